This is an optimization exercise on Yosys and OpenROAD, whose aim is small area, a short achievable clock period and few clock cycles per item, not a production implementation.
Only simulation tests tie the RTL to the original design; equivalence was not proved.
The runs stand in the order in which they began. Some may have run side by side, so a run need not build on the results above it, and the first need not be the original design.
Some runs may be left out. An edit can pass the tests and still lose a function that they never use.
The clock cells of runs 8 to 13 come from the design's own scripts or RTL, not from TritonCTS.
The flow treats the clock pin as an ideal source. Dropping or thinning the clock tree relies on that and would not hold on a real chip.
No activity file was given, so power comes from the tool's default toggle rates.

<file path="flow/config.mk">
export PLATFORM = sky130hd
export DESIGN_NAME = b2bdu_mc_c
export DESIGN_NICKNAME = b2bdu_mc_c
export VERILOG_FILES = /design/flow/design.v
export SDC_FILE = /design/flow/constraint.sdc
export NUM_CORES = 4
export LEC_CHECK = 0
export CAP_MARGIN = 20
export CORE_MARGIN = 2
export CORE_UTILIZATION = 40
export PLACE_DENSITY = 0.6
export SLEW_MARGIN = 20
</file>
<file path="flow/run.sh">
#!/bin/bash
# synth_recipe.tcl (not shown) runs the flow's synth.tcl, then flattens the netlist and writes it again
# the make line also repeats each setting of config.mk as NAME=value (left out here)
make -C /OpenROAD-flow-scripts/flow DESIGN_CONFIG=/design/flow/config.mk WORK_HOME=/design/flow/orfs CLKGATE_MAP_FILE= SYNTH_SCRIPT=/design/flow/synth_recipe.tcl finish
</file>
<file path="flow/design.v">
module mc_cf (
    input  wire [1:0] p,
    input  wire [7:0] a,
    input  wire [7:0] b,
    output wire [7:0] y
);
    wire [7:0] u = (p == 2'd3) ? b : a;
    wire [7:0] v = (p == 2'd2) ? b : a;
    wire [7:0] w = (p == 2'd0) ? a : b;
    wire [10:0] sum = {2'b00, u, 1'b0} + {3'b000, v} + {3'b000, w} + 11'd2;
    assign y = sum[9:2];
endmodule
module b2bdu_mc_c (
    input  wire       clk,
    input  wire       rst,         
    input  wire       in_valid,
    output wire       in_ready,
    input  wire [7:0] in_pix,      
    input  wire [1:0] in_px,       
    input  wire [1:0] in_py,       
    output wire       out_valid,
    input  wire       out_ready,
    output wire [7:0] out_pix      
);
    reg  [3:0] col, row;           
    reg  [1:0] px, py;
    reg  [7:0] cur, prev;          
    reg        pend;               
    reg        pend_h;             
    reg        pend_v;             
    reg  [7:0] lb [0:7];           
    reg  [7:0] o_pix, s_pix;       
    reg        o_v, s_v;
    reg        rdy;
    assign in_ready  = rdy;
    assign out_valid = o_v;
    assign out_pix   = o_pix;
    wire in_fire = in_valid & rdy;
    wire pop     = o_v & out_ready;
    wire proc    = pend & ~s_v;            
    wire push    = proc & pend_h & pend_v;
    wire [7:0] u, d;
    mc_cf u_h (.p(px), .a(prev),  .b(cur), .y(u));
    mc_cf u_v (.p(py), .a(lb[7]), .b(u),   .y(d));
    wire pend_n = in_fire | (pend & ~proc);
    wire s_v_n  = s_v ? ~pop : (o_v & ~pop & push);
    wire o_v_n  = s_v | push | (o_v & ~pop);
    integer k;
    always @(posedge clk) begin
        if (rst) begin
            col  <= 4'd0;
            row  <= 4'd0;
            pend <= 1'b0;
            o_v  <= 1'b0;
            s_v  <= 1'b0;
            rdy  <= 1'b1;
        end else begin
            if (in_fire) begin
                if (col == 4'd8) begin
                    col <= 4'd0;
                    row <= (row == 4'd8) ? 4'd0 : row + 4'd1;
                end else begin
                    col <= col + 4'd1;
                end
            end
            pend <= pend_n;
            o_v  <= o_v_n;
            s_v  <= s_v_n;
            rdy  <= ~pend_n | ~s_v_n;
        end
    end
    always @(posedge clk) begin
        if (in_fire) begin
            cur    <= in_pix;
            prev   <= cur;
            pend_h <= (col != 4'd0);
            pend_v <= (row != 4'd0);
            if (col == 4'd0 && row == 4'd0) begin
                px <= in_px;
                py <= in_py;
            end
        end
        if (proc & pend_h) begin
            lb[0] <= u;
            for (k = 1; k < 8; k = k + 1)
                lb[k] <= lb[k - 1];
        end
        if (pop | ~o_v)
            o_pix <= s_v ? s_pix : d;
        if (~s_v)
            s_pix <= d;
    end
endmodule
</file>
<file path="flow/constraint.sdc">
create_clock -name core_clock -period 15.0 [get_ports {clk}]
set_input_delay 3.0000 -clock core_clock [delete_from_list [all_inputs] [get_ports {clk}]]
set_output_delay 3.0000 -clock core_clock [all_outputs]
set_load 0.01 [all_outputs]
</file>
==> metrics.md, run 1 <==
| Metric | Value |
|---|---|
| Skew-Pair Late Insertion Delay | a little over 0.4 ns |
| Post-synthesis cell count | 395 |
| Pins Over Slew Limit | 0 |
| Synth unique cells | just under 50 |
| Syn_area_per_cell | between 10 and 15 um^2 |
| CTS tree | built |
| Met3 WL | about 340 um |
| VDD IR max | between 0.00009 and 0.0001 V |
| I/O pins | 26 |
| Met2 WL | between 4000 and 5000 um |
| Yosys reg bits | ~110 |
| PD cells | 196 mW/mm^2 |
| Initial Util | 41.2% |
| All-Layer GR Usage | 13.7% |
| Smallest hold slack | ~0.41 ns |
| Die height | between 100 and 150 um |
| Worst-case hold path end point | lb[5][1] |
| Relative slew slack | between 30% and 40% |
| Post-CTS Resized | 0 |
| ANT cells | 0 |
| Max-Cap Viols | 0 |
| Routed length per instance | 14.3 um |
| Hold-fix buffers at CTS | 0 |
| CP startpoint | px[1] |
| Setup violations, final | 0 |
| Share of post-route cells with drive strength above 1 | a little over 10% |
| Antenna violations before repair | 0 |
| Area Growth Syn to Fin | 19.1% |
| First-pass GRT wire length | ~15000 um |
| Tmin final | about 5.7 ns |
| Arrival time worst endpoint | approximately 5.9 ns |
| Clock skew | a little over 0.007 ns |
| FF-to-FF setup slack | between 9 and 10 ns |
| Worst-path fanout max | 7 |
| Clk sinks | 114 |
| CTS buffer count | 17 |
| Sequential fraction of design power | between 30 and 40% |
| Layout net count | between 400 and 500 |
| FFs w/ async S/R, synth | 0% |
| Ranking of synthesized cells by area | edfxtp_1 54%, dfxtp_1 7.6%, mux2i_1 6.7% |
| Clock Pin Slew Worst Setup and Hold Paths | 0.06 ns |
| Vias | 3055 |
| Largest net degree at the start of global routing | 65 |
| Clock Power Share | between 30% and 40% |
| Most common cell after layout, fill and taps aside | edfxtp_1 |
| F_max | 175 MHz |
| Setup repair after global routing missed its margin | false |
| Critical Path Source Type | flip-flop |
| Critical path class | flip-flop to flip-flop |
| Min-Delay Path Class | flip-flop to flip-flop |
| Most frequent cells in the layout | 94 x edfxtp_1, 47 x inv_1, 35 x mux2i_1 |
| Core Region | roughly 0.013 mm^2 |
| Mapped Nets | ~450 |
| DRC viols | 0 |
| Antenna-violating nets left | 0 |
| Top layer in use | met4 |
| Post-Syn Area | about 0.0052 mm^2 |
| Leakage | 2.37 nW |
| Status | timing/DRC/antenna clean |
| GP Congestion | 0.863 |
| Switching fraction of total power | 33.2% |
| Die area | about 0.014 mm^2 |
| CP Capture Type | flip-flop |
| Tcrit/Tclk final | a little under two fifths |
| Routed length on met1 | between 4000 and 5000 um |
| Clock Path Buffers | 2 |
| Post-CTS setup buffer count | 0 |
| Slew @ Worst Pin | between 0.8 and 0.9 ns |
| TritonRoute pass-1 iters | 4 |
| Worst hold stages | 0 |
| Internal Power | roughly 820 uW |
| HPWL after DPL | between 6000 and 7000 um |
| Syn. warnings | 3 |
| Routed WL | roughly 9000 um |
| Cell taking the most area after synthesis | edfxtp_1 |
| EDFF count, synth | 94 |
| Drt initial violations | between 150 and 200 |
| Num rows | 41 |
| Combinational share of power | a little over a third |
| Post-route setup TNS | 0 ns |
| Top_reg_cell synth | edfxtp_1 |
| Fillcell total | roughly 1200 |
| H-tree Lvls | 4 |
| Final-report hold violation count | 0 |
| Vias per inst | approximately 5 |
| Gr ovfl total | 0 |
| Number of buffers added on ports | 25 |
| Root Driver | clkbuf_16 |
| Worst R2R End | o_pix[6] |
| Worst R2R Start | px[1] |
| Seq/Total Area, Yosys | 61.5% |
| R2R depth | 20 |
| Hold_sp | lb[4][1] |
| DIE WIDTH | approximately 120 um |
| Crit path required time | ~15 ns |
| Psw | roughly 410 uW |
| Synth top area share | roughly 54% |
| Vias in the first global route | just over 3000 |
==> how the worst max path moves through the flow <==
stage	endpoint	slack [ns]
4_1_cts	o_pix[6]	9.26
2_1_floorplan	o_pix[7]	9.90
5_1_grt	o_pix[6]	8.78
6_report	o_pix[6]	9.27
3_5_place_dp	o_pix[6]	9.24
3_3_place_gp	o_pix[3]	9.42
==> metal layers <==
layer / track usage, % / vias up
li1: - / 1501
met5: 0 / -
met2: 21.0 / 48
met4: 6.92 / 0
met1: 17.4 / 1492
met3: 4.34 / 14
==> worst max-delay path, cell delays in order (launching register included) <==
cell	delay (ns)
edfxtp_1	0.45
nor2_1	0.63
mux2i_1	0.22
fa_1	0.56
inv_1	0.05
ha_1	0.37
nor3_1	0.19
nor2_1	0.09
and3_1	0.23
a41o_1	0.28
xor2_1	0.38
mux2i_1	0.18
fa_1	0.56
inv_1	0.04
ha_1	0.35
nand2_1	0.10
nor2_1	0.14
and3_1	0.17
nand3_1	0.10
a31oi_1	0.25
o31ai_1	0.11
==> power groups by stage <==
stage / registers (mW) / clock network [mW] / logic (mW)
2_1_floorplan: 0.427 / 0 / 0.317
3_3_place_gp: 0.423 / 0 / 0.429
3_5_place_dp: 0.424 / 0 / 0.437
4_1_cts: 0.418 / 0.384 / 0.438
5_1_grt: 0.420 / 0.397 / 0.490
6_report: 0.417 / 0.372 / 0.435
==> sequential cells by signal, indices dropped and copies added, names as in the netlist <==
signal and cells:
pend 1, s_pix 8, prev 8, cur 8, lb 64, pend_h 1
col 4, row 4, pend_v 1, o_pix 8, px 2, py 2
o_v 1, s_v 1, rdy 1
==> per-stage QoR <==
step                setup WS (ns)  area [um^2]  std cells  power [mW]  utilization, %
floorplan                    9.90         5250        395       0.744               -
global placement             9.42         5680        585       0.851            44.7
detailed placement           9.24         5680        585       0.861            44.7
CTS                          9.26         6250        617        1.24            49.1
global route                 8.78         6250        617        1.31            49.1
finish                       9.27         6250        617        1.22            49.1
==> cell usage after synthesis, drive strengths merged (2+ instances only) <==
master	instances
nor3	7
mux2i	36
fa	12
o21ai	12
buf	3
nand4	2
o211ai	3
nor2	21
ha	22
clkbuf	5
and3	7
nand3	3
edfxtp	94
nor2b	6
mux2	3
a31oi	9
dfxtp	20
a21o	3
inv	47
nand2b	5
xor2	7
nand2	23
and2	2
a21oi	20
xnor2	5
==> logic make-up (layout without fill, tap and decap cells) <==
kind of cell	Yosys count	in the layout	share of synthesized area [%]
simple gates	81	81	7.40
mux	39	39	7.59
buf+inv	55	105	4.15
flops	114	114	61.5
compound gates	60	60	7.59
xor+xnor	12	12	2.00
fa+ha+maj	34	34	9.83
==> layout make-up <==
class / count / area, um^2 / area share [%]
Sequential cell: 114 / 3220 / 51.6
Clock buffer: 17 / 425 / 6.81
Clock inverter: 15 / 136 / 2.18
Inverter: 47 / 176 / 2.82
Timing Repair Buffer: 26 / 258 / 4.13
Multi-Input combinational cell: 226 / 1810 / 29.0
Tap cell: 172 / 215 / 3.45
Testbench counts, summed over its fixed seeds: cycles 38,888, blocks 480.
==> inputs of run 2 (changes only) <==
==> flow/design.v (replaced) <==
module mc_cf (
    input  wire       p3,
    input  wire       p2,
    input  wire       p0,
    input  wire [7:0] a,
    input  wire [7:0] b,
    output wire [7:0] y
);
    wire [7:0] u = p3 ? b : a;
    wire [7:0] v = p2 ? b : a;
    wire [7:0] w = p0 ? a : b;
    wire [10:0] sum = {2'b00, u, 1'b0} + {3'b000, v} + {3'b000, w} + 11'd2;
    assign y = sum[9:2];
endmodule
module b2bdu_mc_c (
    input  wire       clk,
    input  wire       rst,         
    input  wire       in_valid,
    output wire       in_ready,
    input  wire [7:0] in_pix,      
    input  wire [1:0] in_px,       
    input  wire [1:0] in_py,       
    output wire       out_valid,
    input  wire       out_ready,
    output wire [7:0] out_pix      
);
    reg  [3:0] col, row;           
    reg  [7:0] cur, prev;
    reg        p_v;                
    reg        p_h;                
    reg        p_o;                
    reg        x3, x2, x0;         
    reg  [1:0] py;                 
    reg  [7:0] hu;
    reg        h_v;                
    reg        h_o;                
    reg        hy3, hy2, hy0;      
    reg  [7:0] lb [0:7];           
    reg  [7:0] o_pix, s_pix;
    reg        o_v, s_v;
    reg        rdy;
    assign in_ready  = rdy;
    assign out_valid = o_v;
    assign out_pix   = o_pix;
    wire in_fire = in_valid & rdy;
    wire pop     = o_v & out_ready;
    wire h_go    = h_v & ~s_v;             
    wire h_free  = ~h_v | ~s_v;            
    wire p_go    = p_v & h_free;           
    wire push    = h_go & h_o;
    wire [7:0] u, d;
    mc_cf u_h (.p3(x3),  .p2(x2),  .p0(x0),  .a(prev),  .b(cur), .y(u));
    mc_cf u_v (.p3(hy3), .p2(hy2), .p0(hy0), .a(lb[7]), .b(hu),  .y(d));
    wire p_v_n = in_fire | (p_v & ~p_go);
    wire h_v_n = (p_go & p_h) | (h_v & ~h_go);
    wire s_v_n = s_v ? ~pop : (o_v & ~pop & push);
    wire o_v_n = s_v | push | (o_v & ~pop);
    wire [3:0] col_inc = (col == 4'd8) ? 4'd0 : col + 4'd1;
    wire [3:0] row_inc = (col != 4'd8) ? row : (row == 4'd8) ? 4'd0 : row + 4'd1;
    integer k;
    always @(posedge clk) begin
        if (rst) begin
            col   <= 4'd0;
            row   <= 4'd0;
            p_v   <= 1'b0;
            h_v   <= 1'b0;
            o_v   <= 1'b0;
            s_v   <= 1'b0;
            rdy   <= 1'b1;
        end else begin
            if (in_fire) begin
                col   <= col_inc;
                row   <= row_inc;
            end
            p_v <= p_v_n;
            h_v <= h_v_n;
            o_v <= o_v_n;
            s_v <= s_v_n;
            rdy <= ~p_v_n | ~h_v_n | ~s_v_n;
        end
    end
    always @(posedge clk) begin
        if (in_fire) begin
            cur  <= in_pix;
            prev <= cur;
            p_h  <= (col != 4'd0);
            p_o  <= (row != 4'd0);
            if (col == 4'd0 && row == 4'd0) begin
                x3 <= (in_px == 2'd3);
                x2 <= (in_px == 2'd2);
                x0 <= (in_px == 2'd0);
                py <= in_py;
            end
        end
        if (p_go & p_h) begin
            hu  <= u;
            h_o <= p_o;
            hy3 <= (py == 2'd3);
            hy2 <= (py == 2'd2);
            hy0 <= (py == 2'd0);
        end
        if (h_go) begin
            lb[0] <= hu;
            for (k = 1; k < 8; k = k + 1)
                lb[k] <= lb[k - 1];
        end
        if (pop | ~o_v)
            o_pix <= s_v ? s_pix : d;
        if (~s_v)
            s_pix <= d;
    end
endmodule
==> metrics.md, run 2 <==
| Metric | Value |
|---|---|
| CP Capture Type | flip-flop |
| Post-synth top cells | 107 x edfxtp_1, 35 x mux2_2, 22 x ha_1 |
| Clock Pin Slew Worst Setup and Hold Paths | 0.06 ns (about the same) |
| Synth top area share | 57.3% (+3.5 points) |
| PD cells | 155 mW/mm^2 (-21%) |
| Routed WL | 8240 um (-6.4%) |
| Gr ovfl total | 0 (unchanged) |
| PnR Total Power | 1.03 mW (-16%) |
| Share of post-route cells with drive strength above 1 | 18.4% (+8.2 points) |
| Layout net count | 451 (-6.4%) |
| CTS buffer count | 17 (unchanged) |
| Max reg flops | 64 (unchanged) |
| Status | timing/DRC/antenna clean |
| FFs w/ async S/R, synth | 0% (unchanged) |
| Critical Path Source Type | input pin |
| Relative slew slack | 46.8% (+6.9 points) |
| All-Layer GR Usage | 12.3% (-1.4 points) |
| Clock Path Buffers | 2 (unchanged) |
| Vias per inst | 4.85 (-2.1%) |
| VDD IR max | 0.0000852 V (-12%) |
| Ranking of synthesized cells by area | edfxtp_1 57%, dfxtp_1 7.5%, mux2_2 7.0% |
| Number of buffers added on ports | 25 (unchanged) |
| Hold-fix buffers at CTS | 0 (unchanged) |
| Clock skew | 0.00689 ns (-0.000234 ns) |
| Most common cell after layout, fill and taps aside | edfxtp_1 |
| FF-to-FF setup slack | 11.69 ns (+2.42 ns) |
| ANT cells | 0 (unchanged) |
| Mapped Nets | 418 (-6.1%) |
| Psw | 255 uW (-37%) |
| Top_reg_cell synth | edfxtp_1 |
| Clock Power Share | 40.3% (+9.9 points) |
| Area Growth Syn to Fin | 18.8% |
| Post-CTS setup buffer count | 0 (unchanged) |
| Initial Util | 40.7% (-0.53 points) |
| Skew-Pair Late Insertion Delay | 0.42 ns (about the same) |
| Clk sinks | 128 (+12%) |
| First-pass GRT wire length | 13700 um (-7.1%) |
| EDFF count, synth | 107 (+14%) |
| Leakage | 2.38 nW (+0.38%) |
| Reg with most FFs | lb |
| Die area | 0.0150 mm^2 (+6.6%) |
| Most frequent cells in the layout | 107 x edfxtp_1, 35 x mux2_2, 25 x clkdlybuf4s50_1 |
| Core Region | 0.0138 mm^2 (+8.3%) |
| Yosys reg bits | 128 (+12%) |
| Tmin final | 4.84 ns (-0.886 ns) |
| Tcrit/Tclk final | 32.3% (-5.9 points) |
| DIE WIDTH | 122 um (+3.3%) |
| H-tree Lvls | 4 (unchanged) |
| Antenna violations before repair | 0 (unchanged) |
| Combinational share of power | 16.7% (-19 points) |
| Worst-path fanout max | 24 (+17) |
| Die height | 122 um (+3.3%) |
| Cell taking the most area after synthesis | edfxtp_1 |
| Crit path required time | 15.29 ns (+0.17 ns) |
| Syn. warnings | 3 (unchanged) |
| Arrival time worst endpoint | 5.13 ns (-0.72 ns) |
| Min-Delay Path Class | flip-flop to flip-flop |
| I/O pins | 26 (unchanged) |
| Final core utilization | 48.4% (-0.74 points) |
| F_max | 207 MHz (+18%) |
| Max-Cap Viols | 0 (unchanged) |
| Syn_area_per_cell | 15.2 um^2 (+15%) |
| Synth unique cells | 50 (+2.0%) |
| Switching fraction of total power | 24.8% (-8.4 points) |
| Setup violations, final | 0 (unchanged) |
| Vias in the first global route | 2867 (-6.1%) |
| Vias | 2878 (-5.8%) |
| Slew @ Worst Pin | 0.799 ns (-0.0959 ns) |
| Setup repair after global routing missed its margin | false |
| Pins Over Slew Limit | 0 (unchanged) |
| Drt initial violations | 190 (+18%) |
| CTS tree | built |
| Sequential fraction of design power | 43.0% (+8.9 points) |
| HPWL after DPL | 5440 um (-11%) |
| Num rows | 43 (+4.9%) |
| Seq/Total Area, Yosys | 64.8% (+3.4 points) |
| Root Driver | clkbuf_16 |
| Post-Syn Area | 0.00561 mm^2 (+6.9%) |
| Post-CTS Resized | 0 (unchanged) |
| Final-report hold violation count | 0 (unchanged) |
| Routed length per instance | 13.9 um (-2.8%) |
| Largest net degree at the start of global routing | 65 (unchanged) |
| Post-synthesis cell count | 368 (-6.8%) |
| DRC viols | 0 (unchanged) |
| Internal Power | 775 uW (-5.2%) |
| Critical path class | input pin to flip-flop |
| Most numerous cell in the Yosys netlist | edfxtp_1 |
| TritonRoute pass-1 iters | 4 (unchanged) |
| Antenna-violating nets left | 0 (unchanged) |
| Post-route setup TNS | 0 ns (unchanged) |
| GP Congestion | 0.733 (-15%) |
==> run 2: final timing paths <==
path                               start  depth (start not counted)       end
worst max-delay path            in_valid                          7    row[2]
worst min-delay path            lb[0][3]                          0  lb[1][3]
worst max register to register        x0                          8     hu[7]
worst min register to register  lb[0][3]                          0  lb[1][3]
==> run 2: power groups by stage <==
stage	clock (mW)	sequential (mW)	combinational, mW
finish	0.416	0.443	0.172
global route	0.439	0.446	0.193
CTS	0.426	0.443	0.175
detailed placement	0	0.450	0.174
global placement	0	0.449	0.172
floorplan	0	0.450	0.122
==> run 2: worst max-delay path, stage by stage <==
cell	delay [ns]
clkdlybuf4s50_1	0.40
nand2_1	0.15
clkinv_1	0.64
and3_1	0.56
nand2_1	0.13
mux2i_1	0.19
nor2_1	0.05
==> run 2: through the flow <==
step | cell area [um^2] | setup slack, ns | hold slack (ns) | cells
global placement | 6040 | 9.75 | 0.401 | 562
CTS | 6660 | 10.12 | 0.419 | 594
finish | 6660 | 10.16 | 0.417 | 594
floorplan | 5610 | 10.42 | 0.400 | 368
global route | 6660 | 9.95 | 0.422 | 594
detailed placement | 6040 | 9.67 | 0.405 | 562
==> run 2: cells by family after synthesis <==
group / Yosys count / share of synthesized area [%]
AOI/OAI and AO/OA: 51 / 6.36
xor gates and xnor gates: 14 / 2.19
adders and majority gates: 34 / 9.20
buffers and inverters: 25 / 1.83
DFF: 128 / 64.8
muxes: 48 / 9.44
and+or+nand+nor: 68 / 6.16
==> run 2: routing by layer <==
metal	global-route usage, %	wire [um]	part of all wire (%)	vias to the layer above
li1	-	-	-	1444
met1	15.7	3980	48	1375
met2	17.9	3740	45	37
met3	4.18	283	3.4	22
met4	7.90	239	2.9	0
met5	0	0	0	-
==> run 2: final cells by class <==
class	count	area (um^2)
clock inverters	12	114
fillers	1217	7110
inverters	13	48.8
multi-input cells	215	1880
well taps	180	225
flip-flops and latches	128	3630
clock buffers	20	500
repair buffers	26	258
Testbench counts for the RTL of run 2, summed over its fixed seeds: cycles 38,896, blocks 480.
==> inputs of run 3 (changes only) <==
--- a/flow/config.mk
+++ b/flow/config.mk
@@ -9,4 +9,6 @@
 export CORE_MARGIN = 2
 export CORE_UTILIZATION = 40
+export CTS_BUF_LIST = sky130_fd_sc_hd__clkbuf_4 sky130_fd_sc_hd__clkbuf_8
+export CTS_CLUSTER_SIZE = 30
 export PLACE_DENSITY = 0.6
 export SLEW_MARGIN = 20
==> metrics.md, run 3 <==
| Metric | Value |
|---|---|
| Syn_area_per_cell | 15.2 um^2 (unchanged) |
| Die area | 0.0150 mm^2 (unchanged) |
| Critical path class | input pin to flip-flop |
| Cell taking the most area after synthesis | edfxtp_1 |
| ANT cells | 0 (unchanged) |
| Most numerous cell in the Yosys netlist | edfxtp_1 |
| Crit path required time | 15.31 ns (+0.02 ns) |
| Crit-path cells | clkdlybuf4s50_1 > nand2_1 > clkinv_1 > and3_1 > nand2_1 > mux2i_1 > nor2_1 |
| Root Driver | clkbuf_8 |
| Leakage | 2.30 nW (-3.4%) |
| Skew-Pair Late Insertion Delay | 0.43 ns (about the same) |
| Tmin final | 4.81 ns (-0.0306 ns) |
| Yosys reg bits | 128 (unchanged) |
| Initial Util | 40.7% (unchanged) |
| VDD IR max | 0.0000767 V (-9.9%) |
| Mapped Nets | 418 (unchanged) |
| H-tree Lvls | 4 (unchanged) |
| Fillcell total | 1232 (+1.2%) |
| Pins Over Slew Limit | 0 (unchanged) |
| Relative slew slack | 47.3% (+0.51 points) |
| Routed WL | 8150 um (-1.2%) |
| Post-Syn Area | 0.00561 mm^2 (unchanged) |
| Drt initial violations | 179 (-5.8%) |
| Placed standard-cell area | 0.00604 mm^2 (unchanged) |
| Crit-path slowest cell | clkinv_1 |
| GP Congestion | 0.733 (unchanged) |
| Worst-path fanout max | 24 (unchanged) |
| Share of post-route cells with drive strength above 1 | 18.4% (unchanged) |
| Crit path top cell by count | nand2_1 |
| Post-route setup TNS | 0 ns (unchanged) |
| Antenna violations before repair | 0 (unchanged) |
| Clock Path Buffers | 2 (unchanged) |
| Core Region | 0.0138 mm^2 (unchanged) |
| CTS buffer count | 17 (unchanged) |
| Layout net count | 451 (unchanged) |
| Final core utilization | 47.1% (-1.3 points) |
| Final-report hold violation count | 0 (unchanged) |
| Routed length per instance | 13.7 um (-1.2%) |
| CP Capture Type | flip-flop |
| Largest net degree at the start of global routing | 65 (unchanged) |
| Tcrit/Tclk final | 32.1% (-0.20 points) |
| Worst R2R End | hu[7] |
| Antenna-violating nets left | 0 (unchanged) |
| Num rows | 43 (unchanged) |
| PD cells | 144 mW/mm^2 (-6.8%) |
| DRC viols | 0 (unchanged) |
| Finished Cell Area | 0.00648 mm^2 (-2.6%) |
| Min-Delay Path Class | flip-flop to flip-flop |
| Number of buffers added on ports | 25 (unchanged) |
| Post-synth top cells | 107 x edfxtp_1, 35 x mux2_2, 22 x ha_1 |
| Clk sinks | 128 (unchanged) |
| Post-synthesis cell count | 368 (unchanged) |
| Syn. warnings | 3 (unchanged) |
| Worst R2R Start | x0 |
| Area Growth Syn to Fin | 15.7% |
| F_max | 208 MHz (+0.64%) |
| EDFF count, synth | 107 (unchanged) |
| Max-Cap Viols | 0 (unchanged) |
| Arrival time worst endpoint | 5.12 ns (about the same) |
| Hold-fix buffers at CTS | 0 (unchanged) |
| Vias in the first global route | 2875 (+0.28%) |
| HPWL after DPL | 5440 um (unchanged) |
| Synth top area share | 57.3% (unchanged) |
| FFs w/ async S/R, synth | 0% (unchanged) |
| Slew @ Worst Pin | 0.791 ns (-0.00764 ns) |
| DIE WIDTH | 122 um (unchanged) |
| Worst setup path endpoint | row[2] |
| Reg with most FFs | lb |
| Clock Pin Slew Worst Setup and Hold Paths | 0.07 ns (about the same) |
| Vias per inst | 4.82 (-0.42%) |
| Ranking of synthesized cells by area | edfxtp_1 57%, dfxtp_1 7.5%, mux2_2 7.0% |
| Post-CTS Resized | 0 (unchanged) |
| Seq/Total Area, Yosys | 64.8% (unchanged) |
| Slowest Stage Delay on Critical Path | 0.63 ns (about the same) |
| Synth unique cells | 50 (unchanged) |
| Gr ovfl total | 0 (unchanged) |
| Status | timing/DRC/antenna clean |
| I/O pins | 26 (unchanged) |
| Post-CTS setup buffer count | 0 (unchanged) |
| Vias | 2866 (-0.42%) |
| Setup repair after global routing missed its margin | false |
| Setup violations, final | 0 (unchanged) |
| First-pass GRT wire length | 13700 um (-0.26%) |
| R2R depth | 8 (unchanged) |
| Most frequent cells in the layout | 107 x edfxtp_1, 35 x mux2_2, 25 x clkdlybuf4s50_1 |
| All-Layer GR Usage | 12.2% (-0.075 points) |
| Max reg flops | 64 (unchanged) |
| Top_reg_cell synth | edfxtp_1 |
| Critical Path Source Type | input pin |
| CP startpoint | in_valid |
| CTS tree | built |
| Die height | 122 um (unchanged) |
| Most common cell after layout, fill and taps aside | edfxtp_1 |
| PnR Total Power | 935 uW (-9.2%) |
| Clock skew | 0.00988 ns (+0.00299 ns) |
| TritonRoute pass-1 iters | 5 (+1) |
| FF-to-FF setup slack | 11.68 ns (about the same) |
==> run 3: cell counts after synthesis <==
Identical to the previous run, type by type.
==> run 3: final cells by class <==
cell class | count | area (um^2) | share of cell area, %
clock buffers | 17 | 234 | 3.61
clock inverters | 15 | 204 | 3.15
inverters | 13 | 48.8 | 0.753
multi-input cells | 215 | 1880 | 29.0
flip-flops and latches | 128 | 3630 | 56.0
well taps | 180 | 225 | 3.47
repair buffers | 26 | 258 | 3.98
==> run 3: worst min path at each step <==
stage,to,cells past startpoint,start,slack (ns)
3_5_place_dp,lb[1][3],0,lb[0][3],0.40
2_1_floorplan,h_o,0,p_o,0.40
3_3_place_gp,lb[1][2],0,lb[0][2],0.40
6_report,lb[1][3],0,lb[0][3],0.42
5_1_grt,lb[4][2],0,lb[3][2],0.43
4_1_cts,lb[1][3],0,lb[0][3],0.42
==> run 3: where the power goes <==
part,internal [mW],total [mW],switching [mW]
registers,0.427,0.442,0.0151
logic,0.0874,0.172,0.0846
clock network,0.183,0.321,0.138
==> run 3: critical path, delay by kind of cell <==
kind	cells	cell delay [ns]
buf+inv	2	1.03
simple gates	4	0.89
mux	1	0.19
==> run 3: stage by stage <==
step	setup slack, ns	hold WS [ns]	instances
2_1_floorplan	10.42	0.400	368
3_3_place_gp	9.75	0.401	562
3_5_place_dp	9.67	0.405	562
4_1_cts	10.17	0.421	594
5_1_grt	10.0	0.428	594
6_report	10.19	0.420	594
==> run 3: cells by family (layout without fill, tap and decap cells) <==
kind of cell / count (synthesis) / after routing / share of synthesized area, %
flip-flops: 128 / 128 / 64.8
AND/OR/NAND/NOR: 68 / 68 / 6.16
AO/OA/AOI/OAI: 51 / 51 / 6.36
multiplexers: 48 / 48 / 9.44
adder cells (fa/ha/maj): 34 / 34 / 9.20
buffers and inverters: 25 / 71 / 1.83
XOR/XNOR: 14 / 14 / 2.19
==> run 3: layer usage <==
layer  vias to the layer above  routed length, um  track usage [%]
met3                        17                260             4.32
met2                        35               3770             17.7
li1                       1440                  -                -
met4                         0                185             7.26
met5                         -                  0                0
met1                      1374               3930             15.8
==> inputs of run 4 (changes only) <==
--- a/flow/design.v
+++ b/flow/design.v
@@ -25,9 +25,7 @@
     output wire [7:0] out_pix      
 );
-    reg  [3:0] col, row;           
     reg  [7:0] cur, prev;
     reg        p_v;                
-    reg        p_h;                
-    reg        p_o;                
+    reg  [3:0] col, row;           
     reg        x3, x2, x0;         
     reg  [1:0] py;                 
@@ -43,33 +41,39 @@
     assign out_valid = o_v;
     assign out_pix   = o_pix;
-    wire in_fire = in_valid & rdy;
     wire pop     = o_v & out_ready;
     wire h_go    = h_v & ~s_v;             
     wire h_free  = ~h_v | ~s_v;            
     wire p_go    = p_v & h_free;           
+    wire p_h     = (col != 4'd0);          
+    wire p_o     = (row != 4'd0);          
     wire push    = h_go & h_o;
+    wire last    = (col == 4'd8) & (row == 4'd8);
+    wire zero    = (col == 4'd0) & (row == 4'd0);
+    wire beat0   = p_v ? last : zero;
     wire [7:0] u, d;
     mc_cf u_h (.p3(x3),  .p2(x2),  .p0(x0),  .a(prev),  .b(cur), .y(u));
     mc_cf u_v (.p3(hy3), .p2(hy2), .p0(hy0), .a(lb[7]), .b(hu),  .y(d));
-    wire p_v_n = in_fire | (p_v & ~p_go);
+    wire p_v_n = ~rdy | in_valid;
     wire h_v_n = (p_go & p_h) | (h_v & ~h_go);
     wire s_v_n = s_v ? ~pop : (o_v & ~pop & push);
     wire o_v_n = s_v | push | (o_v & ~pop);
-    wire [3:0] col_inc = (col == 4'd8) ? 4'd0 : col + 4'd1;
-    wire [3:0] row_inc = (col != 4'd8) ? row : (row == 4'd8) ? 4'd0 : row + 4'd1;
     integer k;
     always @(posedge clk) begin
         if (rst) begin
-            col   <= 4'd0;
-            row   <= 4'd0;
-            p_v   <= 1'b0;
-            h_v   <= 1'b0;
-            o_v   <= 1'b0;
-            s_v   <= 1'b0;
-            rdy   <= 1'b1;
+            col <= 4'd0;
+            row <= 4'd0;
+            p_v <= 1'b0;
+            h_v <= 1'b0;
+            o_v <= 1'b0;
+            s_v <= 1'b0;
+            rdy <= 1'b1;
         end else begin
-            if (in_fire) begin
-                col   <= col_inc;
-                row   <= row_inc;
+            if (p_go) begin
+                if (col == 4'd8) begin
+                    col <= 4'd0;
+                    row <= (row == 4'd8) ? 4'd0 : row + 4'd1;
+                end else begin
+                    col <= col + 4'd1;
+                end
             end
             p_v <= p_v_n;
@@ -81,15 +85,13 @@
     end
     always @(posedge clk) begin
-        if (in_fire) begin
-            cur  <= in_pix;
+        if (rdy)
+            cur <= in_pix;
+        if (p_go)
             prev <= cur;
-            p_h  <= (col != 4'd0);
-            p_o  <= (row != 4'd0);
-            if (col == 4'd0 && row == 4'd0) begin
-                x3 <= (in_px == 2'd3);
-                x2 <= (in_px == 2'd2);
-                x0 <= (in_px == 2'd0);
-                py <= in_py;
-            end
+        if (in_valid & rdy & beat0) begin
+            x3 <= (in_px == 2'd3);
+            x2 <= (in_px == 2'd2);
+            x0 <= (in_px == 2'd0);
+            py <= in_py;
         end
         if (p_go & p_h) begin
--- a/flow/config.mk
+++ b/flow/config.mk
@@ -9,6 +9,4 @@
 export CORE_MARGIN = 2
 export CORE_UTILIZATION = 40
-export CTS_BUF_LIST = sky130_fd_sc_hd__clkbuf_4 sky130_fd_sc_hd__clkbuf_8
-export CTS_CLUSTER_SIZE = 30
 export PLACE_DENSITY = 0.6
 export SLEW_MARGIN = 20
==> metrics.md, run 4 <==
| Metric | Value |
|---|---|
| Crit path buffers/inverters | 1 (-1) |
| Clock Path Buffers | 2 (unchanged) |
| Min-Delay Path Class | flip-flop to flip-flop |
| Post-Syn Area | 0.00566 mm^2 (+0.92%) |
| Clk sinks | 126 (-1.6%) |
| DIE WIDTH | 123 um (+0.44%) |
| Largest family of logic cells by synthesized area | multiplexers |
| Crit-path cells | clkdlybuf4s50_1 |
| I/O pins | 26 (unchanged) |
| CP startpoint | rdy |
| VDD IR max | 0.0000884 V (+15%) |
| Setup violations, final | 0 (unchanged) |
| All-Layer GR Usage | 12.7% (+0.46 points) |
| CTS buffer count | 17 (unchanged) |
| Syn. warnings | 3 (unchanged) |
| Slowest Stage Delay on Critical Path | 0.63 ns (about the same) |
| Arrival time worst endpoint | 1.63 ns (-3.49 ns) |
| Gr ovfl total | 0 (unchanged) |
| Post-CTS setup buffer count | 0 (unchanged) |
| Syn_area_per_cell | 14.9 um^2 (-2.0%) |
| Most frequent cells in the layout | 105 x edfxtp_1, 38 x mux2_2, 25 x clkdlybuf4s50_1 |
| R2R depth | 8 (unchanged) |
| Leakage | 2.32 nW (+1.1%) |
| Post-synthesis simple-gate area fraction | 7.70% (+1.5 points) |
| ANT cells | 0 (unchanged) |
| Ranking of synthesized cells by area | edfxtp_1 56%, mux2_2 7.6%, dfxtp_1 7.4% |
| Routed length per instance | 14.1 um (+2.5%) |
| Worst-path fanout max | 11 (-54%) |
| Max-Cap Viols | 0 (unchanged) |
| Multi-input gate area | 0.00198 mm^2 (+5.4%) |
| CTS tree | built |
| Hold_sp | lb[0][4] |
| Critical Path Source Type | flip-flop |
| Post-synth top cells | 105 x edfxtp_1, 38 x mux2_2, 22 x ha_1 |
| Share of post-route cells with drive strength above 1 | 17.4% (-0.99 points) |
| Crit-path slowest cell | clkdlybuf4s50_1 |
| Adder-cell share of the synthesized area | 9.11% (-0.083 points) |
| Top_reg_cell synth | edfxtp_1 |
| Final core utilization | 47.7% (+0.61 points) |
| PD cells | 137 mW/mm^2 (-5.0%) |
| Crit path max-delay family | buffers and inverters |
| Tcrit/Tclk final | 30.9% (-1.2 points) |
| Most numerous cell in the Yosys netlist | edfxtp_1 |
| Vias in the first global route | 3020 (+5.0%) |
| First-pass GRT wire length | 14200 um (+4.1%) |
| Post-route setup TNS | 0 ns (unchanged) |
| GP Congestion | 0.771 (+5.2%) |
| Storage element area | 0.00357 mm^2 (-1.7%) |
| CP Capture Type | primary output |
| Clock skew | 0.00797 ns (-0.00191 ns) |
| Relative slew slack | 46.7% (-0.58 points) |
| Worst R2R End | o_pix[5] |
| H-tree Lvls | 4 (unchanged) |
| Die height | 123 um (+0.44%) |
| Tmin final | 4.63 ns (-0.178 ns) |
| Antenna violations before repair | 0 (unchanged) |
| Most common cell after layout, fill and taps aside | edfxtp_1 |
| Routed WL | 8520 um (+4.6%) |
| Layout net count | 463 (+2.7%) |
| Die area | 0.0151 mm^2 (+0.88%) |
| Final-report hold violation count | 0 (unchanged) |
| Clock Pin Slew Worst Setup and Hold Paths | 0.05 ns (-0.02 ns) |
| Pins Over Slew Limit | 0 (unchanged) |
| Post-synthesis compound-gate area fraction | 6.86% (+0.50 points) |
| Antenna-violating nets left | 0 (unchanged) |
| FFs w/ async S/R, synth | 0% (unchanged) |
| Post-CTS Resized | 0 (unchanged) |
| Post-synthesis cell count | 379 (+3.0%) |
| Reg with most FFs | lb |
| Largest net degree at the start of global routing | 65 (unchanged) |
| Cell taking the most area after synthesis | edfxtp_1 |
| Initial Util | 40.9% (+0.21 points) |
| Smallest hold slack | 0.408 ns (-0.0124 ns) |
| Area Growth Syn to Fin | 16.6% |
| Hold-fix buffers at CTS | 0 (unchanged) |
| Vias per inst | 4.95 (+2.7%) |
| HPWL after DPL | 5860 um (+7.8%) |
| Number of buffers added on ports | 25 (unchanged) |
| Slew @ Worst Pin | 0.800 ns (+0.00864 ns) |
| Core Region | 0.0138 mm^2 (+0.39%) |
| Fillcell total | 1217 (-1.2%) |
| Crit path required time | 12.00 ns (-3.31 ns) |
| Mapped Nets | 429 (+2.6%) |
| Yosys reg bits | 126 (-1.6%) |
| Num rows | 43 (unchanged) |
| F_max | 216 MHz (+3.8%) |
| Worst-case hold path end point | lb[1][4] |
| Root Driver | clkbuf_16 |
| DRC viols | 0 (unchanged) |
| EDFF count, synth | 105 (-1.9%) |
| Vias | 3002 (+4.7%) |
| Placed standard-cell area | 0.00608 mm^2 (+0.62%) |
| Worst hold stages | 0 (unchanged) |
| Synth top area share | 55.7% (-1.6 points) |
| Critical path class | flip-flop to primary output |
| Multiplexer share of the synthesized area | 9.38% (-0.064 points) |
| Setup repair after global routing missed its margin | false |
| Skew-Pair Late Insertion Delay | 0.42 ns (about the same) |
| Max reg flops | 64 (unchanged) |
| Status | timing/DRC/antenna clean |
| XOR/XNOR share of the synthesized area | 1.86% (-0.33 points) |
| PnR Total Power | 904 uW (-3.4%) |
| Finished Cell Area | 0.00659 mm^2 (+1.7%) |
| Synth unique cells | 48 (-4.0%) |
| Worst R2R Start | hy0 |
| FF-to-FF setup slack | 11.70 ns (+0.02 ns) |
| Drt initial violations | 186 (+3.9%) |
| TritonRoute pass-1 iters | 4 (-1) |
| Seq/Total Area, Yosys | 63.2% (-1.6 points) |
[run 4: changes by cell type after synthesis, moves of 3 or more]
cell,previous run,this run
o31ai_1,3,0
mux2_2,35,38
nor2_1,12,18
a211oi_1,2,5
and3_1,4,0
o21ai_0,8,12
xnor2_1,9,6
a21oi_1,15,18
mux2i_1,12,8
[run 4: cells by family (layout without fill, tap and decap cells)]
group                    after synthesis  count (layout)
buffers and inverters                 22              69
AND/OR/NAND/NOR                       78              78
flip-flops                           126             126
adder cells (fa/ha/maj)               34              34
XOR/XNOR                              12              12
multiplexers                          47              47
AO/OA/AOI/OAI                         60              60
[run 4: stage by stage]
step	worst slack (ns)	std cells
2_1_floorplan	11.09	379
3_3_place_gp	10.55	574
3_5_place_dp	10.49	574
4_1_cts	10.32	606
5_1_grt	10.24	606
6_report	10.37	606
[run 4: where the power goes]
group	switching [mW]	total [mW]	internal [mW]
Clock	0.131	0.354	0.223
Sequential	0.0118	0.421	0.410
Combinational	0.0631	0.128	0.0654
[run 4: area by class of cell]
class	count	share of cell area (%)
clock buffers	30	7.65
clock inverters	2	0.152
inverters	11	0.626
multi-input cells	231	30.1
flip-flops and latches	126	54.2
well taps	180	3.42
repair buffers	26	3.91
[run 4: worst max path at each step]
stage	endpoint	slack, ns	cells after the start
floorplan	py[0]	11.09	2
global route	in_ready	10.24	1
CTS	in_ready	10.32	1
global placement	x0	10.55	3
finish	in_ready	10.37	1
detailed placement	x0	10.49	3
[run 4: per-layer routing]
layer / wire length, um / global-route usage (%)
met1: 4020 / 15.9
met2: 4040 / 19.3
met3: 311 / 4.94
met4: 140 / 6.03
met5: 0 / 0
Testbench counts for the RTL of run 4, summed over its fixed seeds: cycles 38,896, blocks 480.
==> inputs of run 5 (changes only) <==
==> flow/flow/run.sh (new file) <==
#!/bin/bash
set -euo pipefail
export BUFFER_PORTS_ARGS="-buffer_cell sky130_fd_sc_hd__buf_1"
export CTS_ARGS="-sink_clustering_enable -repair_clock_nets -dont_use_dummy_load -sink_clustering_size 30 -buf_list sky130_fd_sc_hd__clkbuf_8"
bash standard.sh > standard.log 2>&1
==> flow/standard.sh (new file) <==
#!/bin/bash
# synth_recipe.tcl (not shown) runs the flow's synth.tcl, then flattens the netlist and writes it again
# the make line also repeats each setting of config.mk as NAME=value (left out here)
make -C /OpenROAD-flow-scripts/flow DESIGN_CONFIG=/design/flow/config.mk WORK_HOME=/design/flow/orfs CLKGATE_MAP_FILE= SYNTH_SCRIPT=/design/flow/synth_recipe.tcl "${@:-finish}"
removed: flow/run.sh
==> metrics.md, run 5 <==
| Metric | Value |
|---|---|
| Status | timing/DRC/antenna clean |
| Ranking of synthesized cells by area | edfxtp_1 56%, mux2_2 7.6%, dfxtp_1 7.4% |
| Post-CTS Resized | 0 (unchanged) |
| H-tree Lvls | 4 (unchanged) |
| ANT cells | 0 (unchanged) |
| Reg with most FFs | lb |
| Synth unique cells | 48 (unchanged) |
| TritonRoute pass-1 iters | 4 (unchanged) |
| Root Driver | clkbuf_8 |
| Yosys reg bits | 126 (unchanged) |
| DRC viols | 0 (unchanged) |
| Storage element area | 0.00357 mm^2 (unchanged) |
| Die height | 123 um (unchanged) |
| Clock Pin Slew Worst Setup and Hold Paths | 0.06 ns (about the same) |
| I/O pins | 26 (unchanged) |
| Mapped Nets | 429 (unchanged) |
| Critical Path Source Type | flip-flop |
| Antenna-violating nets left | 0 (unchanged) |
| Skew-Pair Late Insertion Delay | 0.42 ns (about the same) |
| Worst hold stages | 0 (unchanged) |
| Syn_area_per_cell | 14.9 um^2 (unchanged) |
| Post-route setup TNS | 0 ns (unchanged) |
| Post-CTS setup buffer count | 0 (unchanged) |
| Drt initial violations | 181 (-2.7%) |
| Dpl cells | 574 (unchanged) |
| GP Congestion | 0.757 (-1.8%) |
| Fillcell total | 1220 (+0.25%) |
| Post-Syn Area | 0.00566 mm^2 (unchanged) |
| Final-report hold violation count | 0 (unchanged) |
| PD cells | 121 mW/mm^2 (-12%) |
| Largest net degree at the start of global routing | 65 (unchanged) |
| Worst-case hold path end point | lb[6][0] |
| Number of buffers added on ports | 25 (unchanged) |
| F_max | 238 MHz (+10%) |
| Slew @ Worst Pin | 0.811 ns (+0.0118 ns) |
| Crit path required time | 12.00 ns (about the same) |
| Antenna violations before repair | 0 (unchanged) |
| Core Region | 0.0138 mm^2 (unchanged) |
| Slowest Stage Delay on Critical Path | 0.59 ns (-0.04 ns) |
| Gr ovfl total | 0 (unchanged) |
| Arrival time worst endpoint | 1.20 ns (-0.43 ns) |
| Clk sinks | 126 (unchanged) |
| Routed length per instance | 14.2 um (+0.90%) |
| Worst R2R End | o_pix[5] |
| Share of post-route cells with drive strength above 1 | 16.8% (-0.58 points) |
| Max reg flops | 64 (unchanged) |
| Most common cell after layout, fill and taps aside | edfxtp_1 |
| CP Capture Type | primary output |
| Seq/Total Area, Yosys | 63.2% (unchanged) |
| Max-Cap Viols | 0 (unchanged) |
| DIE WIDTH | 123 um (unchanged) |
| Most frequent cells in the layout | 105 x edfxtp_1, 38 x mux2_2, 25 x buf_1 |
| HPWL after DPL | 5720 um (-2.4%) |
| Final core utilization | 44.5% (-3.2 points) |
| FF-to-FF setup slack | 11.64 ns (-0.06 ns) |
| Syn. warnings | 3 (unchanged) |
| Area Growth Syn to Fin | 8.85% |
| Min-Delay Path Class | flip-flop to flip-flop |
| Relative slew slack | 45.9% (-0.79 points) |
| Post-synthesis cell count | 379 (unchanged) |
| Crit path max-delay family | flip-flops |
| Vias | 2948 (-1.8%) |
| Synth top area share | 55.7% (unchanged) |
| Pins Over Slew Limit | 0 (unchanged) |
| R2R depth | 8 (unchanged) |
| Die area | 0.0151 mm^2 (unchanged) |
| Smallest hold slack | 0.406 ns (-0.00140 ns) |
| First-pass GRT wire length | 14200 um (-0.63%) |
| Layout net count | 463 (unchanged) |
| EDFF count, synth | 105 (unchanged) |
| Setup repair after global routing missed its margin | false |
| Vias in the first global route | 2960 (-2.0%) |
| Post-synth top cells | 105 x edfxtp_1, 38 x mux2_2, 22 x ha_1 |
| Initial Util | 40.9% (unchanged) |
| Tmin final | 4.20 ns (-0.429 ns) |
| Worst-path fanout max | 11 (unchanged) |
| Top_reg_cell synth | edfxtp_1 |
| Vias per inst | 4.99 (+0.69%) |
| Critical path class | flip-flop to primary output |
| Crit-path slowest cell | dfxtp_1 |
| Clock Path Buffers | 2 (unchanged) |
| CTS tree | built |
| VDD IR max | 0.0000629 V (-29%) |
| Crit-path cells | buf_1 |
| Hold-fix buffers at CTS | 0 (unchanged) |
| Clock skew | 0.0133 ns (+0.00528 ns) |
| Worst R2R Start | hy0 |
| Routed WL | 8380 um (-1.6%) |
| Final non-filler cell total | 591 (-2.5%) |
| Crit path buffers/inverters | 1 (unchanged) |
| Hold_sp | lb[5][0] |
| Leakage | 2.13 nW (-8.5%) |
| All-Layer GR Usage | 12.5% (-0.15 points) |
| Setup violations, final | 0 (unchanged) |
| Cell taking the most area after synthesis | edfxtp_1 |
| Tcrit/Tclk final | 28.0% (-2.9 points) |
| Num rows | 43 (unchanged) |
| Multi-input gate area | 0.00198 mm^2 (unchanged) |
| FFs w/ async S/R, synth | 0% (unchanged) |
| CTS buffer count | 17 (unchanged) |
| Most numerous cell in the Yosys netlist | edfxtp_1 |
[run 5: cell counts after synthesis]
No cell type changed its count.
[run 5: worst max-delay path by stage]
| stage | slack [ns] | startpoint | to | cells after the start |
|---|---|---|---|---|
| 2_1_floorplan | 11.09 | in_valid | py[0] | 2 |
| 3_3_place_gp | 10.94 | in_valid | x0 | 3 |
| 3_5_place_dp | 10.82 | in_valid | py[0] | 3 |
| 4_1_cts | 10.74 | rdy | in_ready | 1 |
| 5_1_grt | 10.65 | rdy | in_ready | 1 |
| 6_report | 10.80 | rdy | in_ready | 1 |
[run 5: through the flow]
step | total power, mW | setup slack, ns | area [um^2]
2_1_floorplan | 0.519 | 11.09 | 5660
3_3_place_gp | 0.543 | 10.94 | 5920
3_5_place_dp | 0.546 | 10.82 | 5920
4_1_cts | 0.754 | 10.74 | 6160
5_1_grt | 0.787 | 10.65 | 6160
6_report | 0.743 | 10.80 | 6160
[run 5: cells by family after synthesis]
group                    Yosys count  share of synthesized area (%)
AO/OA/AOI/OAI                     60                           6.86
XOR/XNOR                          12                           1.86
adder cells (fa/ha/maj)           34                           9.11
buffers and inverters             22                           1.92
flip-flops                       126                           63.2
multiplexers                      47                           9.38
AND/OR/NAND/NOR                   78                           7.70
[run 5: layer usage]
| metal | global-route usage (%) | part of all wire [%] | vias up |
|---|---|---|---|
| met5 | 0 | 0 | - |
| met4 | 4.74 | 1.3 | 0 |
| met3 | 5.49 | 4.9 | 9 |
| met2 | 18.4 | 45 | 49 |
| met1 | 16.4 | 48 | 1425 |
| li1 | - | - | 1465 |
[run 5: report_power, final]
group | total, mW | leakage [nW] | internal (mW) | switching [mW]
clock network | 0.206 | 0.122 | 0.0994 | 0.106
registers | 0.420 | 1.15 | 0.409 | 0.0116
logic | 0.117 | 0.850 | 0.0530 | 0.0640
[run 5: final cells by class]
| type | instances | share of cell area, % |
|---|---|---|
| Inverter | 11 | 0.671 |
| Multi-Input combinational cell | 231 | 32.2 |
| Clock buffer | 17 | 3.80 |
| Timing Repair Buffer | 26 | 1.65 |
| Sequential cell | 126 | 58.0 |
| Tap cell | 180 | 3.66 |
==> inputs of run 6 (changes only) <==
--- a/flow/design.v
+++ b/flow/design.v
@@ -37,8 +37,9 @@
     reg  [7:0] o_pix, s_pix;
     reg        o_v, s_v;
-    reg        rdy;
+    reg        rdy;                
     assign in_ready  = rdy;
     assign out_valid = o_v;
     assign out_pix   = o_pix;
+    wire rdy_c   = ~p_v | ~h_v | ~s_v;     
     wire pop     = o_v & out_ready;
     wire h_go    = h_v & ~s_v;             
@@ -54,5 +55,5 @@
     mc_cf u_h (.p3(x3),  .p2(x2),  .p0(x0),  .a(prev),  .b(cur), .y(u));
     mc_cf u_v (.p3(hy3), .p2(hy2), .p0(hy0), .a(lb[7]), .b(hu),  .y(d));
-    wire p_v_n = ~rdy | in_valid;
+    wire p_v_n = ~rdy_c | in_valid;
     wire h_v_n = (p_go & p_h) | (h_v & ~h_go);
     wire s_v_n = s_v ? ~pop : (o_v & ~pop & push);
@@ -85,9 +86,9 @@
     end
     always @(posedge clk) begin
-        if (rdy)
+        if (rdy_c)
             cur <= in_pix;
         if (p_go)
             prev <= cur;
-        if (in_valid & rdy & beat0) begin
+        if (in_valid & rdy_c & beat0) begin
             x3 <= (in_px == 2'd3);
             x2 <= (in_px == 2'd2);
==> metrics.md, run 6 <==
| Metric | Value |
|---|---|
| Status | timing/DRC/antenna clean |
| Clk sinks | 126 (unchanged) |
| Fillcell total | 1188 (-2.6%) |
| Syn. warnings | 3 (unchanged) |
| Worst R2R End | o_pix[6] |
| Setup repair after global routing missed its margin | false |
| Post-synthesis cell count | 358 (-5.5%) |
| Post-Syn Area | 0.00547 mm^2 (-3.3%) |
| PD cells | 121 mW/mm^2 (+0.44%) |
| Reg with most FFs | lb |
| Most common cell after layout, fill and taps aside | edfxtp_1 |
| Number of buffers added on ports | 25 (unchanged) |
| Synth unique cells | 41 (-15%) |
| Multiplexer share of the synthesized area | 9.67% (+0.29 points) |
| Crit path buffers/inverters | 1 (unchanged) |
| Worst-path fanout max | 4 (-7) |
| FF-to-FF setup slack | 11.79 ns (+0.15 ns) |
| Clock Pin Slew Worst Setup and Hold Paths | 0.07 ns (about the same) |
| Antenna violations before repair | 0 (unchanged) |
| Critical Path Source Type | flip-flop |
| Antenna-violating nets left | 0 (unchanged) |
| Cell taking the most area after synthesis | edfxtp_1 |
| Slew @ Worst Pin | 0.950 ns (+0.138 ns) |
| Clock Path Buffers | 2 (unchanged) |
| Max reg flops | 64 (unchanged) |
| H-tree Lvls | 4 (unchanged) |
| Post-CTS setup buffer count | 0 (unchanged) |
| CTS buffer count | 17 (unchanged) |
| CP Capture Type | primary output |
| Post-synth top cells | 105 x edfxtp_1, 39 x mux2_2, 22 x ha_1 |
| TritonRoute pass-1 iters | 6 (+2) |
| Vias | 2748 (-6.8%) |
| Area Growth Syn to Fin | 9.51% |
| Max-Cap Viols | 0 (unchanged) |
| Post-Place Worst Slack | 10.93 ns (+0.110 ns) |
| Seq/Total Area, Yosys | 65.3% (+2.1 points) |
| Top_reg_cell synth | edfxtp_1 |
| Crit-path cells | buf_1 |
| Ranking of synthesized cells by area | edfxtp_1 58%, mux2_2 8.0%, dfxtp_1 7.7% |
| GP Congestion | 0.739 (-2.3%) |
| Vias per inst | 4.84 (-3.0%) |
| Final core utilization | 45.1% (+0.55 points) |
| Crit path required time | 12.00 ns (about the same) |
| XOR/XNOR share of the synthesized area | 2.24% (+0.38 points) |
| Gr ovfl total | 0 (unchanged) |
| Slowest Stage Delay on Critical Path | 0.38 ns (-0.21 ns) |
| Num rows | 42 (-2.3%) |
| CTS tree | built |
| Vias in the first global route | 2726 (-7.9%) |
| Die height | 121 um (-1.6%) |
| Adder-cell share of the synthesized area | 9.42% (+0.31 points) |
| Arrival time worst endpoint | 0.98 ns (-0.22 ns) |
| Skew-Pair Late Insertion Delay | 0.43 ns (about the same) |
| Tcrit/Tclk final | 26.5% (-1.5 points) |
| Worst hold stages | 0 (unchanged) |
| Hold-fix buffers at CTS | 0 (unchanged) |
| Most numerous cell in the Yosys netlist | edfxtp_1 |
| Tmin final | 3.98 ns (-0.224 ns) |
| All-Layer GR Usage | 11.9% (-0.70 points) |
| Post-synthesis simple-gate area fraction | 5.74% (-2.0 points) |
| Root Driver | clkbuf_8 |
| Drt initial violations | 188 (+3.9%) |
| Most frequent cells in the layout | 105 x edfxtp_1, 39 x mux2_2, 25 x buf_1 |
| Worst R2R Start | hy0 |
| Hold_sp | lb[1][3] |
| Leakage | 2.07 nW (-2.5%) |
| FFs w/ async S/R, synth | 0% (unchanged) |
| Initial Util | 41.2% (+0.25 points) |
| Post-CTS Resized | 0 (unchanged) |
| Final-report hold violation count | 0 (unchanged) |
| Syn_area_per_cell | 15.3 um^2 (+2.4%) |
| Core Region | 0.0133 mm^2 (-3.8%) |
| Setup violations, final | 0 (unchanged) |
| HPWL after DPL | 5480 um (-4.2%) |
| Die area | 0.0146 mm^2 (-3.1%) |
| I/O pins | 26 (unchanged) |
| Pins Over Slew Limit | 0 (unchanged) |
| Post-route setup slack | 11.02 ns (+0.224 ns) |
| Layout net count | 444 (-4.1%) |
| Routed WL | 7840 um (-6.5%) |
| Min-Delay Path Class | flip-flop to flip-flop |
| Post-route setup TNS | 0 ns (unchanged) |
| Yosys reg bits | 126 (unchanged) |
| Mapped Nets | 408 (-4.9%) |
| Crit-path slowest cell | dfxtp_1 |
| Relative slew slack | 36.4% (-9.5 points) |
| Share of post-route cells with drive strength above 1 | 15.6% (-1.2 points) |
| Critical path class | flip-flop to primary output |
| ANT cells | 0 (unchanged) |
| First-pass GRT wire length | 12900 um (-9.0%) |
| F_max | 251 MHz (+5.6%) |
| Crit path max-delay family | flip-flops |
| Worst-case hold path end point | lb[2][3] |
| Largest net degree at the start of global routing | 65 (unchanged) |
| VDD IR max | 0.0000602 V (-4.4%) |
| DIE WIDTH | 121 um (-1.6%) |
| EDFF count, synth | 105 (unchanged) |
| R2R depth | 8 (unchanged) |
| Worst path depth | 1 (unchanged) |
| Largest family of logic cells by synthesized area | multiplexers |
| Post-synthesis compound-gate area fraction | 5.97% (-0.89 points) |
| DRC viols | 0 (unchanged) |
| Synth top area share | 57.6% (+1.9 points) |
| Routed length per instance | 13.8 um (-2.7%) |
| Clock skew | 0.0234 ns (+0.0102 ns) |
-- run 6: area by class of cell --
type	count	area (um^2)	area share, %
flip-flops and latches	126	3570	59.6
multi-input cells	210	1820	30.3
clock buffers	17	234	3.90
well taps	176	220	3.67
repair buffers	26	101	1.69
inverters	13	48.8	0.814
-- run 6: logic make-up after synthesis --
family | count (synthesis)
DFF | 126
muxes | 48
adders and majority gates | 34
and+or+nand+nor | 63
AOI/OAI and AO/OA | 51
xor gates and xnor gates | 14
buffers and inverters | 22
-- run 6: per-layer routing --
| metal | global-route usage [%] | vias up | share of wire [%] |
|---|---|---|---|
| met1 | 15.1 | 1309 | 48 |
| li1 | - | 1396 | - |
| met3 | 4.79 | 10 | 3.5 |
| met4 | 5.67 | 0 | 1.4 |
| met5 | 0 | - | 0 |
| met2 | 17.5 | 33 | 47 |
-- run 6: worst max path at each step --
stage	start	to	slack [ns]
floorplan	s_v	lb[0][0]	11.15
detailed placement	in_valid	x2	10.93
global route	o_v	out_valid	10.96
CTS	o_v	out_valid	10.98
global placement	in_valid	x0	10.97
finish	o_v	out_valid	11.02
-- run 6: stage by stage --
| step | cell area (um^2) | hold slack [ns] | std cells | power (mW) |
|---|---|---|---|---|
| final | 5990 | 0.403 | 568 | 0.727 |
| after global routing | 5990 | 0.417 | 568 | 0.767 |
| after CTS | 5990 | 0.403 | 568 | 0.739 |
| after detailed placement | 5760 | 0.405 | 551 | 0.533 |
| after global placement | 5760 | 0.401 | 551 | 0.531 |
| after floorplan | 5470 | 0.400 | 358 | 0.507 |
-- run 6: power by group --
group | switching [mW] | total, mW | leakage [nW] | internal [mW]
logic | 0.0556 | 0.104 | 0.799 | 0.0489
clock network | 0.104 | 0.203 | 0.122 | 0.0991
registers | 0.0105 | 0.419 | 1.15 | 0.409
total | 0.170 | 0.727 | 2.07 | 0.557
Testbench counts for the RTL of run 6, summed over its fixed seeds: cycles 38,896, blocks 480.
==> inputs of run 7 (changes only) <==
--- a/flow/config.mk
+++ b/flow/config.mk
@@ -6,4 +6,5 @@
 export NUM_CORES = 4
 export LEC_CHECK = 0
+export ABC_AREA = 1
 export CAP_MARGIN = 20
 export CORE_MARGIN = 2
==> metrics.md, run 7 <==
| Metric | Value |
|---|---|
| Core Region | 0.0138 mm^2 (+4.0%) |
| Critical path class | flip-flop to primary output |
| Relative slew slack | 46.0% (+9.5 points) |
| EDFF count, synth | 105 (unchanged) |
| Syn_area_per_cell | 11.0 um^2 (-28%) |
| Setup violations, final | 0 (unchanged) |
| Share of post-route cells with drive strength above 1 | 5.30% (-10 points) |
| Cell taking the most area after synthesis | edfxtp_1 |
| Worst-path fanout max | 1 (-3) |
| H-tree Lvls | 4 (unchanged) |
| Routed WL | 8800 um (+12%) |
| Crit-path cells | buf_1 |
| Reg with most FFs | lb |
| Tmin final | 3.94 ns (-0.0420 ns) |
| Critical Path Source Type | flip-flop |
| Post-CTS setup buffer count | 0 (unchanged) |
| Tcrit/Tclk final | 26.2% (-0.28 points) |
| Finished Cell Area | 0.00617 mm^2 (+3.0%) |
| Yosys reg bits | 126 (unchanged) |
| Die area | 0.0151 mm^2 (+2.9%) |
| Placed standard-cell area | 0.00594 mm^2 (+3.1%) |
| VDD IR max | 0.0000627 V (+4.1%) |
| CTS buffer count | 17 (unchanged) |
| Final-report hold violation count | 0 (unchanged) |
| Crit path buffers/inverters | 1 (unchanged) |
| PD cells | 119 mW/mm^2 (-1.7%) |
| Crit path required time | 12.00 ns (about the same) |
| R2R depth | 10 (+2) |
| Root Driver | clkbuf_8 |
| Crit path max-delay family | flip-flops |
| Worst path depth | 1 (unchanged) |
| Antenna violations before repair | 0 (unchanged) |
| Crit-path slowest cell | edfxtp_1 |
| Antenna-violating nets left | 0 (unchanged) |
| Most numerous cell in the Yosys netlist | nand2_1 |
| Largest net degree at the start of global routing | 65 (unchanged) |
| Syn. warnings | 3 (unchanged) |
| Die height | 123 um (+1.5%) |
| Mapped Nets | 561 (+38%) |
| Drt initial violations | 312 (+66%) |
| HPWL after DPL | 6330 um (+16%) |
| F_max | 254 MHz (+1.1%) |
| Worst hold stages | 0 (unchanged) |
| Num rows | 43 (+2.4%) |
| Post-Place Worst Slack | 11.17 ns (+0.240 ns) |
| Clock skew | 0.0197 ns (-0.00372 ns) |
| Top_reg_cell synth | edfxtp_1 |
| Setup repair after global routing missed its margin | false |
| Fillcell total | 1268 (+6.7%) |
| Layout net count | 599 (+35%) |
| CTS tree | built |
| DRC viols | 0 (unchanged) |
| FFs w/ async S/R, synth | 0% (unchanged) |
| Post-CTS Resized | 0 (unchanged) |
| Post-Syn Area | 0.00564 mm^2 (+3.0%) |
| Pins Over Slew Limit | 0 (unchanged) |
| Synth top area share | 55.9% (-1.7 points) |
| Routed length per instance | 12.1 um (-12%) |
| CP Capture Type | primary output |
| Vias in the first global route | 3333 (+22%) |
| Area Growth Syn to Fin | 9.47% (about the same) |
| DIE WIDTH | 123 um (+1.5%) |
| Gr ovfl total | 0 (unchanged) |
| Initial Util | 40.8% (-0.38 points) |
| Slew @ Worst Pin | 0.811 ns (-0.139 ns) |
| Most frequent cells in the layout | 130 x nand2_1, 105 x edfxtp_1, 69 x inv_1 |
| Hold-fix buffers at CTS | 0 (unchanged) |
| Most common cell after layout, fill and taps aside | nand2_1 |
| Post-synthesis cell count | 511 (+43%) |
| Status | timing/DRC/antenna clean |
| TritonRoute pass-1 iters | 5 (-1) |
| Smallest hold slack | 0.401 ns (-0.00218 ns) |
| Min-Delay Path Class | flip-flop to flip-flop |
| ANT cells | 0 (unchanged) |
| Max reg flops | 64 (unchanged) |
| Number of buffers added on ports | 25 (unchanged) |
| Synth unique cells | 31 (-24%) |
| Seq/Total Area, Yosys | 63.4% (-1.9 points) |
| I/O pins | 26 (unchanged) |
| Slowest Stage Delay on Critical Path | 0.38 ns (about the same) |
| Leakage | 2.48 nW (+20%) |
| Skew-Pair Late Insertion Delay | 0.44 ns (about the same) |
| Post-route setup TNS | 0 ns (unchanged) |
| Max-Cap Viols | 0 (unchanged) |
| Ranking of synthesized cells by area | edfxtp_1 56%, nand2_1 8.7%, dfxtp_1 7.5% |
| Vias per inst | 4.74 (-2.1%) |
| All-Layer GR Usage | 13.2% (+1.3 points) |
| Clk sinks | 126 (unchanged) |
| Post-synth top cells | 130 x nand2_1, 105 x edfxtp_1, 69 x inv_1 |
| Clock Path Buffers | 2 (unchanged) |
| Post-route setup slack | 11.06 ns (+0.0420 ns) |
| First-pass GRT wire length | 15000 um (+17%) |
| Arrival time worst endpoint | 0.94 ns (-0.04 ns) |
| Vias | 3443 (+25%) |
| Clock Pin Slew Worst Setup and Hold Paths | 0.07 ns (about the same) |
| GP Congestion | 0.788 (+6.5%) |
## run 7: cell count changes after synthesis, moves of 4 or more
cell      delta
mux2i_1      -9
nor2b_1      -9
mux2_2      -39
o21ai_0     +44
xnor2_1      -9
inv_1       +56
nand2b_1     -4
nor2_1      +11
nand3_1     +16
nand2_1    +110
## run 7: path summary, 6_finish.rpt
kind | start | end | slack, ns
max reg2reg | x0 | hu[5] | 12.19
max | o_pix[5] | out_pix[5] | 11.06
min | lb[0][6] | lb[1][6] | 0.40
min reg2reg | lb[0][6] | lb[1][6] | 0.40
## run 7: cells by family (layout without fill, tap and decap cells)
| family | Yosys count | after routing | synth area share [%] |
|---|---|---|---|
| buffers and inverters | 78 | 114 | 5.39 |
| adder cells (fa/ha/maj) | 34 | 34 | 9.14 |
| XOR/XNOR | 6 | 6 | 0.932 |
| AO/OA/AOI/OAI | 86 | 86 | 8.37 |
| flip-flops | 126 | 126 | 63.4 |
| AND/OR/NAND/NOR | 181 | 181 | 12.8 |
## run 7: metrics by stage
step	power, mW	instances	util [%]
3_3_place_gp	0.534	710	43.0
6_report	0.735	727	44.6
5_1_grt	0.781	727	44.6
2_1_floorplan	0.509	511	-
4_1_cts	0.747	727	44.6
3_5_place_dp	0.538	710	43.0
## run 7: metal layers
layer	vias up	part of all wire [%]	GRT usage [%]
li1	1782	-	-
met1	1603	47	16.4
met2	46	48	20.7
met3	12	3.9	4.46
met4	0	1.5	6.03
met5	-	0	0
## run 7: final cells by class
class / instances / area [um^2] / share of cell area [%]
inverters: 70 / 263 / 4.26
multi-input cells: 307 / 1770 / 28.7
repair buffers: 27 / 109 / 1.76
well taps: 180 / 225 / 3.65
clock buffers: 17 / 234 / 3.79
flip-flops and latches: 126 / 3570 / 57.9
## run 7: power breakdown
group / total [mW] / switching (mW) / internal [mW]
clock network: 0.206 / 0.107 / 0.0992
logic: 0.114 / 0.0705 / 0.0430
registers: 0.415 / 0.00953 / 0.406
==> inputs of run 8 (changes only) <==
--- a/flow/design.v
+++ b/flow/design.v
@@ -90,5 +90,5 @@
         if (p_go)
             prev <= cur;
-        if (in_valid & rdy_c & beat0) begin
+        if (rdy_c & beat0) begin
             x3 <= (in_px == 2'd3);
             x2 <= (in_px == 2'd2);
==> flow/flow/run.sh (replaced) <==
#!/bin/bash
set -euo pipefail
export BUFFER_PORTS_ARGS="-buffer_cell sky130_fd_sc_hd__buf_1"
export PRE_CTS_TCL="$PWD/flow/mytree.tcl"
export MY_CTS_NBUF=4
export MY_CTS_BUF=sky130_fd_sc_hd__clkbuf_16
bash standard.sh > standard.log 2>&1
==> flow/flow/mytree.tcl (new file) <==
proc build_clock_tree {nbuf master_name} {
  set block [ord::get_db_block]
  set db [ord::get_db]
  set master [$db findMaster $master_name]
  set clk [$block findNet clk]
  set sinks {}
  foreach it [$clk getITerms] {
    if {[[$it getMTerm] getSigType] eq "CLOCK" || [[$it getMTerm] getName] eq "CLK"} {
      set box [[$it getInst] getBBox]
      lappend sinks [list $it [expr {([$box xMin]+[$box xMax])/2}] [expr {([$box yMin]+[$box yMax])/2}]]
    }
  }
  set n [llength $sinks]
  # initial centres: spread along sorted x then y
  set xs [lsort -integer [lmap s $sinks {lindex $s 1}]]
  set ys [lsort -integer [lmap s $sinks {lindex $s 2}]]
  set cx {}; set cy {}
  set g [expr {int(sqrt($nbuf))}]
  for {set k 0} {$k < $nbuf} {incr k} {
    set i [expr {$k % $g}]; set j [expr {$k / $g}]
    lappend cx [lindex $xs [expr {int(($i+0.5)*$n/$g)}]]
    lappend cy [lindex $ys [expr {int(($j+0.5)*$n/(($nbuf+$g-1)/$g))}]]
  }
  set cap [expr {($n + $nbuf - 1) / $nbuf}]
  for {set iter 0} {$iter < 30} {incr iter} {
    # balanced assignment: each sink to nearest centre with room, greedy by distance
    set pairs {}
    set si 0
    foreach s $sinks {
      for {set k 0} {$k < $nbuf} {incr k} {
        set d [expr {abs([lindex $s 1]-[lindex $cx $k]) + abs([lindex $s 2]-[lindex $cy $k])}]
        lappend pairs [list $d $si $k]
      }
      incr si
    }
    set pairs [lsort -integer -index 0 $pairs]
    set asg [lrepeat $n -1]; set cnt [lrepeat $nbuf 0]
    foreach p $pairs {
      lassign $p d si k
      if {[lindex $asg $si] >= 0 || [lindex $cnt $k] >= $cap} continue
      lset asg $si $k; lset cnt $k [expr {[lindex $cnt $k]+1}]
    }
    set sx [lrepeat $nbuf 0]; set sy [lrepeat $nbuf 0]
    for {set si 0} {$si < $n} {incr si} {
      set k [lindex $asg $si]
      lset sx $k [expr {[lindex $sx $k] + [lindex $sinks $si 1]}]
      lset sy $k [expr {[lindex $sy $k] + [lindex $sinks $si 2]}]
    }
    for {set k 0} {$k < $nbuf} {incr k} {
      if {[lindex $cnt $k] > 0} {
        lset cx $k [expr {[lindex $sx $k] / [lindex $cnt $k]}]
        lset cy $k [expr {[lindex $sy $k] / [lindex $cnt $k]}]
      }
    }
  }
  for {set k 0} {$k < $nbuf} {incr k} {
    set inst [odb::dbInst_create $block $master "clkbuf_m_$k"]
    $inst setLocation [lindex $cx $k] [lindex $cy $k]
    $inst setPlacementStatus PLACED
    set net [odb::dbNet_create $block "clknet_m_$k"]
    $net setSigType CLOCK
    [$inst findITerm A] connect $clk
    [$inst findITerm X] connect $net
    set bufs($k) $net
  }
  for {set si 0} {$si < $n} {incr si} {
    set it [lindex $sinks $si 0]
    $it disconnect
    $it connect $bufs([lindex $asg $si])
  }
  puts "build_clock_tree: $n sinks on $nbuf x $master_name, counts [lrepeat 1 $cnt]"
}

build_clock_tree $::env(MY_CTS_NBUF) $::env(MY_CTS_BUF)
rename clock_tree_synthesis ""
proc clock_tree_synthesis {args} {
  puts "clock_tree_synthesis skipped: the tree was built by PRE_CTS_TCL"
  set_propagated_clock [all_clocks]
}
--- a/flow/config.mk
+++ b/flow/config.mk
@@ -6,5 +6,4 @@
 export NUM_CORES = 4
 export LEC_CHECK = 0
-export ABC_AREA = 1
 export CAP_MARGIN = 20
 export CORE_MARGIN = 2
==> metrics.md, run 8 <==
| Metric | Value |
|---|---|
| HPWL after DPL | 5290 um (-16%) |
| Worst-path fanout max | 4 (+3) |
| First-pass GRT wire length | 12700 um (-16%) |
| TritonRoute pass-1 iters | 4 (-1) |
| GP Congestion | 0.718 (-8.9%) |
| Slowest Stage Delay on Critical Path | 0.39 ns (about the same) |
| Drt initial violations | 246 (-21%) |
| Multi-input gate area | 0.00180 mm^2 (+1.7%) |
| Post-CTS Resized | 0 (unchanged) |
| Syn_area_per_cell | 15.3 um^2 (+39%) |
| Min-Delay Path Class | flip-flop to flip-flop |
| DRC viols | 0 (unchanged) |
| Num rows | 42 (-2.3%) |
| Crit path required time | 12.00 ns (about the same) |
| Synth unique cells | 41 (+32%) |
| Pins Over Slew Limit | 0 (unchanged) |
| Most numerous cell in the Yosys netlist | edfxtp_1 |
| Hold-fix buffers at CTS | 0 (unchanged) |
| Crit-path cells | buf_1 |
| Max-Cap Viols | 0 (unchanged) |
| Worst hold stages | 0 (unchanged) |
| Die area | 0.0146 mm^2 (-3.1%) |
| Storage element area | 0.00357 mm^2 (unchanged) |
| Fillcell total | 1178 (-7.1%) |
| Most common cell after layout, fill and taps aside | edfxtp_1 |
| Yosys reg bits | 126 (unchanged) |
| R2R depth | 8 (-2) |
| F_max | 268 MHz (+5.5%) |
| FFs w/ async S/R, synth | 0% (unchanged) |
| Final-report hold violation count | 0 (unchanged) |
| CP Capture Type | primary output |
| Vias | 2664 (-23%) |
| Leakage | 2.00 nW (-19%) |
| Post-synth top cells | 105 x edfxtp_1, 39 x mux2_2, 22 x ha_1 |
| Setup repair after global routing missed its margin | false |
| Relative slew slack | 45.6% (-0.37 points) |
| Top_reg_cell synth | edfxtp_1 |
| Number of buffers added on ports | 25 (unchanged) |
| Critical Path Source Type | flip-flop |
| Antenna violations before repair | 0 (unchanged) |
| Reg with most FFs | lb |
| Routed length per instance | 13.8 um (+14%) |
| Worst-case hold path end point | lb[1][1] |
| Clock Pin Slew Worst Setup and Hold Paths | 0.11 ns (+0.04 ns) |
| Arrival time worst endpoint | 0.73 ns (-0.21 ns) |
| Routed WL | 7640 um (-13%) |
| Cell taking the most area after synthesis | edfxtp_1 |
| Placed standard-cell area | 0.00574 mm^2 (-3.4%) |
| Critical path class | flip-flop to primary output |
| Tcrit/Tclk final | 24.9% (-1.4 points) |
| DIE WIDTH | 121 um (-1.6%) |
| Largest net degree at the start of global routing | 65 (unchanged) |
| EDFF count, synth | 105 (unchanged) |
| PD cells | 116 mW/mm^2 (-2.3%) |
| Max reg flops | 64 (unchanged) |
| Crit-path slowest cell | dfxtp_1 |
| Share of post-route cells with drive strength above 1 | 12.8% (+7.5 points) |
| Setup violations, final | 0 (unchanged) |
| ANT cells | 0 (unchanged) |
| Most frequent cells in the layout | 105 x edfxtp_1, 39 x mux2_2, 25 x buf_1 |
| Seq/Total Area, Yosys | 65.5% (+2.1 points) |
| Crit path max-delay family | flip-flops |
| Area Growth Syn to Fin | 6.99% |
| Clock skew | 0.0106 ns (-0.00907 ns) |
| VDD IR max | 0.0000586 V (-6.4%) |
| Post-Syn Area | 0.00546 mm^2 (-3.2%) |
| All-Layer GR Usage | 10.5% (-2.7 points) |
| Ranking of synthesized cells by area | edfxtp_1 58%, mux2_2 8.0%, dfxtp_1 7.7% |
| I/O pins | 26 (unchanged) |
| Antenna-violating nets left | 0 (unchanged) |
| Vias in the first global route | 2564 (-23%) |
| Worst R2R End | o_pix[6] |
| Mapped Nets | 406 (-28%) |
| Gr ovfl total | 0 (unchanged) |
| Vias per inst | 4.83 (+1.9%) |
| FF-to-FF setup slack | 11.73 ns (-0.46 ns) |
| Tmin final | 3.73 ns (-0.206 ns) |
| Slew @ Worst Pin | 0.811 ns (+0.000840 ns) |
| Status | timing/DRC/antenna clean |
| Synth top area share | 57.8% (+1.9 points) |
| Initial Util | 41.1% (+0.27 points) |
| Core Region | 0.0133 mm^2 (-3.8%) |
| Hold_sp | lb[0][1] |
| Finished Cell Area | 0.00584 mm^2 (-5.4%) |
| Crit path buffers/inverters | 1 (unchanged) |
| Post-CTS setup buffer count | 0 (unchanged) |
| Skew-Pair Late Insertion Delay | 0.17 ns (-0.27 ns) |
| Syn. warnings | 3 (unchanged) |
| Die height | 121 um (-1.6%) |
| Post-synthesis cell count | 356 (-30%) |
| Worst R2R Start | hy0 |
| Post-route setup TNS | 0 ns (unchanged) |
| Layout net count | 428 (-29%) |
[run 8: layout make-up]
class	instances	area share [%]
buffer	4	1.71
inverter	12	0.771
multi-input combinational	208	30.8
sequential	126	61.2
tap	176	3.77
timing repair buffer	26	1.74
[run 8: worst max path at each step]
stage,startpoint,cells after the start,endpoint,slack [ns]
detailed placement,rst,3,rdy,11.16
global route,o_v,1,out_valid,11.23
global placement,out_ready,2,o_pix[3],11.25
finish,o_v,1,out_valid,11.27
CTS,o_v,1,out_valid,11.26
floorplan,s_v,2,lb[0][0],11.14
[run 8: power breakdown]
group          switching, mW  internal [mW]  leakage [nW]
Clock                 0.0788         0.0496        0.0493
Combinational         0.0664         0.0598         0.801
Sequential            0.0128          0.412          1.16
[run 8: kinds of logic after synthesis]
family	count (synthesis)	share of synthesized area, %
buffers and inverters	22	1.70
and+or+nand+nor	63	5.66
DFF	126	65.5
adders and majority gates	34	9.45
muxes	49	9.88
AOI/OAI and AO/OA	48	5.59
xor gates and xnor gates	14	2.25
[run 8: routing by layer]
layer  vias to the layer above  share of wire, %  global-route usage, %
met1                      1280                51                   15.9
met2                        16                46                   17.1
met5                         -                 0                      0
met3                         8               1.7                  0.660
li1                       1360                 -                      -
met4                         0               1.1                   1.31
[run 8: through the flow]
stage                     power [mW]  worst slack [ns]  std cells  hold slack [ns]  util (%)
after CTS                      0.689             11.26        552            0.432      43.9
final                          0.680             11.27        552            0.421      43.9
after global routing           0.719             11.23        552            0.436      43.9
after floorplan                0.530             11.14        356            0.400         -
after detailed placement       0.562             11.16        548            0.405      43.2
after global placement         0.558             11.25        548            0.402      43.2
Testbench counts for the RTL of run 8, summed over its fixed seeds: cycles 38,896, blocks 480.
==> inputs of run 9 (changes only) <==
--- a/flow/design.v
+++ b/flow/design.v
@@ -1,14 +1,11 @@
 module mc_cf (
-    input  wire       p3,
-    input  wire       p2,
-    input  wire       p0,
+    input  wire [1:0] p,
     input  wire [7:0] a,
     input  wire [7:0] b,
     output wire [7:0] y
 );
-    wire [7:0] u = p3 ? b : a;
-    wire [7:0] v = p2 ? b : a;
-    wire [7:0] w = p0 ? a : b;
-    wire [10:0] sum = {2'b00, u, 1'b0} + {3'b000, v} + {3'b000, w} + 11'd2;
+    wire [7:0] u = p[1] ? b : a;
+    wire [7:0] w = p[0] ? b : a;
+    wire [10:0] sum = {2'b00, u, 1'b0} + {3'b000, a} + {3'b000, w} + 11'd2;
     assign y = sum[9:2];
 endmodule
@@ -28,10 +25,10 @@
     reg        p_v;                
     reg  [3:0] col, row;           
-    reg        x3, x2, x0;         
+    reg  [1:0] px;                 
     reg  [1:0] py;                 
     reg  [7:0] hu;
     reg        h_v;                
     reg        h_o;                
-    reg        hy3, hy2, hy0;      
+    reg  [1:0] hpy;                
     reg  [7:0] lb [0:7];           
     reg  [7:0] o_pix, s_pix;
@@ -53,6 +50,6 @@
     wire beat0   = p_v ? last : zero;
     wire [7:0] u, d;
-    mc_cf u_h (.p3(x3),  .p2(x2),  .p0(x0),  .a(prev),  .b(cur), .y(u));
-    mc_cf u_v (.p3(hy3), .p2(hy2), .p0(hy0), .a(lb[7]), .b(hu),  .y(d));
+    mc_cf u_h (.p(px),  .a(prev),  .b(cur), .y(u));
+    mc_cf u_v (.p(hpy), .a(lb[7]), .b(hu),  .y(d));
     wire p_v_n = ~rdy_c | in_valid;
     wire h_v_n = (p_go & p_h) | (h_v & ~h_go);
@@ -91,7 +88,5 @@
             prev <= cur;
         if (rdy_c & beat0) begin
-            x3 <= (in_px == 2'd3);
-            x2 <= (in_px == 2'd2);
-            x0 <= (in_px == 2'd0);
+            px <= in_px;
             py <= in_py;
         end
@@ -99,7 +94,5 @@
             hu  <= u;
             h_o <= p_o;
-            hy3 <= (py == 2'd3);
-            hy2 <= (py == 2'd2);
-            hy0 <= (py == 2'd0);
+            hpy <= py;
         end
         if (h_go) begin
==> metrics.md, run 9 <==
| Metric | Value |
|---|---|
| Synth unique cells | 40 (-2.4%) |
| FF-to-FF setup slack | 11.85 ns (+0.12 ns) |
| Mapped Nets | 382 (-5.9%) |
| Relative slew slack | 48.3% (+2.7 points) |
| Largest net degree at the start of global routing | 65 (unchanged) |
| Share of post-route cells with drive strength above 1 | 9.60% (-3.2 points) |
| Leakage | 1.92 nW (-4.3%) |
| Storage element area | 0.00351 mm^2 (-1.7%) |
| R2R depth | 8 (unchanged) |
| ANT cells | 0 (unchanged) |
| Max reg flops | 64 (unchanged) |
| Worst R2R Start | hpy[0] |
| Tmin final | 3.73 ns (-0.00440 ns) |
| Post-CTS Resized | 0 (unchanged) |
| Final-report hold violation count | 0 (unchanged) |
| Smallest hold slack | 0.429 ns (+0.00718 ns) |
| Critical Path Source Type | flip-flop |
| Slew @ Worst Pin | 0.771 ns (-0.0407 ns) |
| Drt initial violations | 152 (-38%) |
| Worst R2R End | o_pix[6] |
| All-Layer GR Usage | 10.0% (-0.48 points) |
| Gr ovfl total | 0 (unchanged) |
| Hold_sp | lb[3][4] |
| Core Region | 0.0127 mm^2 (-4.7%) |
| CP startpoint | o_v |
| FFs w/ async S/R, synth | 0% (unchanged) |
| Setup repair after global routing missed its margin | false |
| DIE WIDTH | 118 um (-2.3%) |
| Die area | 0.0139 mm^2 (-4.5%) |
| Die height | 118 um (-2.3%) |
| Antenna violations before repair | 0 (unchanged) |
| Cell taking the most area after synthesis | edfxtp_1 |
| Status | timing/DRC/antenna clean |
| Most numerous cell in the Yosys netlist | edfxtp_1 |
| Clock skew | 0.0113 ns (+0.000704 ns) |
| Num rows | 41 (-2.4%) |
| TritonRoute pass-1 iters | 4 (unchanged) |
| Clock Power Share | 20.5% (+1.6 points) |
| Skew-Pair Late Insertion Delay | 0.17 ns (about the same) |
| Crit path required time | 12.00 ns (about the same) |
| Top_reg_cell synth | edfxtp_1 |
| Vias per inst | 4.83 (+0.18%) |
| Fillcell total | 1157 (-1.8%) |
| Most frequent cells in the layout | 103 x edfxtp_1, 25 x mux2_2, 25 x buf_1 |
| Syn_area_per_cell | 15.7 um^2 (+2.3%) |
| Layout net count | 406 (-5.1%) |
| Min-Delay Path Class | flip-flop to flip-flop |
| Sequential fraction of design power | 64.8% (+2.3 points) |
| Worst path depth | 1 (unchanged) |
| Most common cell after layout, fill and taps aside | edfxtp_1 |
| Switching fraction of total power | 21.9% (-1.3 points) |
| Crit-path slowest cell | dfxtp_1 |
| Syn. warnings | 3 (unchanged) |
| Slowest Stage Delay on Critical Path | 0.39 ns (about the same) |
| Internal Power | 490 uW (-6.1%) |
| Vias | 2543 (-4.5%) |
| Number of buffers added on ports | 25 (unchanged) |
| F_max | 268 MHz (+0.12%) |
| Hold-fix buffers at CTS | 0 (unchanged) |
| Routed length per instance | 13.6 um (-1.9%) |
| Post-CTS setup buffer count | 0 (unchanged) |
| Yosys reg bits | 124 (-1.6%) |
| Arrival time worst endpoint | 0.73 ns (about the same) |
| GP Congestion | 0.755 (+5.2%) |
| Worst setup path endpoint | out_valid |
| Reg with most FFs | lb |
| Synth top area share | 59.4% (+1.7 points) |
| Setup violations, final | 0 (unchanged) |
| PD cells | 112 mW/mm^2 (-3.6%) |
| Post-route setup TNS | 0 ns (unchanged) |
| EDFF count, synth | 103 (-1.9%) |
| Vias in the first global route | 2483 (-3.2%) |
| Combinational share of power | 14.6% (-4.0 points) |
| Post-synthesis cell count | 332 (-6.7%) |
| Routed WL | 7150 um (-6.5%) |
| Seq/Total Area, Yosys | 67.5% (+2.0 points) |
| Area Growth Syn to Fin | 7.38% |
| Ranking of synthesized cells by area | edfxtp_1 59%, dfxtp_1 8.1%, mux2_2 5.4% |
| HPWL after DPL | 5020 um (-5.2%) |
| First-pass GRT wire length | 11900 um (-6.3%) |
| VDD IR max | 0.0000676 V (+15%) |
| Post-synth top cells | 103 x edfxtp_1, 25 x mux2_2, 22 x ha_1 |
| Post-Syn Area | 0.00520 mm^2 (-4.6%) |
| Clock Pin Slew Worst Setup and Hold Paths | 0.11 ns (about the same) |
| Multi-input gate area | 0.00160 mm^2 (-11%) |
| Antenna-violating nets left | 0 (unchanged) |
| Initial Util | 41.1% (about the same) |
| Psw | 137 uW (-13%) |
| Crit path max-delay family | flip-flops |
| DRC viols | 0 (unchanged) |
| I/O pins | 26 (unchanged) |
| Critical path class | flip-flop to primary output |
| Pins Over Slew Limit | 0 (unchanged) |
| CP Capture Type | primary output |
| Worst-path fanout max | 4 (unchanged) |
| Crit path buffers/inverters | 1 (unchanged) |
| Max-Cap Viols | 0 (unchanged) |
| Crit-path cells | buf_1 |
| Tcrit/Tclk final | 24.8% (-0.029 points) |
==> run 9: cell types whose count changed after synthesis, sizes merged, moves of 3 or more <==
cell  change
and2      -3
nor2      -3
mux2     -14
inv       +4
==> run 9: worst min-delay path by stage <==
stage                     slack [ns]  endpoint  cells after the start
after floorplan                 0.40    hpy[0]                      0
after global placement          0.40  lb[4][1]                      0
after detailed placement        0.40  lb[4][4]                      0
after CTS                       0.43  lb[5][2]                      0
after global routing            0.44  lb[5][2]                      0
final                           0.43  lb[4][4]                      0
==> run 9: kinds of logic after synthesis <==
group | after synthesis | synth area share [%]
muxes | 33 | 6.95
adders and majority gates | 34 | 9.90
DFF | 124 | 67.5
AOI/OAI and AO/OA | 49 | 6.42
buffers and inverters | 24 | 1.92
xor gates and xnor gates | 14 | 2.36
and+or+nand+nor | 54 | 4.95
==> run 9: stage by stage <==
stage | worst slack [ns] | instances | power, mW | util (%) | area [um^2]
2_1_floorplan | 11.14 | 332 | 0.486 | - | 5200
3_3_place_gp | 11.24 | 522 | 0.505 | 43.3 | 5490
3_5_place_dp | 11.16 | 522 | 0.508 | 43.3 | 5490
4_1_cts | 11.26 | 526 | 0.634 | 44.1 | 5590
5_1_grt | 11.23 | 526 | 0.657 | 44.1 | 5590
6_report | 11.27 | 526 | 0.627 | 44.1 | 5590
==> run 9: layout make-up <==
type / instances / area share (%)
plain buffers: 4 / 1.79
multi-input cells: 184 / 28.6
inverters: 16 / 1.07
repair buffers: 26 / 1.81
flip-flops and latches: 124 / 62.9
well taps: 172 / 3.85
==> run 9: metal layers <==
layer	track usage, %	vias up	part of all wire [%]
li1	-	1270	-
met1	14.6	1236	49
met2	16.5	27	47
met3	0.727	10	2.2
met4	2.03	0	2.1
met5	0	-	0
==> run 9: power groups by stage <==
stage               Clock [mW]  Combinational [mW]  Sequential (mW)
finish                   0.129              0.0917            0.406
global placement             0              0.0915            0.414
global route             0.144               0.104            0.409
CTS                      0.134              0.0935            0.407
floorplan                    0              0.0722            0.414
detailed placement           0              0.0930            0.415
Testbench counts for the RTL of run 9, summed over its fixed seeds: cycles 38,896, blocks 480.
==> inputs of run 10 (changes only) <==
--- a/flow/flow/run.sh
+++ b/flow/flow/run.sh
@@ -1,4 +1,20 @@
 #!/bin/bash
+# Own layout flow: the standard flow (standard.sh) with these changes:
+#  - synthesis is ORFS's synthesis run by standard.sh, with two settings
+#    changed: full adders are not extracted into fa/ha cells before ABC
+#    (ADDER_MAP_FILE empty), and ABC maps with flow/abc_map.script, an
+#    area-recovering mapping (&nf -R 1000), instead of abc_speed.script;
+#    registers are mapped exactly as in the standard synthesis;
+#  - the port buffers are sky130_fd_sc_hd__buf_1 rather than the default
+#    delay buffer, so every port still gets its own buffer;
+#  - the clock tree is one level of buffers built by flow/mytree.tcl
+#    (see there) instead of TritonCTS's two-level H-tree.
+# Each tool's full output stays in orfs/logs; make's output goes to
+# synth.log and standard.log in the folder this runs in.
 set -euo pipefail
+rm -rf myscripts
+cp -r "$FLOW_HOME/scripts" myscripts
+cp flow/abc_map.script myscripts/abc_speed.script
+SCRIPTS_DIR="$PWD/myscripts" ADDER_MAP_FILE= bash standard.sh synth > synth.log 2>&1
 export BUFFER_PORTS_ARGS="-buffer_cell sky130_fd_sc_hd__buf_1"
 export PRE_CTS_TCL="$PWD/flow/mytree.tcl"
==> flow/flow/abc_map.script (new file) <==
&get -n
&st
&dch
&nf -R 1000 -p
&put
topo
dnsize -c
==> metrics.md, run 10 <==
| Metric | Value |
|---|---|
| Max-Cap Viols | 0 (unchanged) |
| Final non-filler cell total | 555 (+5.5%) |
| Number of buffers added on ports | 25 (unchanged) |
| GP Congestion | 0.742 (-1.7%) |
| Synth unique cells | 31 (-23%) |
| Critical path class | input pin to flip-flop |
| Min-Delay Path Class | flip-flop to flip-flop |
| Clock skew | 0.00810 ns (-0.00322 ns) |
| Sequential fraction of design power | 67.7% (+2.9 points) |
| Status | timing/DRC/antenna clean |
| TritonRoute pass-1 iters | 4 (unchanged) |
| Gr ovfl total | 0 (unchanged) |
| All-Layer GR Usage | 10.9% (+0.87 points) |
| Die area | 0.0133 mm^2 (-4.8%) |
| Hold-fix buffers at CTS | 0 (unchanged) |
| Antenna violations before repair | 0 (unchanged) |
| Arrival time worst endpoint | 4.07 ns (+3.34 ns) |
| Largest net degree at the start of global routing | 65 (unchanged) |
| ANT cells | 0 (unchanged) |
| Post-synthesis cell count | 355 (+6.9%) |
| Drt initial violations | 153 (+0.66%) |
| Setup violations, final | 0 (unchanged) |
| Syn_area_per_cell | 13.9 um^2 (-11%) |
| Combinational share of power | 11.0% (-3.6 points) |
| Routed length per instance | 12.8 um (-6.0%) |
| Cell taking the most area after synthesis | edfxtp_1 |
| Crit path required time | 15.06 ns (+3.06 ns) |
| Switching fraction of total power | 20.6% (-1.3 points) |
| EDFF count, synth | 103 (unchanged) |
| Share of post-route cells with drive strength above 1 | 2.07% (-7.5 points) |
| Tcrit/Tclk final | 26.7% (+1.9 points) |
| Clock Pin Slew Worst Setup and Hold Paths | 0.11 ns (about the same) |
| Vias per inst | 4.93 (+2.0%) |
| Most common cell after layout, fill and taps aside | edfxtp_1 |
| Psw | 121 uW (-12%) |
| PD cells | 110 mW/mm^2 (-2.1%) |
| Antenna-violating nets left | 0 (unchanged) |
| Vias | 2736 (+7.6%) |
| Ranking of synthesized cells by area | edfxtp_1 63%, dfxtp_1 8.5%, xnor2_1 4.1% |
| Initial Util | 41.0% (-0.082 points) |
| VDD IR max | 0.0000660 V (-2.4%) |
| Num rows | 40 (-2.4%) |
| Synth top area share | 62.6% (+3.1 points) |
| DRC viols | 0 (unchanged) |
| Most frequent cells in the layout | 103 x edfxtp_1, 30 x a21oi_1, 27 x nor2_1 |
| Dpl cells | 551 (+5.6%) |
| Crit-path slowest cell | or3b_1 |
| Leakage | 1.74 nW (-9.3%) |
| Syn. warnings | 3 (unchanged) |
| Critical Path Source Type | input pin |
| Layout net count | 405 (-0.25%) |
| Core Region | 0.0121 mm^2 (-4.8%) |
| First-pass GRT wire length | 12000 um (+0.93%) |
| Skew-Pair Late Insertion Delay | 0.17 ns (about the same) |
| Internal Power | 469 uW (-4.2%) |
| Top_reg_cell synth | edfxtp_1 |
| Area Growth Syn to Fin | 8.78% |
| Slowest Stage Delay on Critical Path | 0.37 ns (-0.02 ns) |
| Reg with most FFs | lb |
| Tmin final | 4.01 ns (+0.283 ns) |
| FFs w/ async S/R, synth | 0% (unchanged) |
| Most numerous cell in the Yosys netlist | edfxtp_1 |
| Post-CTS Resized | 0 (unchanged) |
| HPWL after DPL | 5080 um (+1.1%) |
| Mapped Nets | 371 (-2.9%) |
| Post-CTS setup buffer count | 0 (unchanged) |
| Post-synth top cells | 103 x edfxtp_1, 30 x a21oi_1, 27 x nor2_1 |
| CP Capture Type | flip-flop |
| F_max | 249 MHz (-7.1%) |
| Post-Syn Area | 0.00494 mm^2 (-5.0%) |
| Die height | 115 um (-2.4%) |
| Seq/Total Area, Yosys | 71.1% (+3.6 points) |
| Crit path max-delay family | simple AND/OR/NAND/NOR gates |
| Crit path buffers/inverters | 1 (unchanged) |
| Max reg flops | 64 (unchanged) |
| Yosys reg bits | 124 (unchanged) |
| Relative slew slack | 34.0% (-14 points) |
| Post-route setup TNS | 0 ns (unchanged) |
| Routed WL | 7090 um (-0.78%) |
| Setup repair after global routing missed its margin | false |
| Final-report hold violation count | 0 (unchanged) |
| Pins Over Slew Limit | 0 (unchanged) |
| Clock Power Share | 21.2% (+0.7 points) |
| Worst-path fanout max | 10 (+6) |
| DIE WIDTH | 115 um (-2.4%) |
| Crit-path cells | buf_1 > nand2b_1 > a211oi_1 > or3b_1 |
| I/O pins | 26 (unchanged) |
| Vias in the first global route | 2639 (+6.3%) |
| Slew @ Worst Pin | 0.987 ns (+0.217 ns) |
run 10: area by class of cell:
cell class / count / area, um^2
Buffer: 4 / 100
Fill cell: 1083 / 6680
Inverter: 6 / 22.5
Multi-Input combinational cell: 225 / 1420
Sequential cell: 124 / 3510
Tap cell: 168 / 210
Timing Repair Buffer: 28 / 116
run 10: final timing paths:
check        startpoint  endpoint  slack, ns  cells after the start
min            lb[0][3]  lb[1][3]       0.42                      0
min reg2reg    lb[0][3]  lb[1][3]       0.42                      0
max reg2reg      hpy[0]  o_pix[7]      11.58                     11
max           out_ready       rdy      10.99                      4
run 10: stage by stage:
stage	instance area (um^2)	worst slack [ns]	total power [mW]	util [%]	hold slack, ns
final	5380	10.99	0.591	44.6	0.423
after global placement	5280	10.83	0.473	43.8	0.401
after floorplan	4940	10.99	0.458	-	0.400
after detailed placement	5280	10.77	0.474	43.8	0.405
after global routing	5380	10.88	0.621	44.6	0.436
after CTS	5380	10.96	0.599	44.6	0.431
run 10: kinds of logic (layout without fill, tap and decap cells):
group	Yosys count	count (layout)	synth area share, %
muxes	15	15	3.04
AOI/OAI and AO/OA	87	87	10.7
xor gates and xnor gates	33	33	5.84
adders and majority gates	4	4	0.810
and+or+nand+nor	86	86	8.15
DFF	124	124	71.1
buffers and inverters	6	38	0.455
run 10: layer usage:
metal,share of wire [%],GRT usage [%],up-vias
li1,-,-,1386
met1,48,15.0,1310
met2,48,19.5,36
met3,3.0,0.738,4
met4,1.0,1.37,0
met5,0,0,-
run 10: power groups by stage:
stage	Clock, mW	Combinational, mW	Sequential (mW)
3_3_place_gp	0	0.0653	0.407
3_5_place_dp	0	0.0662	0.408
4_1_cts	0.132	0.0664	0.400
2_1_floorplan	0	0.0501	0.408
6_report	0.125	0.0652	0.400
5_1_grt	0.144	0.0753	0.402
==> inputs of run 11 (changes only) <==
--- a/flow/design.v
+++ b/flow/design.v
@@ -54,6 +54,6 @@
     wire p_v_n = ~rdy_c | in_valid;
     wire h_v_n = (p_go & p_h) | (h_v & ~h_go);
-    wire s_v_n = s_v ? ~pop : (o_v & ~pop & push);
-    wire o_v_n = s_v | push | (o_v & ~pop);
+    wire s_v_n = ~out_ready & (s_v | (o_v & push));
+    wire o_v_n = s_v | push | (o_v & ~out_ready);
     integer k;
     always @(posedge clk) begin
@@ -79,5 +79,5 @@
             o_v <= o_v_n;
             s_v <= s_v_n;
-            rdy <= ~p_v_n | ~h_v_n | ~s_v_n;
+            rdy <= out_ready | ~p_v_n | ~h_v_n | ~(s_v | (o_v & push));
         end
     end
--- a/flow/flow/run.sh
+++ b/flow/flow/run.sh
@@ -9,5 +9,7 @@
 #    delay buffer, so every port still gets its own buffer;
 #  - the clock tree is one level of buffers built by flow/mytree.tcl
-#    (see there) instead of TritonCTS's two-level H-tree.
+#    (see there) instead of TritonCTS's two-level H-tree, followed by a
+#    setup repair that aims at 11.3 ns of slack (a 3.7 ns period) rather
+#    than 0, so the few slow gates get sized up.
 # Each tool's full output stays in orfs/logs; make's output goes to
 # synth.log and standard.log in the folder this runs in.
@@ -21,3 +23,4 @@
 export MY_CTS_NBUF=4
 export MY_CTS_BUF=sky130_fd_sc_hd__clkbuf_16
+export MY_SETUP_MARGIN=11.3
 bash standard.sh > standard.log 2>&1
--- a/flow/flow/mytree.tcl
+++ b/flow/flow/mytree.tcl
@@ -77,3 +77,9 @@
   puts "clock_tree_synthesis skipped: the tree was built by PRE_CTS_TCL"
   set_propagated_clock [all_clocks]
+  # Size up the few gates on the slowest paths: the repair aims at a setup
+  # slack of MY_SETUP_MARGIN at the design's clock period.
+  if {[info exists ::env(MY_SETUP_MARGIN)]} {
+    estimate_parasitics -placement
+    repair_timing -setup -setup_margin $::env(MY_SETUP_MARGIN)
+  }
 }
==> metrics.md, run 11 <==
| Metric | Value |
|---|---|
| Vias per inst | 5.09 (+3.2%) |
| Relative slew slack | 31.6% (-2.5 points) |
| Share of post-route cells with drive strength above 1 | 3.11% (+1.0 points) |
| I/O pins | 26 (unchanged) |
| Synth unique cells | 31 (unchanged) |
| Internal Power | 469 uW (about the same) |
| Final non-filler cell total | 533 (-4.0%) |
| F_max | 268 MHz (+7.7%) |
| First-pass GRT wire length | 12200 um (+1.6%) |
| Crit-path slowest cell | or4b_1 |
| Crit-path cells | clkbuf_2 > a21oi_2 > or4b_1 |
| GP Congestion | 0.740 (-0.19%) |
| Psw | 126 uW (+3.6%) |
| Mapped Nets | 371 (unchanged) |
| Syn. warnings | 3 (unchanged) |
| Pins Over Slew Limit | 0 (unchanged) |
| Smallest hold slack | 0.428 ns (+0.00541 ns) |
| Tcrit/Tclk final | 24.8% (-1.9 points) |
| Finished Cell Area | 0.00535 mm^2 (-0.51%) |
| Ranking of synthesized cells by area | edfxtp_1 63%, dfxtp_1 8.5%, xnor2_1 4.1% |
| ANT cells | 0 (unchanged) |
| Seq/Total Area, Yosys | 71.1% (about the same) |
| Switching fraction of total power | 21.1% (+0.57 points) |
| Worst-path fanout max | 12 (+2) |
| Clock Power Share | 21.8% (+0.6 points) |
| VDD IR max | 0.0000615 V (-6.8%) |
| Die height | 115 um (about the same) |
| Post-Syn Area | 0.00494 mm^2 (about the same) |
| Post-route setup TNS | 0 ns (unchanged) |
| Clock Pin Slew Worst Setup and Hold Paths | 0.11 ns (about the same) |
| Max-Cap Viols | 0 (unchanged) |
| Critical Path Source Type | input pin |
| Gr ovfl total | 0 (unchanged) |
| Core Region | 0.0120 mm^2 (-0.42%) |
| Clock skew | 0.00795 ns (-0.000152 ns) |
| Status | timing/DRC/antenna clean |
| Yosys reg bits | 124 (unchanged) |
| Min-Delay Path Class | flip-flop to flip-flop |
| Top_reg_cell synth | edfxtp_1 |
| Vias in the first global route | 2634 (-0.19%) |
| Slowest Stage Delay on Critical Path | 0.43 ns (+0.06 ns) |
| Final-report hold violation count | 0 (unchanged) |
| Num rows | 40 (unchanged) |
| Most frequent cells in the layout | 103 x edfxtp_1, 30 x a21oi_1, 26 x nor2_1 |
| Critical path class | input pin to flip-flop |
| Combinational share of power | 11.0% (about the same) |
| Skew-Pair Late Insertion Delay | 0.17 ns (about the same) |
| Synth top area share | 62.6% (about the same) |
| Crit path max-delay family | simple AND/OR/NAND/NOR gates |
| Routed WL | 7150 um (+0.75%) |
| Die area | 0.0133 mm^2 (about the same) |
| Drt initial violations | 131 (-14%) |
| Crit path buffers/inverters | 1 (unchanged) |
| EDFF count, synth | 103 (unchanged) |
| Max reg flops | 64 (unchanged) |
| All-Layer GR Usage | 11.1% (+0.19 points) |
| Arrival time worst endpoint | 3.78 ns (-0.29 ns) |
| Syn_area_per_cell | 13.9 um^2 (about the same) |
| Layout net count | 404 (-0.25%) |
| DIE WIDTH | 115 um (about the same) |
| Routed length per instance | 13.4 um (+4.9%) |
| Fillcell total | 1108 (+2.3%) |
| FFs w/ async S/R, synth | 0% (unchanged) |
| Setup violations, final | 0 (unchanged) |
| Initial Util | 41.1% (+0.15 points) |
| CP Capture Type | flip-flop |
| Post-synthesis cell count | 355 (unchanged) |
| Vias | 2712 (-0.88%) |
| Area Growth Syn to Fin | 8.28% |
| Reg with most FFs | lb |
| Dpl cells | 529 (-4.0%) |
| Most numerous cell in the Yosys netlist | edfxtp_1 |
| Number of buffers added on ports | 25 (unchanged) |
| Setup repair after global routing missed its margin | false |
| PD cells | 111 mW/mm^2 (+1.3%) |
| Largest net degree at the start of global routing | 65 (unchanged) |
| TritonRoute pass-1 iters | 4 (unchanged) |
| DRC viols | 0 (unchanged) |
| Antenna violations before repair | 0 (unchanged) |
| Antenna-violating nets left | 0 (unchanged) |
| Crit path required time | 15.06 ns (about the same) |
| HPWL after DPL | 4950 um (-2.4%) |
| Sequential fraction of design power | 67.2% (-0.5 points) |
| Post-synth top cells | 103 x edfxtp_1, 31 x a21oi_1, 26 x nor2_1 |
| Most common cell after layout, fill and taps aside | edfxtp_1 |
| Tmin final | 3.72 ns (-0.285 ns) |
| Slew @ Worst Pin | 1.02 ns (+0.0295 ns) |
| Placed standard-cell area | 0.00524 mm^2 (-0.69%) |
| Leakage | 1.75 nW (+0.45%) |
| Cell taking the most area after synthesis | edfxtp_1 |
[run 11: cell types whose count changed in the layout (fill, tap and decap cells not counted)]
cell      before  now
buf_1         25   21
clkbuf_2       0    4
a211oi_1       2    1
a21oi_2        0    1
buf_4          3    2
clkinv_1       6    7
nand2b_1       8    7
nor2_1        27   26
nor3_1        13   14
or3b_1         1    0
or4b_1         0    1
[run 11: final cells by class]
cell class | count | area, um^2 | share of cell area, %
Sequential cell | 124 | 3510 | 65.7
Tap cell | 147 | 184 | 3.44
Timing Repair Buffer | 27 | 114 | 2.13
Buffer | 4 | 100 | 1.87
Inverter | 7 | 26.3 | 0.491
Multi-Input combinational cell | 224 | 1410 | 26.4
[run 11: worst register-to-register path: cells and delay by family, from the launching register on]
family,cells,cell delay (ns)
compound gates,5,1.23
buf+inv,1,0.29
flops,1,0.56
simple gates,6,1.03
[run 11: path summary, 6_finish.rpt]
path | startpoint | end | slack, ns | depth (start not counted)
worst max register to register | hpy[0] | o_pix[7] | 11.62 | 12
worst max-delay path | rst | rdy | 11.28 | 3
worst min register to register | lb[2][5] | lb[3][5] | 0.43 | 0
worst min-delay path | lb[2][5] | lb[3][5] | 0.43 | 0
[run 11: what timing repair did]
action                     CTS  global route
hold buffers                 0             0
setup buffers                0             0
setup endpoints to repair    5             0
gates resized for setup      5             0
[run 11: power groups by stage]
| stage | combinational [mW] | clock (mW) | sequential [mW] |
|---|---|---|---|
| after floorplan | 0.0497 | 0 | 0.408 |
| after global placement | 0.0645 | 0 | 0.407 |
| after detailed placement | 0.0659 | 0 | 0.408 |
| after global routing | 0.0753 | 0.146 | 0.402 |
| after CTS | 0.0665 | 0.134 | 0.400 |
| final | 0.0653 | 0.130 | 0.400 |
[run 11: layer usage]
layer / vias up / part of all wire [%] / routed length [um] / global-route usage (%)
li1: 1385 / - / - / -
met1: 1283 / 48 / 3430 / 15.7
met2: 38 / 46 / 3320 / 19.4
met3: 6 / 4.6 / 332 / 1.16
met4: 0 / 0.85 / 61 / 0.723
met5: - / 0 / 0 / 0
[run 11: kinds of logic (layout without fill, tap and decap cells)]
kind of cell	Yosys count	in the layout	share of synthesized area (%)
and+or+nand+nor	85	85	8.08
buffers and inverters	7	38	0.532
xor gates and xnor gates	33	33	5.85
adders and majority gates	4	4	0.810
AOI/OAI and AO/OA	87	87	10.6
DFF	124	124	71.1
muxes	15	15	3.04
[run 11: metrics by stage]
stage	utilization (%)	setup slack (ns)	total power [mW]
CTS	44.6	11.29	0.601
finish	44.6	11.28	0.595
global placement	43.6	11.00	0.472
floorplan	-	11.18	0.458
detailed placement	43.6	10.99	0.474
global route	44.6	11.25	0.623
Testbench counts for the RTL of run 11, summed over its fixed seeds: cycles 38,896, blocks 480.
==> inputs of run 12 (changes only) <==
--- a/flow/design.v
+++ b/flow/design.v
@@ -29,5 +29,4 @@
     reg  [7:0] hu;
     reg        h_v;                
-    reg        h_o;                
     reg  [1:0] hpy;                
     reg  [7:0] lb [0:7];           
@@ -44,5 +43,5 @@
     wire p_go    = p_v & h_free;           
     wire p_h     = (col != 4'd0);          
-    wire p_o     = (row != 4'd0);          
+    wire h_o     = (col == 4'd0) ? (row != 4'd1) : (row != 4'd0);
     wire push    = h_go & h_o;
     wire last    = (col == 4'd8) & (row == 4'd8);
@@ -93,5 +92,4 @@
         if (p_go & p_h) begin
             hu  <= u;
-            h_o <= p_o;
             hpy <= py;
         end
==> metrics.md, run 12 <==
| Metric | Value |
|---|---|
| Status | timing/DRC/antenna clean |
| Max-Cap Viols | 0 (unchanged) |
| F_max | 271 MHz (+0.93%) |
| Post-route setup TNS | 0 ns (unchanged) |
| I/O pins | 26 (unchanged) |
| DIE WIDTH | 115 um (about the same) |
| Smallest hold slack | 0.428 ns (-0.000582 ns) |
| Reg with most FFs | lb |
| Crit path buffers/inverters | 1 (unchanged) |
| Worst R2R End | o_pix[7] |
| Die height | 115 um (about the same) |
| Antenna violations before repair | 0 (unchanged) |
| Syn_area_per_cell | 13.5 um^2 (-2.8%) |
| Largest net degree at the start of global routing | 65 (unchanged) |
| DRC viols | 0 (unchanged) |
| Layout net count | 415 (+2.7%) |
| Antenna-violating nets left | 0 (unchanged) |
| Mapped Nets | 382 (+3.0%) |
| Initial Util | 41.0% (-0.098 points) |
| GP Congestion | 0.753 (+1.7%) |
| Most numerous cell in the Yosys netlist | edfxtp_1 |
| Hold_sp | lb[0][3] |
| Routed WL | 7080 um (-0.95%) |
| Arrival time worst endpoint | 0.69 ns (-3.09 ns) |
| R2R depth | 13 (+1) |
| Routed length per instance | 12.5 um (-6.6%) |
| Worst setup path endpoint | out_pix[5] |
| Area Growth Syn to Fin | 8.67% |
| Critical Path Source Type | flip-flop |
| Synth unique cells | 31 (unchanged) |
| Clock Pin Slew Worst Setup and Hold Paths | 0.11 ns (about the same) |
| First-pass GRT wire length | 12100 um (-1.0%) |
| HPWL after DPL | 5030 um (+1.5%) |
| Tmin final | 3.69 ns (-0.0343 ns) |
| Top_reg_cell synth | edfxtp_1 |
| Number of buffers added on ports | 25 (unchanged) |
| Pins Over Slew Limit | 0 (unchanged) |
| Slew @ Worst Pin | 0.795 ns (-0.222 ns) |
| Min-Delay Path Class | flip-flop to flip-flop |
| Most common cell after layout, fill and taps aside | edfxtp_1 |
| Syn. warnings | 3 (unchanged) |
| Leakage | 1.75 nW (+0.27%) |
| Final-report hold violation count | 0 (unchanged) |
| Post-CTS setup buffer count | 0 (unchanged) |
| Slowest Stage Delay on Critical Path | 0.39 ns (-0.04 ns) |
| Skew-Pair Late Insertion Delay | 0.17 ns (about the same) |
| Drt initial violations | 198 (+51%) |
| Post-Syn Area | 0.00495 mm^2 (+0.18%) |
| Crit path required time | 12.00 ns (-3.06 ns) |
| Most frequent cells in the layout | 102 x edfxtp_1, 32 x nor2_1, 26 x a21oi_1 |
| Crit path max-delay family | flip-flops |
| Setup repair after global routing missed its margin | false |
| Max reg flops | 64 (unchanged) |
| All-Layer GR Usage | 10.9% (-0.20 points) |
| Synth top area share | 61.9% (-0.72 points) |
| Share of post-route cells with drive strength above 1 | 2.27% (-0.84 points) |
| EDFF count, synth | 102 (-0.97%) |
| CP startpoint | o_pix[5] |
| Hold-fix buffers at CTS | 0 (unchanged) |
| Crit-path cells | buf_1 |
| Yosys reg bits | 123 (-0.81%) |
| Cell taking the most area after synthesis | edfxtp_1 |
| Post-CTS Resized | 2 (-3) |
| Worst path depth | 1 (-2) |
| Seq/Total Area, Yosys | 70.4% (-0.73 points) |
| Post-synthesis cell count | 366 (+3.1%) |
| Tcrit/Tclk final | 24.6% (-0.23 points) |
| ANT cells | 0 (unchanged) |
| Gr ovfl total | 0 (unchanged) |
| PD cells | 109 mW/mm^2 (-1.8%) |
| Die area | 0.0133 mm^2 (+0.17%) |
| Num rows | 40 (unchanged) |
| Core Region | 0.0121 mm^2 (+0.42%) |
| FFs w/ async S/R, synth | 0% (unchanged) |
| Vias per inst | 4.84 (-4.9%) |
| Worst-path fanout max | 1 (-11) |
| Relative slew slack | 47.0% (+15 points) |
| VDD IR max | 0.0000565 V (-8.3%) |
| Worst R2R Start | hpy[0] |
| FF-to-FF setup slack | 11.86 ns (+0.24 ns) |
| Vias in the first global route | 2676 (+1.6%) |
| Crit-path slowest cell | edfxtp_1 |
| Critical path class | flip-flop to primary output |
| Setup violations, final | 0 (unchanged) |
| Vias | 2735 (+0.85%) |
| Post-synth top cells | 102 x edfxtp_1, 32 x nor2_1, 26 x a21oi_1 |
| TritonRoute pass-1 iters | 4 (unchanged) |
| Ranking of synthesized cells by area | edfxtp_1 62%, dfxtp_1 8.5%, xnor2_1 3.9% |
| CP Capture Type | primary output |
| Clock skew | 0.0105 ns (+0.00254 ns) |
## run 12: cell families after synthesis
family,count (synthesis),share of synthesized area (%)
AO/OA/AOI/OAI,85,10.4
AND/OR/NAND/NOR,93,8.59
XOR/XNOR,32,5.66
adder cells (fa/ha/maj),4,0.809
flip-flops,123,70.4
multiplexers,16,3.23
buffers and inverters,13,0.986
## run 12: report_power, final
part	internal, mW	switching [mW]	total [mW]	leakage (nW)
clock	0.0495	0.0767	0.126	0.0493
sequential	0.388	0.00861	0.397	1.13
combinational	0.0280	0.0367	0.0647	0.577
## run 12: final cells by class
| cell class | count | area [um^2] |
|---|---|---|
| flip-flops and latches | 123 | 3480 |
| fillers | 1112 | 6680 |
| plain buffers | 4 | 100 |
| inverters | 13 | 48.8 |
| repair buffers | 27 | 111 |
| well taps | 168 | 210 |
| multi-input cells | 230 | 1430 |
## run 12: per-stage QoR
stage	utilization, %	worst slack (ns)	total power, mW	instance area (um^2)	std cells
2_1_floorplan	-	10.70	0.455	4950	366
3_3_place_gp	43.8	11.20	0.468	5280	561
3_5_place_dp	43.8	11.15	0.471	5280	561
4_1_cts	44.6	11.29	0.594	5380	565
5_1_grt	44.6	11.27	0.616	5380	565
6_report	44.6	11.31	0.587	5380	565
## run 12: routing by layer
layer | vias up | share of wire [%] | global-route usage, %
met3 | 3 | 4.2 | 1.11
li1 | 1413 | - | -
met4 | 0 | 0.41 | 0.562
met1 | 1288 | 47 | 15.1
met2 | 31 | 49 | 19.5
met5 | - | 0 | 0
## run 12: worst min path at each step
| stage | to | slack, ns | depth (start not counted) |
|---|---|---|---|
| 2_1_floorplan | hpy[0] | 0.40 | 0 |
| 4_1_cts | lb[4][4] | 0.43 | 0 |
| 3_3_place_gp | lb[2][7] | 0.40 | 0 |
| 3_5_place_dp | hpy[0] | 0.40 | 0 |
| 5_1_grt | hpy[0] | 0.44 | 0 |
| 6_report | lb[1][3] | 0.43 | 0 |
Testbench counts for the RTL of run 12, summed over its fixed seeds: cycles 38,896, blocks 480.
==> inputs of run 13 (changes only) <==
--- a/flow/config.mk
+++ b/flow/config.mk
@@ -8,5 +8,5 @@
 export CAP_MARGIN = 20
 export CORE_MARGIN = 2
-export CORE_UTILIZATION = 40
-export PLACE_DENSITY = 0.6
+export CORE_UTILIZATION = 60
+export PLACE_DENSITY = 0.75
 export SLEW_MARGIN = 20
==> metrics.md, run 13 <==
| Metric | Value |
|---|---|
| Status | timing/DRC/antenna clean |
| Most common cell after layout, fill and taps aside | edfxtp_1 |
| GP Congestion | 0.818 (+8.6%) |
| Antenna violations before repair | 0 (unchanged) |
| First-pass GRT wire length | 11800 um (-2.1%) |
| F_max | 269 MHz (-0.75%) |
| Storage element area | 0.00348 mm^2 (unchanged) |
| I/O pins | 26 (unchanged) |
| Final-report hold violation count | 0 (unchanged) |
| Vias | 2781 (+1.7%) |
| Routed length per instance | 14.4 um (+15%) |
| Fillcell total | 628 (-44%) |
| Skew-Pair Late Insertion Delay | 0.17 ns (about the same) |
| Clock Power Share | 21.4% (about the same) |
| Clock Pin Slew Worst Setup and Hold Paths | 0.11 ns (about the same) |
| Reg with most FFs | lb |
| PnR Total Power | 588 uW (about the same) |
| Clock skew | 0.0169 ns (+0.00638 ns) |
| Most frequent cells in the layout | 102 x edfxtp_1, 32 x nor2_1, 26 x a21oi_1 |
| Drt initial violations | 178 (-10%) |
| Crit-path slowest cell | edfxtp_1 |
| HPWL after DPL | 5120 um (+1.8%) |
| Critical Path Source Type | flip-flop |
| Synth unique cells | 31 (unchanged) |
| Hold-fix buffers at CTS | 0 (unchanged) |
| Synth top area share | 61.9% (unchanged) |
| EDFF count, synth | 102 (unchanged) |
| Crit path buffers/inverters | 1 (unchanged) |
| Layout net count | 415 (unchanged) |
| Multi-input gate area | 0.00143 mm^2 (unchanged) |
| Antenna-violating nets left | 0 (unchanged) |
| Pins Over Slew Limit | 0 (unchanged) |
| Seq/Total Area, Yosys | 70.4% (unchanged) |
| Core Region | 0.00809 mm^2 (-33%) |
| Relative slew slack | 48.0% (+0.97 points) |
| Max reg flops | 64 (unchanged) |
| Setup violations, final | 0 (unchanged) |
| Tcrit/Tclk final | 24.8% (+0.18 points) |
| Post-synth top cells | 102 x edfxtp_1, 32 x nor2_1, 26 x a21oi_1 |
| Post-CTS setup buffer count | 0 (unchanged) |
| Crit path required time | 12.00 ns (about the same) |
| Die area | 0.00899 mm^2 (-32%) |
| TritonRoute pass-1 iters | 4 (unchanged) |
| FFs w/ async S/R, synth | 0% (unchanged) |
| Vias per inst | 5.54 (+14%) |
| Crit path max-delay family | flip-flops |
| Internal Power | 465 uW (about the same) |
| DRC viols | 0 (unchanged) |
| Gr ovfl total | 0 (unchanged) |
| Crit-path cells | clkbuf_2 |
| Slew @ Worst Pin | 0.780 ns (-0.0146 ns) |
| Psw | 122 uW (+0.37%) |
| Sequential fraction of design power | 67.5% (about the same) |
| Largest net degree at the start of global routing | 65 (unchanged) |
| Final core utilization | 65.5% (+21 points) |
| Most numerous cell in the Yosys netlist | edfxtp_1 |
| ANT cells | 0 (unchanged) |
| Post-route setup TNS | 0 ns (unchanged) |
| Cell taking the most area after synthesis | edfxtp_1 |
| All-Layer GR Usage | 16.3% (+5.5 points) |
| Post-Syn Area | 0.00495 mm^2 (unchanged) |
| Initial Util | 61.2% (+20 points) |
| Min-Delay Path Class | flip-flop to flip-flop |
| Critical path class | flip-flop to primary output |
| Switching fraction of total power | 20.8% (+0.061 points) |
| Final non-filler cell total | 502 (-11%) |
| Number of buffers added on ports | 25 (unchanged) |
| Max-Cap Viols | 0 (unchanged) |
| Top_reg_cell synth | edfxtp_1 |
| Dpl cells | 498 (-11%) |
| Area Growth Syn to Fin | 7.08% |
| Die height | 94.8 um (-18%) |
| CP Capture Type | primary output |
| Combinational share of power | 11.1% (about the same) |
| Setup repair after global routing missed its margin | false |
| Num rows | 33 (-18%) |
| Worst-path fanout max | 1 (unchanged) |
| DIE WIDTH | 94.8 um (-18%) |
| Syn_area_per_cell | 13.5 um^2 (unchanged) |
| Leakage | 1.75 nW (about the same) |
| Vias in the first global route | 2627 (-1.8%) |
| Ranking of synthesized cells by area | edfxtp_1 62%, dfxtp_1 8.5%, xnor2_1 3.9% |
| PD cells | 111 mW/mm^2 (+1.6%) |
| Tmin final | 3.72 ns (+0.0277 ns) |
| Post-synthesis cell count | 366 (unchanged) |
| Slowest Stage Delay on Critical Path | 0.40 ns (about the same) |
| Routed WL | 7230 um (+2.1%) |
| VDD IR max | 0.0000634 V (+12%) |
| Arrival time worst endpoint | 0.72 ns (+0.03 ns) |
| Share of post-route cells with drive strength above 1 | 2.27% (unchanged) |
| Syn. warnings | 3 (unchanged) |
| Yosys reg bits | 123 (unchanged) |
| Mapped Nets | 382 (unchanged) |
run 13: final timing paths:
check        startpoint    endpoint  slack, ns  cells after the start
max            o_pix[1]  out_pix[1]      11.28                      1
min            lb[2][6]    lb[3][6]       0.43                      0
min reg2reg    lb[2][6]    lb[3][6]       0.43                      0
max reg2reg      hpy[0]    o_pix[7]      11.84                     12
run 13: power by group through the flow:
stage	combinational [mW]	clock, mW	sequential [mW]
6_report	0.0651	0.126	0.397
5_1_grt	0.0742	0.140	0.399
4_1_cts	0.0658	0.129	0.397
3_5_place_dp	0.0655	0	0.405
3_3_place_gp	0.0639	0	0.404
2_1_floorplan	0.0501	0	0.405
run 13: kinds of logic after synthesis:
kind of cell	count (synthesis)	synth area share, %
DFF	123	70.4
and+or+nand+nor	93	8.59
AOI/OAI and AO/OA	85	10.4
xor gates and xnor gates	32	5.66
muxes	16	3.23
buffers and inverters	13	0.986
adders and majority gates	4	0.809
run 13: cell type report:
type	count	area share, %
Tap cell	105	2.48
Sequential cell	123	65.7
Inverter	13	0.920
Buffer	4	1.89
Timing Repair Buffer	27	2.10
Multi-Input combinational cell	230	26.9
run 13: stage by stage:
stage,setup slack (ns),hold WS [ns],cell area [um^2]
CTS,11.29,0.428,5300
floorplan,10.70,0.400,4950
finish,11.28,0.427,5300
global placement,11.22,0.403,5200
detailed placement,11.14,0.405,5200
global route,11.24,0.432,5300
run 13: repair_timing:
item / in CTS / in global routing
gates resized for setup: 2 / 0
hold endpoints to repair: 0 / 0
endpoints found under the setup margin: 3 / 0
run 13: routing by layer:
layer  routed length, um  vias up  part of all wire, %  GRT usage (%)
li1                    -     1416                    -              -
met1                3300     1330                   46           21.7
met5                   0        -                    0              0
met3                 187        7                  2.6           1.36
met2                3680       28                   51           30.1
met4                  59        0                 0.82           2.05

-- afterwards: timing with drivers on the ports --
Ports are ideal in the flow. The routed layouts listed here were re-timed in OpenROAD. Step 1, drivers: a clkbuf_16 drives clk and a buf_2 each remaining input, both assumed. Step 2 times the ports against the registers' clock, not the clock port: input delays grow and output delays shrink by t, the midpoint of the rising clock arrivals with the driver on. a / b / c = no drivers / after step 1 / after step 2; a / b = the first two.
run	t, ns	slack for setup (ns)	hold WS [ns]
run 1	0.447	9.275 / 9.275 / 9.275	0.415 / 0.415 / 0.415
run 2	0.452	10.161 / 10.178 / 9.726	0.417 / 0.417 / 0.417
run 3	0.463	10.191 / 10.204 / 9.741	0.420 / 0.420 / 0.420
run 4	0.449	10.369 / 10.331 / 10.501	0.408 / 0.408 / 0.408
run 5	0.451	10.798 / 10.763 / 10.826	0.406 / 0.406 / 0.406
run 6	0.454	11.021 / 10.988 / 10.959	0.403 / 0.403 / 0.403
run 7	0.462	11.063 / 11.027 / 11.188	0.401 / 0.401 / 0.401
run 8	0.246	11.269 / 11.189 / 11.186	0.421 / 0.421 / 0.421
run 9	0.247	11.273 / 11.192 / 11.172	0.429 / 0.429 / 0.429
run 10	0.243	10.990 / 11.050 / 10.807	0.423 / 0.423 / 0.423
run 11	0.248	11.276 / 11.216 / 11.088	0.428 / 0.429 / 0.429
run 12	0.246	11.310 / 11.230 / 11.150	0.428 / 0.428 / 0.428
run 13	0.248	11.282 / 11.199 / 11.151	0.427 / 0.427 / 0.427
After both steps every run listed still meets setup and hold. The setup slack of run 3, which loses most, moves by +0.013 ns with the drivers and by -0.450 ns with both steps.
